Background: an optimization exercise with open tools, aiming at a short achievable clock period and few clock cycles. Do not read the settings as production practice. Only simulation tests tie the RTL to the original design; equivalence was not proved. Order is by start time. A run may have started before the one above it ended, and the first run may already hold edits. The series may have gaps, and a smaller design here may also do less where the tests do not look. Power is estimated from default activity; no workload was simulated.

==> design/flow/flow/run.sh <==
#!/bin/bash
set -euo pipefail
bash standard.sh SETUP_SLACK_MARGIN=10 finish > standard_flow.log 2>&1
==> design/flow/standard.sh <==
#!/bin/bash
# synth_recipe.tcl (not shown) runs the flow's synth.tcl, then flattens the netlist and writes it again
# the make line also repeats each setting of config.mk as NAME=value (left out here)
make -C /OpenROAD-flow-scripts/flow DESIGN_CONFIG=/design/flow/config.mk WORK_HOME=/design/flow/orfs CLKGATE_MAP_FILE= SYNTH_SCRIPT=/design/flow/synth_recipe.tcl "${@:-finish}"
==> design/flow/config.mk <==
export PLATFORM = sky130hd
export DESIGN_NAME = dgd_raster
export DESIGN_NICKNAME = dgd_raster
export VERILOG_FILES = /design/flow/design.v
export SDC_FILE = /design/flow/constraint.sdc
export NUM_CORES = 4
export LEC_CHECK = 0
export ABC_CLOCK_PERIOD_IN_PS = 3000
export CAP_MARGIN = 20
export CORE_MARGIN = 2
export CORE_UTILIZATION = 40
export SLEW_MARGIN = 20
==> design/flow/constraint.sdc <==
create_clock -name core_clock -period 14.0 [get_ports {clk}]
set_input_delay 2.8000 -clock core_clock [delete_from_list [all_inputs] [get_ports {clk}]]
set_output_delay 2.8000 -clock core_clock [all_outputs]
set_load 0.01 [all_outputs]
==> design/flow/design.v <==
module dgd_raster (
    input  wire        clk,
    input  wire        rst,           
    input  wire        cmd_valid,
    output wire        cmd_ready,
    input  wire [2:0]  cmd_op,        
    input  wire        cmd_value,
    input  wire        cmd_filled,
    input  wire [15:0] cmd_h0,
    input  wire [15:0] cmd_h1,
    input  wire [15:0] cmd_h2,
    input  wire [15:0] cmd_h3,
    input  wire [15:0] cmd_h4,
    input  wire [7:0]  cv_width,
    input  wire [5:0]  cv_pages,
    output wire        pix_valid,
    input  wire        pix_ready,
    output wire [7:0]  pix_x,
    output wire [8:0]  pix_y,
    output wire [13:0] pix_addr,
    output wire        pix_v
);
    localparam OP_SETPIX = 3'd0;
    localparam OP_LINE   = 3'd1;
    localparam OP_CIRCLE = 3'd2;
    localparam OP_RECT   = 3'd3;
    localparam OP_CROSS  = 3'd4;
    localparam OP_ARROW  = 3'd5;
    localparam CW = 18;    
    localparam DW = 19;    
    localparam AW = 21;    
    localparam NW = 18;    
    reg  s_valid;
    wire adv = !s_valid;
    wire front_adv;      
    reg        cmd_ready_r;
    reg        cr_valid;
    reg [2:0]  cr_op;
    reg        cr_v, cr_f;
    reg [15:0] cr_h0, cr_h1, cr_h2, cr_h3, cr_h4;
    reg [7:0]  cr_w;
    reg [5:0]  cr_p;
    assign cmd_ready = cmd_ready_r;
    wire cr_take;    
    always @(posedge clk) begin
        if (cmd_ready_r) begin
            cr_op <= cmd_op; cr_v <= cmd_value; cr_f <= cmd_filled;
            cr_h0 <= cmd_h0; cr_h1 <= cmd_h1; cr_h2 <= cmd_h2; cr_h3 <= cmd_h3; cr_h4 <= cmd_h4;
            cr_w <= cv_width; cr_p <= cv_pages;
        end
    end
    wire cr_valid_n = (cmd_ready_r && cmd_valid) || (cr_valid && !cr_take);
    always @(posedge clk) begin
        if (rst) begin
            cr_valid    <= 1'b0;
            cmd_ready_r <= 1'b1;
        end else begin
            cr_valid    <= cr_valid_n;
            cmd_ready_r <= !cr_valid_n;
        end
    end
    reg        sg_busy;
    reg [2:0]  sg_op;
    reg        sg_v, sg_f;
    reg [7:0]  sg_w;
    reg [5:0]  sg_p;
    reg [1:0]  sg_seg;
    reg signed [CW-1:0] ga_x, gb_x, ga_y, gb_y, gc_x, gc_y;
    reg signed [CW-1:0] ar_bx, ar_by, ar_half;
    reg        ar_uxp, ar_uxn, ar_uyp, ar_uyn;
    reg signed [CW-1:0] cX0, cX1, cX2, cX3, cY0, cY1, cY2, cY3;
    reg signed [CW+1:0] c_d, c_u, c_w2, c_t, c_tm1, c_tm2;
    reg signed [CW-1:0] r_y;
    reg signed [CW-1:0] r_left;
    reg        sgo_valid;
    reg        sgo_grp;               
    reg signed [CW-1:0] sgo_X0, sgo_X1, sgo_X2, sgo_X3, sgo_Y0, sgo_Y1, sgo_Y2, sgo_Y3;
    reg        sgo_v;
    reg [7:0]  sgo_w;
    reg [5:0]  sgo_p;
    wire signed [CW-1:0] e0 = {{(CW-16){cr_h0[15]}}, cr_h0};
    wire signed [CW-1:0] e1 = {{(CW-16){cr_h1[15]}}, cr_h1};
    wire signed [CW-1:0] e2 = {{(CW-16){cr_h2[15]}}, cr_h2};
    wire signed [CW-1:0] e3 = {{(CW-16){cr_h3[15]}}, cr_h3};
    wire signed [CW-1:0] e4 = {{(CW-16){cr_h4[15]}}, cr_h4};
    wire signed [CW+1:0] e2w = {{(CW+2-16){cr_h2[15]}}, cr_h2};
    reg        g_emit, g_last, g_grp, g_cstep, g_rrow;
    reg signed [CW-1:0] g_X0, g_X1, g_Y0, g_Y1;
    wire signed [CW-1:0] ar_bxp = ar_bx + ar_half;
    wire signed [CW-1:0] ar_bxm = ar_bx - ar_half;
    wire signed [CW-1:0] ar_byp = ar_by + ar_half;
    wire signed [CW-1:0] ar_bym = ar_by - ar_half;
    wire signed [CW-1:0] ar_x1a = ar_uyp ? ar_bxm : ar_uyn ? ar_bxp : ar_bx;
    wire signed [CW-1:0] ar_y1a = ar_uxp ? ar_byp : ar_uxn ? ar_bym : ar_by;
    wire signed [CW-1:0] ar_x1b = ar_uyp ? ar_bxp : ar_uyn ? ar_bxm : ar_bx;
    wire signed [CW-1:0] ar_y1b = ar_uxp ? ar_bym : ar_uxn ? ar_byp : ar_by;
    wire c_dneg  = c_d[CW+1];
    wire c_lastk = c_dneg ? c_tm1[CW+1] : c_tm2[CW+1];    
    always @(*) begin
        g_emit = 1'b0; g_last = 1'b0; g_grp = 1'b0; g_cstep = 1'b0; g_rrow = 1'b0;
        g_X0 = ga_x; g_Y0 = ga_y; g_X1 = gb_x; g_Y1 = gb_y;
        case (sg_op)
            OP_SETPIX: begin
                g_emit = 1'b1; g_last = 1'b1; g_X1 = ga_x; g_Y1 = ga_y;
            end
            OP_LINE: begin
                g_emit = 1'b1; g_last = 1'b1;
            end
            OP_ARROW: begin
                g_emit = 1'b1;
                case (sg_seg)
                    2'd0: ;
                    2'd1: begin g_X0 = gb_x; g_Y0 = gb_y; g_X1 = ar_x1a; g_Y1 = ar_y1a; end
                    default: begin g_X0 = gb_x; g_Y0 = gb_y; g_X1 = ar_x1b; g_Y1 = ar_y1b; g_last = 1'b1; end
                endcase
            end
            OP_CROSS: begin
                g_emit = 1'b1;
                if (sg_seg == 2'd0) begin g_Y0 = gc_y; g_Y1 = gc_y; end
                else begin g_X0 = gc_x; g_X1 = gc_x; g_last = 1'b1; end
            end
            OP_RECT: begin
                if (!sg_f) begin
                    g_emit = 1'b1;
                    case (sg_seg)
                        2'd0: begin g_Y1 = ga_y; end
                        2'd1: begin g_Y0 = gb_y; end
                        2'd2: begin g_X1 = ga_x; end
                        default: begin g_X0 = gb_x; g_last = 1'b1; end
                    endcase
                end else if (r_left[CW-1]) begin
                    g_last = 1'b1;
                end else begin
                    g_emit = 1'b1; g_rrow = 1'b1;
                    g_Y0 = r_y; g_Y1 = r_y;
                    g_last = (r_left == {CW{1'b0}});
                end
            end
            OP_CIRCLE: begin
                if (c_t[CW+1]) begin
                    g_last = 1'b1;
                end else if (!sg_f) begin
                    g_emit = 1'b1; g_grp = 1'b1; g_cstep = 1'b1; g_last = c_lastk;
                end else begin
                    g_emit = 1'b1;
                    case (sg_seg)
                        2'd0: begin g_X0 = cX1; g_Y0 = cY0; g_X1 = cX0; g_Y1 = cY0; end
                        2'd1: begin g_X0 = cX1; g_Y0 = cY1; g_X1 = cX0; g_Y1 = cY1; end
                        2'd2: begin g_X0 = cX3; g_Y0 = cY2; g_X1 = cX2; g_Y1 = cY2; end
                        default: begin g_X0 = cX3; g_Y0 = cY3; g_X1 = cX2; g_Y1 = cY3;
                                       g_cstep = 1'b1; g_last = c_lastk; end
                    endcase
                end
            end
            default: g_last = 1'b1;
        endcase
    end
    wire sg_go     = sg_busy;           
    wire sg_finish = sg_go && g_last;
    wire sg_load   = cr_valid && (!sg_busy || sg_finish);
    assign cr_take = front_adv && sg_load;
    always @(posedge clk) begin
        if (rst) begin
            sg_busy <= 1'b0;
        end else if (front_adv) begin
            if (sg_load) sg_busy <= 1'b1;
            else if (sg_finish) sg_busy <= 1'b0;
        end
    end
    always @(posedge clk) begin
        if (front_adv) begin
            if (sg_load) begin
                sg_op <= cr_op; sg_v <= cr_v; sg_f <= cr_f; sg_w <= cr_w; sg_p <= cr_p;
                sg_seg <= 2'd0;
                gc_x <= e0; gc_y <= e1;
                ga_x <= (cr_op == OP_CROSS) ? e0 - e2 : e0;
                gb_x <= (cr_op == OP_RECT || cr_op == OP_CROSS) ? e0 + e2 : e2;
                ga_y <= (cr_op == OP_CROSS) ? e1 - e2 : e1;
                gb_y <= (cr_op == OP_RECT) ? e1 + e3 : (cr_op == OP_CROSS) ? e1 + e2 : e3;
                ar_uxp <= e2 > e0; ar_uxn <= e2 < e0;
                ar_uyp <= e3 > e1; ar_uyn <= e3 < e1;
                ar_half <= (e4 + $signed({{(CW-1){1'b0}}, e4[CW-1]})) >>> 1;
                ar_bx <= (e2 > e0) ? e2 - e4 : (e2 < e0) ? e2 + e4 : e2;
                ar_by <= (e3 > e1) ? e3 - e4 : (e3 < e1) ? e3 + e4 : e3;
                cX0 <= e0; cX1 <= e0; cX2 <= e0 + e2; cX3 <= e0 - e2;
                cY0 <= e1 + e2; cY1 <= e1 - e2; cY2 <= e1; cY3 <= e1;
                c_d <= 20'sd1 - e2w;
                c_u <= 20'sd3;
                c_w2 <= 20'sd5 - (e2w <<< 1);
                c_t <= e2w;
                c_tm1 <= e2w - 20'sd1;
                c_tm2 <= e2w - 20'sd2;
                r_y <= e1;
                r_left <= e3;
            end else if (sg_go) begin
                sg_seg <= sg_seg + 2'd1;
                if (g_rrow) begin
                    r_y <= r_y + 1;
                    r_left <= r_left - 1;
                end
                if (g_cstep) begin
                    sg_seg <= 2'd0;
                    c_u <= c_u + 20'sd2;
                    cX0 <= cX0 + 1; cX1 <= cX1 - 1; cY2 <= cY2 + 1; cY3 <= cY3 - 1;
                    if (c_dneg) begin
                        c_d <= c_d + c_u;
                        c_w2 <= c_w2 + 20'sd2;
                        c_t <= c_tm1; c_tm1 <= c_tm1 - 20'sd1; c_tm2 <= c_tm1 - 20'sd2;
                    end else begin
                        c_d <= c_d + c_w2;
                        c_w2 <= c_w2 + 20'sd4;
                        c_t <= c_tm2; c_tm1 <= c_tm2 - 20'sd1; c_tm2 <= c_tm2 - 20'sd2;
                        cY0 <= cY0 - 1; cY1 <= cY1 + 1; cX2 <= cX2 - 1; cX3 <= cX3 + 1;
                    end
                end
            end
        end
    end
    always @(posedge clk) begin
        if (rst) begin
            sgo_valid <= 1'b0;
        end else if (front_adv) begin
            sgo_valid <= sg_busy && g_emit;
        end
    end
    always @(posedge clk) begin
        if (front_adv) begin
            sgo_grp <= g_grp;
            sgo_X0 <= g_grp ? cX0 : g_X0;
            sgo_X1 <= g_grp ? cX1 : g_X1;
            sgo_Y0 <= g_grp ? cY0 : g_Y0;
            sgo_Y1 <= g_grp ? cY1 : g_Y1;
            sgo_X2 <= cX2; sgo_X3 <= cX3; sgo_Y2 <= cY2; sgo_Y3 <= cY3;
            sgo_v <= sg_v; sgo_w <= sg_w; sgo_p <= sg_p;
        end
    end
    wire [8:0] ymax = {sgo_p, 3'b000};             
    wire [7:0] wm1  = sgo_w - 8'd1;
    wire [8:0] hm1  = ymax - 9'd1;
    function automatic neg_f(input signed [CW-1:0] a);
        neg_f = a[CW-1];
    endfunction
    function automatic gex_f(input signed [CW-1:0] a, input [7:0] lim);
        gex_f = !a[CW-1] && ((|a[CW-2:8]) || (a[7:0] >= lim));
    endfunction
    function automatic gey_f(input signed [CW-1:0] a, input [8:0] lim);
        gey_f = !a[CW-1] && ((|a[CW-2:9]) || (a[8:0] >= lim));
    endfunction
    wire x0n = neg_f(sgo_X0), x1n = neg_f(sgo_X1), x2n = neg_f(sgo_X2), x3n = neg_f(sgo_X3);
    wire y0n = neg_f(sgo_Y0), y1n = neg_f(sgo_Y1), y2n = neg_f(sgo_Y2), y3n = neg_f(sgo_Y3);
    wire x0g = gex_f(sgo_X0, sgo_w), x1g = gex_f(sgo_X1, sgo_w), x2g = gex_f(sgo_X2, sgo_w), x3g = gex_f(sgo_X3, sgo_w);
    wire y0g = gey_f(sgo_Y0, ymax), y1g = gey_f(sgo_Y1, ymax), y2g = gey_f(sgo_Y2, ymax), y3g = gey_f(sgo_Y3, ymax);
    wire x0i = !x0n && !x0g, x1i = !x1n && !x1g, x2i = !x2n && !x2g, x3i = !x3n && !x3g;
    wire y0i = !y0n && !y0g, y1i = !y1n && !y1g, y2i = !y2n && !y2g, y3i = !y3n && !y3g;
    wire [7:0] l1_mask = {x3i && y3i, x2i && y3i, x3i && y2i, x2i && y2i,
                          x1i && y1i, x0i && y1i, x1i && y0i, x0i && y0i};
    wire no_canvas = (sgo_w == 8'd0) || (sgo_p == 6'd0);
    wire l1_drop = sgo_grp ? (l1_mask == 8'd0)
                           : (no_canvas || (x0n && x1n) || (x0g && x1g) || (y0n && y1n) || (y0g && y1g));
    wire signed [DW-1:0] dX0 = {sgo_X0[CW-1], sgo_X0};
    wire signed [DW-1:0] dX1 = {sgo_X1[CW-1], sgo_X1};
    wire signed [DW-1:0] dY0 = {sgo_Y0[CW-1], sgo_Y0};
    wire signed [DW-1:0] dY1 = {sgo_Y1[CW-1], sgo_Y1};
    wire x_lt = sgo_X0 < sgo_X1;
    wire y_lt = sgo_Y0 < sgo_Y1;
    reg        ls1_valid;
    reg        ls1_grp;
    reg signed [CW-1:0] ls1_X0, ls1_X1, ls1_X2, ls1_X3, ls1_Y0, ls1_Y1, ls1_Y2, ls1_Y3;
    reg signed [DW-1:0] ls1_ddx, ls1_nddx, ls1_ddy, ls1_nddy;
    reg        ls1_sxn, ls1_syn, ls1_hz, ls1_vt;
    reg        ls1_xin, ls1_yin;      
    reg signed [CW-1:0] ls1_cs, ls1_ce;        
    reg [7:0]  ls1_mask;
    reg        ls1_v;
    reg [7:0]  ls1_w;
    reg [5:0]  ls1_p;
    always @(posedge clk) begin
        if (rst) begin
            ls1_valid <= 1'b0;
        end else if (front_adv) begin
            ls1_valid <= sgo_valid && !l1_drop;
        end
    end
    always @(posedge clk) begin
        if (front_adv) begin
            ls1_grp <= sgo_grp;
            ls1_X0 <= sgo_X0; ls1_X1 <= sgo_X1; ls1_X2 <= sgo_X2; ls1_X3 <= sgo_X3;
            ls1_Y0 <= sgo_Y0; ls1_Y1 <= sgo_Y1; ls1_Y2 <= sgo_Y2; ls1_Y3 <= sgo_Y3;
            ls1_ddx <= dX1 - dX0; ls1_nddx <= dX0 - dX1;
            ls1_ddy <= dY1 - dY0; ls1_nddy <= dY0 - dY1;
            ls1_sxn <= !x_lt; ls1_syn <= !y_lt;
            ls1_hz <= sgo_Y0 == sgo_Y1;
            ls1_vt <= sgo_X0 == sgo_X1;
            if (sgo_Y0 == sgo_Y1) begin
                if (x_lt) begin
                    ls1_cs <= x0n ? {CW{1'b0}} : sgo_X0;
                    ls1_ce <= x1g ? {{(CW-8){1'b0}}, wm1} : sgo_X1;
                end else begin
                    ls1_cs <= x0g ? {{(CW-8){1'b0}}, wm1} : sgo_X0;
                    ls1_ce <= x1n ? {CW{1'b0}} : sgo_X1;
                end
            end else begin
                if (y_lt) begin
                    ls1_cs <= y0n ? {CW{1'b0}} : sgo_Y0;
                    ls1_ce <= y1g ? {{(CW-9){1'b0}}, hm1} : sgo_Y1;
                end else begin
                    ls1_cs <= y0g ? {{(CW-9){1'b0}}, hm1} : sgo_Y0;
                    ls1_ce <= y1n ? {CW{1'b0}} : sgo_Y1;
                end
            end
            ls1_mask <= l1_mask;
            ls1_xin <= x0i || (sgo_Y0 == sgo_Y1) && (sgo_X0 != sgo_X1);
            ls1_yin <= y0i || (sgo_X0 == sgo_X1) && (sgo_Y0 != sgo_Y1);
            ls1_v <= sgo_v; ls1_w <= sgo_w; ls1_p <= sgo_p;
        end
    end
    wire [DW-1:0] l2_dx = ls1_ddx[DW-1] ? ls1_nddx : ls1_ddx;      
    wire [DW-1:0] l2_D  = ls1_ddy[DW-1] ? ls1_nddy : ls1_ddy;      
    wire signed [AW-1:0] l2_dxw = {{(AW-DW){1'b0}}, l2_dx};
    wire signed [AW-1:0] l2_Dw  = {{(AW-DW){1'b0}}, l2_D};
    wire signed [DW:0]   l2_cmp = $signed({1'b0, l2_dx}) - $signed({1'b0, l2_D});
    wire signed [CW:0]   l2_ce_cs = {ls1_ce[CW-1], ls1_ce} - {ls1_cs[CW-1], ls1_cs};
    wire signed [CW:0]   l2_cs_ce = {ls1_cs[CW-1], ls1_cs} - {ls1_ce[CW-1], ls1_ce};
    wire [CW:0] l2_nc = ls1_sxn && ls1_hz || ls1_syn && !ls1_hz ? l2_cs_ce : l2_ce_cs;
    wire signed [CW-1:0] l2_x = (ls1_hz && !ls1_vt) ? ls1_cs : ls1_X0;
    wire signed [CW-1:0] l2_y = (ls1_vt && !ls1_hz) ? ls1_cs : ls1_Y0;
    wire signed [AW-1:0] l2_A  = (l2_dxw <<< 1) - l2_Dw;
    wire signed [AW-1:0] l2_B  = (l2_Dw <<< 1) - l2_dxw;
    wire signed [AW-1:0] l2_d1 = -(l2_Dw <<< 1);
    wire signed [AW-1:0] l2_d2 = (l2_dxw <<< 1);
    wire signed [AW-1:0] l2_d3 = (l2_dxw <<< 1) - (l2_Dw <<< 1);
    wire [NW-1:0] l2_n = (ls1_hz != ls1_vt) ? l2_nc[NW-1:0]
                       : (l2_cmp[DW] ? l2_D[NW-1:0] : l2_dx[NW-1:0]);
    localparam QW = 7 + 8 + 6 + 8 + 10*CW + 5*AW + NW;
    localparam QX = QW + 8 + 9;
    wire [QW-1:0] l2_q = {ls1_grp, ls1_sxn, ls1_syn, ls1_xin, ls1_yin, (l2_n == {NW{1'b0}}), ls1_v,
                          ls1_w, ls1_p, ls1_mask, l2_x, l2_y,
                          ls1_X0, ls1_X1, ls1_X2, ls1_X3, ls1_Y0, ls1_Y1, ls1_Y2, ls1_Y3,
                          l2_A, l2_B, l2_d1, l2_d2, l2_d3, l2_n};
    reg        ps_valid;
    reg        ps_grp, ps_sxn, ps_syn, ps_xin, ps_yin, ps_last, ps_v;
    reg [7:0]  ps_w;
    reg [5:0]  ps_p;
    reg [7:0]  ps_mask;
    reg signed [CW-1:0] ps_x, ps_y;
    reg signed [CW-1:0] ps_X0, ps_X1, ps_X2, ps_X3, ps_Y0, ps_Y1, ps_Y2, ps_Y3;
    reg signed [AW-1:0] ps_A, ps_B, ps_d1, ps_d2, ps_d3;
    reg [NW-1:0] ps_n;
    wire signed [CW-1:0] ps_nx, ps_ny;
    wire signed [AW-1:0] ps_nA, ps_nB;
    wire [NW-1:0] ps_nn;
    wire ps_nlast, ps_nxin, ps_nyin;
    dgd_raster_step #(.CW(CW), .AW(AW), .NW(NW)) u_ps_step (
        .x(ps_x), .y(ps_y), .A(ps_A), .B(ps_B), .d1(ps_d1), .d2(ps_d2), .d3(ps_d3), .n(ps_n),
        .sxn(ps_sxn), .syn(ps_syn), .xin(ps_xin), .yin(ps_yin), .w(ps_w), .p(ps_p),
        .nx(ps_nx), .ny(ps_ny), .nA(ps_nA), .nB(ps_nB), .nn(ps_nn),
        .nlast(ps_nlast), .nxin(ps_nxin), .nyin(ps_nyin));
    reg [QX-1:0] q0, q1, q2, q3;
    reg [1:0]  q_rd, q_wr;
    reg [2:0]  q_cnt;
    wire       ps_in   = ps_grp || (ps_xin && ps_yin);
    wire       q_push  = adv && ps_valid && ps_in && !q_cnt[2];
    wire       ps_drop = ps_valid && !ps_in && ps_last;
    wire       q_pop;
    assign front_adv = adv && (!ps_valid || q_push || ps_drop);
    always @(posedge clk) begin
        if (rst) begin
            ps_valid <= 1'b0;
        end else if (front_adv) begin
            ps_valid <= ls1_valid;
        end
    end
    always @(posedge clk) begin
        if (front_adv) begin
            {ps_grp, ps_sxn, ps_syn, ps_xin, ps_yin, ps_last, ps_v,
             ps_w, ps_p, ps_mask, ps_x, ps_y,
             ps_X0, ps_X1, ps_X2, ps_X3, ps_Y0, ps_Y1, ps_Y2, ps_Y3,
             ps_A, ps_B, ps_d1, ps_d2, ps_d3, ps_n} <= l2_q;
        end else if (adv && ps_valid && !ps_in) begin
            ps_A <= ps_nA;
            ps_B <= ps_nB;
            ps_x <= ps_nx;
            ps_y <= ps_ny;
            ps_xin <= ps_nxin;
            ps_yin <= ps_nyin;
            ps_n <= ps_nn;
            ps_last <= ps_nlast;
        end
    end
    wire [7:0] ps_rx = ps_sxn ? ps_x[7:0] : ps_w - 8'd1 - ps_x[7:0];
    wire [8:0] ps_ry = ps_syn ? ps_y[8:0] : {ps_p, 3'b000} - 9'd1 - ps_y[8:0];
    wire [QX-1:0] ps_q = {ps_rx, ps_ry, ps_grp, ps_sxn, ps_syn, (ps_rx == 8'd0), (ps_ry == 9'd0), ps_last, ps_v,
                          ps_w, ps_p, ps_mask, ps_x, ps_y,
                          ps_X0, ps_X1, ps_X2, ps_X3, ps_Y0, ps_Y1, ps_Y2, ps_Y3,
                          ps_A, ps_B, ps_d1, ps_d2, ps_d3, ps_n};
    always @(posedge clk) begin
        if (q_push) begin
            case (q_wr)
                2'd0: q0 <= ps_q;
                2'd1: q1 <= ps_q;
                2'd2: q2 <= ps_q;
                default: q3 <= ps_q;
            endcase
        end
    end
    always @(posedge clk) begin
        if (rst) begin
            q_rd <= 2'd0; q_wr <= 2'd0; q_cnt <= 3'd0;
        end else begin
            if (q_push) q_wr <= q_wr + 2'd1;
            if (q_pop)  q_rd <= q_rd + 2'd1;
            q_cnt <= q_cnt + {2'd0, q_push} - {2'd0, q_pop};
        end
    end
    reg [QX-1:0] qh;
    always @(*) begin
        case (q_rd)
            2'd0: qh = q0;
            2'd1: qh = q1;
            2'd2: qh = q2;
            default: qh = q3;
        endcase
    end
    reg        st_valid;
    reg        st_grp;
    reg signed [CW-1:0] st_x, st_y;
    reg signed [CW-1:0] st_X0, st_X1, st_X2, st_X3, st_Y0, st_Y1, st_Y2, st_Y3;
    reg signed [AW-1:0] st_A, st_B, st_d1, st_d2, st_d3;
    reg [NW-1:0] st_n;
    reg        st_last;          
    reg        st_sxn, st_syn;
    reg        st_xe, st_ye;     
    reg [7:0]  st_rx;
    reg [8:0]  st_ry;
    reg [7:0]  st_mask;
    reg        st_v;
    reg [7:0]  st_w;
    reg [5:0]  st_p;
    wire signed [CW-1:0] st_nx, st_ny;
    wire signed [AW-1:0] st_nA, st_nB;
    wire [NW-1:0] st_nn;
    wire st_nlast, nx_in, ny_in;
    dgd_raster_step #(.CW(CW), .AW(AW), .NW(NW)) u_st_step (
        .x(st_x), .y(st_y), .A(st_A), .B(st_B), .d1(st_d1), .d2(st_d2), .d3(st_d3), .n(st_n),
        .sxn(st_sxn), .syn(st_syn), .xin(1'b1), .yin(1'b1), .w(st_w), .p(st_p),
        .nx(st_nx), .ny(st_ny), .nA(st_nA), .nB(st_nB), .nn(st_nn),
        .nlast(st_nlast), .nxin(nx_in), .nyin(ny_in));
    wire st_c1 = !st_A[AW-1];
    wire st_c2 = !st_B[AW-1];
    wire st_exit = st_c1 && st_xe || st_c2 && st_ye;
    wire [7:0] st_mrest = st_mask & (st_mask - 8'd1);
    wire st_fin  = st_grp ? (st_mrest == 8'd0) : (st_last || st_exit);
    wire st_take = !st_valid || st_fin;
    wire q_nonempty = (q_cnt != 3'd0);
    assign q_pop = adv && st_take && q_nonempty;
    reg signed [CW-1:0] cp_x, cp_y;
    always @(*) begin
        casez (st_mask)
            8'b???????1: begin cp_x = st_X0; cp_y = st_Y0; end
            8'b??????10: begin cp_x = st_X1; cp_y = st_Y0; end
            8'b?????100: begin cp_x = st_X0; cp_y = st_Y1; end
            8'b????1000: begin cp_x = st_X1; cp_y = st_Y1; end
            8'b???10000: begin cp_x = st_X2; cp_y = st_Y2; end
            8'b??100000: begin cp_x = st_X3; cp_y = st_Y2; end
            8'b?1000000: begin cp_x = st_X2; cp_y = st_Y3; end
            default:     begin cp_x = st_X3; cp_y = st_Y3; end
        endcase
    end
    always @(posedge clk) begin
        if (rst) begin
            st_valid <= 1'b0;
        end else if (adv && st_take) begin
            st_valid <= q_nonempty;
        end
    end
    always @(posedge clk) begin
        if (adv) begin
            if (st_take) begin
                {st_rx, st_ry, st_grp, st_sxn, st_syn, st_xe, st_ye, st_last, st_v,
                 st_w, st_p, st_mask, st_x, st_y,
                 st_X0, st_X1, st_X2, st_X3, st_Y0, st_Y1, st_Y2, st_Y3,
                 st_A, st_B, st_d1, st_d2, st_d3, st_n} <= qh;
            end else begin
                st_mask <= st_mrest;
                st_A <= st_nA;
                st_B <= st_nB;
                st_x <= st_nx;
                st_y <= st_ny;
                if (st_c1) begin st_rx <= st_rx - 8'd1; st_xe <= (st_rx == 8'd1); end
                if (st_c2) begin st_ry <= st_ry - 9'd1; st_ye <= (st_ry == 9'd1); end
                st_n <= st_nn;
                st_last <= st_nlast;
            end
        end
    end
    reg        e_valid;
    reg signed [CW-1:0] e_x, e_y;
    reg        e_v;
    reg [7:0]  e_w;
    reg        m_valid;
    reg [7:0]  m_x;
    reg [8:0]  m_y;
    reg [13:0] m_prod;
    reg        m_v;
    always @(posedge clk) begin
        if (rst) begin
            e_valid <= 1'b0;
            m_valid <= 1'b0;
        end else if (adv) begin
            e_valid <= st_valid;
            m_valid <= e_valid;
        end
    end
    always @(posedge clk) begin
        if (adv) begin
            e_x <= st_grp ? cp_x : st_x;
            e_y <= st_grp ? cp_y : st_y;
            e_v <= st_v; e_w <= st_w;
            m_x <= e_x[7:0]; m_y <= e_y[8:0]; m_v <= e_v;
            m_prod <= e_y[8:3] * e_w;
        end
    end
    reg        o_valid;
    reg [7:0]  o_x;
    reg [8:0]  o_y;
    reg [13:0] o_addr;
    reg        o_v;
    reg [7:0]  s_x;
    reg [8:0]  s_y;
    reg [13:0] s_addr;
    reg        s_v;
    wire [13:0] n_addr  = m_prod + {6'd0, m_x};
    wire        o_free  = !o_valid || pix_ready;
    always @(posedge clk) begin
        if (rst) begin
            o_valid <= 1'b0;
            s_valid <= 1'b0;
        end else if (s_valid) begin
            if (o_free) begin
                o_valid <= 1'b1;
                s_valid <= 1'b0;
            end
        end else begin
            if (o_free) o_valid <= m_valid;
            else if (m_valid) s_valid <= 1'b1;
        end
    end
    always @(posedge clk) begin
        if (s_valid) begin
            if (o_free) begin
                o_x <= s_x; o_y <= s_y; o_addr <= s_addr; o_v <= s_v;
            end
        end else begin
            if (o_free) begin
                o_x <= m_x; o_y <= m_y; o_addr <= n_addr; o_v <= m_v;
            end else begin
                s_x <= m_x; s_y <= m_y; s_addr <= n_addr; s_v <= m_v;
            end
        end
    end
    assign pix_valid = o_valid;
    assign pix_x     = o_x;
    assign pix_y     = o_y;
    assign pix_addr  = o_addr;
    assign pix_v     = o_v;
endmodule
module dgd_raster_step #(parameter CW = 18, parameter AW = 21, parameter NW = 18) (
    input  wire signed [CW-1:0] x, y,
    input  wire signed [AW-1:0] A, B, d1, d2, d3,
    input  wire [NW-1:0] n,
    input  wire        sxn, syn, xin, yin,
    input  wire [7:0]  w,
    input  wire [5:0]  p,
    output wire signed [CW-1:0] nx, ny,
    output wire signed [AW-1:0] nA, nB,
    output wire [NW-1:0] nn,
    output wire        nlast, nxin, nyin
);
    function automatic inx_f(input signed [CW-1:0] a, input [7:0] lim);
        inx_f = !a[CW-1] && (a[CW-2:8] == 0) && (a[7:0] < lim);
    endfunction
    function automatic iny_f(input signed [CW-1:0] a, input [5:0] pg);
        iny_f = !a[CW-1] && (a[CW-2:9] == 0) && (a[8:0] < {pg, 3'b000});
    endfunction
    wire c1 = !A[AW-1];
    wire c2 = !B[AW-1];
    wire signed [AW-1:0] dA = c1 ? (c2 ? d3 : d1) : (c2 ? d2 : {AW{1'b0}});
    wire signed [CW-1:0] xp = x + 1;
    wire signed [CW-1:0] xm = x - 1;
    wire signed [CW-1:0] yp = y + 1;
    wire signed [CW-1:0] ym = y - 1;
    assign nA = A + dA;
    assign nB = B - dA;
    assign nx = c1 ? (sxn ? xm : xp) : x;
    assign ny = c2 ? (syn ? ym : yp) : y;
    assign nxin = c1 ? (sxn ? inx_f(xm, w) : inx_f(xp, w)) : xin;
    assign nyin = c2 ? (syn ? iny_f(ym, p) : iny_f(yp, p)) : yin;
    assign nn = n - 1;
    assign nlast = (n == {{(NW-1){1'b0}}, 1'b1});
endmodule
==> results of run 1 <==
## power by group
part,switching (uW),internal (uW)
sequential,1220,10400
clock,3200,4350
combinational,8210,5430
total,12600,20200
## logic make-up (layout without fill, tap and decap cells)
group                      count (synthesis)  after routing  synth area share [%]
AOI/OAI and AO/OA                       3089           3090                  15.1
xor gates and xnor gates                 725            725                  4.73
and+or+nand+nor                         3175           3184                  10.8
DFF                                     2540           2540                  56.7
adders and majority gates                738            738                  7.19
muxes                                    273            274                  2.12
other                                      0              7                     0
buffers and inverters                   1193           1628                  3.40
## stage by stage
stage	setup WS [ns]	area, um2	power (uW)
floorplan	8.65	134000	19600
global placement	8.42	140000	23800
detailed placement	8.31	140000	23900
CTS	9.57	152000	32200
global route	9.62	153000	34600
finish	9.66	153000	32800
## synth_stat cells, types with 84 or more instances
master	count
ha_1	680
o211ai_1	163
and3_1	84
inv_1	598
a222oi_1	271
xnor2_1	503
mux2i_1	179
a21oi_1	891
a31oi_1	108
nand2_1	979
nor3_1	278
a211oi_1	106
edfxtp_1	2522
xor2_1	222
clkbuf_1	491
o21ai_0	717
o21a_1	89
nor2b_1	115
a21o_1	115
nand2b_1	109
mux2_2	93
nand3_1	239
nor2_1	975
## routing by layer
metal	GRT usage [%]	routed length (um)	share of wire, %	vias up
met2	43.4	219000	47	4474
met1	34.7	191000	41	48800
met5	0	56	0.012	-
li1	-	-	-	44600
met4	12.3	26000	5.6	8
met3	3.28	31500	6.7	993
## timing repair
item,in CTS,in global routing
cloned,17,7
pin swaps,41,63
resized for setup,359,197
setup buffers,98,89
setup endpoints to repair,1561,840
## path summary, 6_finish.rpt
path	cells after the start	to	slack (ns)
setup / recovery	1	pix_addr[12]	9.66
hold / removal	0	ps_Y2[8]	0.38
setup reg to reg	9	sgo_Y1[13]	9.95
hold reg to reg	0	ps_Y2[8]	0.38
## sequential cells by signal (all words and copies together), names as in the netlist, 242 cells and up
signal / count
q2: 242
q1: 242
q0: 242
q3: 242
## layout by cell type (no fill, tap or decap), types with 114 or more instances in the layout
| cell type | instances |
|---|---|
| edfxtp_1 | 2522 |
| ha_1 | 647 |
| a222oi_1 | 271 |
| inv_1 | 573 |
| a21oi_1 | 860 |
| xnor2_1 | 499 |
| buf_4 | 297 |
| mux2i_1 | 157 |
| nor3_1 | 271 |
| nand3_1 | 237 |
| o21ai_0 | 685 |
| xor2_1 | 222 |
| a21o_1 | 114 |
| clkbuf_16 | 299 |
| nor2_1 | 960 |
| o211ai_1 | 163 |
| nand2_1 | 965 |
## area by class of cell
cell class	instances	area, um2	share of cell area [%]
Tap cell	4387	5490	3.58
Multi-Input combinational cell	8011	55400	36.1
Inverter	606	2380	1.55
Timing Repair inverter	2	15.0	0.00979
Clock inverter	155	1650	1.08
Clock buffer	365	7680	5.01
Antenna cell	7	17.5	0.0114
Timing Repair Buffer	500	4640	3.03
Sequential cell	2540	76100	49.6
==> qor.txt, run 1 <==
Worst EP arrival: 1.54 ns
Worst path bufs/invs: 1
Total core area: 334000 um2
Critical path's largest stage delay: 0.45 ns
Die area: 340000 um2
CP Capture Type: primary output
Ranking of synthesized cells by area: edfxtp_1 (56%), ha_1 (6.3%), a21oi_1 (3.3%)
Outcome: no timing/DRC/antenna violations
Row cnt: 212
Critical Path Source Type: flop
Worst R2R Start: sg_op[2]
Wire per inst: 28.2 um
Post-synth ARST share: 0%
Area leader, netlist: edfxtp_1
Synth Flop Type: edfxtp_1
Pwr dens: 214 nW/um2
Min Hold Slack: 0.378 ns
Vias in the first global route: 94500
Relative slew margins: 18.7%
Slew @ Worst Pin: 1.21 ns
Sequential area share after synthesis: 56.7%
Largest net degree at the start of global routing: 180
Initial Util: 40.2%
Final core utilization: 46.0%
Die W: 583 um
Worst-path cell chain: buf_2
Critical path class: reg -> out
Tcrit/Tclk final: 31.0%
Final net count: 12800
# IOs: 137
DPL Wire Length: 327000 um
Die height: 583 um
Dpl cells: 15800
Hold Vio Cnt, Final: 0
RSZ-0062 raised after global routing: true
Hold Startpoint: ls1_Y2[8]
Clk_skew: 0.0781 ns
Hold buffers post-CTS: 0
Worst min-delay path class: reg -> reg
Syn nets: 12600
Routed Antenna Nets: 0
Total Routing Usage GR: 26.4%
Ys Warns: 2
Fillers: 30300
Global-route wire length before repair: 663000 um
H-tree depth reported by CTS: 5
Average cell area after synthesis: 11.4 um2
Launch point of the worst path: o_addr[12]
First-pass DRT Iterations: 10
Number of port buffers: 136
Synth Cell Area: 134000 um2
Drt initial violations: 12000
CTS tree: built
Distinct cells, synth: 100
WP data required: 11.20 ns
Slew Viols, Final: 0
Share of cells above drive strength 1: 10.1%
Mapped Cells: 11700
Antenna violations before repair: 31
Root Buffer: clkbuf_16
Clk pin slew, worst setup/hold paths: 0.06 ns
Fmax: 230 MHz
# DRC: 0
Peak supply drop: 0.000153 V
Setup violators final: 0
Layout area overhead: 14.2%
Placer congestion estimate: 0.966
Min cycle time layout: 4.34 ns
Post-route setup TNS: 0 ns
Area share of the largest cell type after synthesis: 56.4%
GRT overflow: 0
Non-Filler Instances: 16600
Lkg Pwr: 0.0561 uW
Clock Path Buffers: 4
Via count: 98800
Worst-Skew Late Latency: 0.94 ns
Post-synth EDFFs: 2522
Final WL: 467000 um
Inserted Clock Buffers: 290
Vias per cell: 5.96
Max_cap viols: 0
Crit path max fanout: 1
Critical path's top delay family: flip-flops
Synth Register Bits: 2540
Sink Count: 2540
CP max stage cell: edfxtp_1
Testbench counts, summed over its fixed seeds: cycles 71,757.
==> inputs of run 2 (changes only) <==
--- a/design/flow/design.v
+++ b/design/flow/design.v
@@ -43,13 +43,13 @@
     assign cmd_ready = cmd_ready_r;
     wire cr_take;    
     always @(posedge clk) begin
-        if (cmd_ready_r) begin
+        if (!cr_valid) begin
             cr_op <= cmd_op; cr_v <= cmd_value; cr_f <= cmd_filled;
             cr_h0 <= cmd_h0; cr_h1 <= cmd_h1; cr_h2 <= cmd_h2; cr_h3 <= cmd_h3; cr_h4 <= cmd_h4;
             cr_w <= cv_width; cr_p <= cv_pages;
         end
     end
-    wire cr_valid_n = (cmd_ready_r && cmd_valid) || (cr_valid && !cr_take);
+    wire cr_valid_n = cr_valid ? !cr_take : cmd_valid;
     always @(posedge clk) begin
         if (rst) begin
             cr_valid    <= 1'b0;
@@ -72,6 +72,7 @@
     reg signed [CW+1:0] c_d, c_u, c_w2, c_t, c_tm1, c_tm2;
     reg signed [CW-1:0] r_y;
     reg signed [CW-1:0] r_left;
+    reg        r_lz;                 
     reg        sgo_valid;
     reg        sgo_grp;               
     reg signed [CW-1:0] sgo_X0, sgo_X1, sgo_X2, sgo_X3, sgo_Y0, sgo_Y1, sgo_Y2, sgo_Y3;
@@ -133,7 +134,7 @@
                 end else begin
                     g_emit = 1'b1; g_rrow = 1'b1;
                     g_Y0 = r_y; g_Y1 = r_y;
-                    g_last = (r_left == {CW{1'b0}});
+                    g_last = r_lz;
                 end
             end
             OP_CIRCLE: begin
@@ -192,11 +193,13 @@
                 c_tm2 <= e2w - 20'sd2;
                 r_y <= e1;
                 r_left <= e3;
+                r_lz <= (cr_h3 == 16'd0);
             end else if (sg_go) begin
                 sg_seg <= sg_seg + 2'd1;
                 if (g_rrow) begin
                     r_y <= r_y + 1;
                     r_left <= r_left - 1;
+                    r_lz <= (r_left == {{(CW-1){1'b0}}, 1'b1});
                 end
                 if (g_cstep) begin
                     sg_seg <= 2'd0;
@@ -266,7 +269,7 @@
     reg        ls1_valid;
     reg        ls1_grp;
     reg signed [CW-1:0] ls1_X0, ls1_X1, ls1_X2, ls1_X3, ls1_Y0, ls1_Y1, ls1_Y2, ls1_Y3;
-    reg signed [DW-1:0] ls1_ddx, ls1_nddx, ls1_ddy, ls1_nddy;
+    reg [DW-1:0] ls1_adx, ls1_ady;      
     reg        ls1_sxn, ls1_syn, ls1_hz, ls1_vt;
     reg        ls1_xin, ls1_yin;      
     reg signed [CW-1:0] ls1_cs, ls1_ce;        
@@ -286,8 +289,8 @@
             ls1_grp <= sgo_grp;
             ls1_X0 <= sgo_X0; ls1_X1 <= sgo_X1; ls1_X2 <= sgo_X2; ls1_X3 <= sgo_X3;
             ls1_Y0 <= sgo_Y0; ls1_Y1 <= sgo_Y1; ls1_Y2 <= sgo_Y2; ls1_Y3 <= sgo_Y3;
-            ls1_ddx <= dX1 - dX0; ls1_nddx <= dX0 - dX1;
-            ls1_ddy <= dY1 - dY0; ls1_nddy <= dY0 - dY1;
+            ls1_adx <= x_lt ? dX1 - dX0 : dX0 - dX1;
+            ls1_ady <= y_lt ? dY1 - dY0 : dY0 - dY1;
             ls1_sxn <= !x_lt; ls1_syn <= !y_lt;
             ls1_hz <= sgo_Y0 == sgo_Y1;
             ls1_vt <= sgo_X0 == sgo_X1;
@@ -314,8 +317,8 @@
             ls1_v <= sgo_v; ls1_w <= sgo_w; ls1_p <= sgo_p;
         end
     end
-    wire [DW-1:0] l2_dx = ls1_ddx[DW-1] ? ls1_nddx : ls1_ddx;      
-    wire [DW-1:0] l2_D  = ls1_ddy[DW-1] ? ls1_nddy : ls1_ddy;      
+    wire [DW-1:0] l2_dx = ls1_adx;
+    wire [DW-1:0] l2_D  = ls1_ady;
     wire signed [AW-1:0] l2_dxw = {{(AW-DW){1'b0}}, l2_dx};
     wire signed [AW-1:0] l2_Dw  = {{(AW-DW){1'b0}}, l2_D};
     wire signed [DW:0]   l2_cmp = $signed({1'b0, l2_dx}) - $signed({1'b0, l2_D});
@@ -331,19 +334,28 @@
     wire signed [AW-1:0] l2_d3 = (l2_dxw <<< 1) - (l2_Dw <<< 1);
     wire [NW-1:0] l2_n = (ls1_hz != ls1_vt) ? l2_nc[NW-1:0]
                        : (l2_cmp[DW] ? l2_D[NW-1:0] : l2_dx[NW-1:0]);
-    localparam QW = 7 + 8 + 6 + 8 + 10*CW + 5*AW + NW;
+    function automatic [AW-1:0] sx_f(input [CW-1:0] a);
+        sx_f = {{(AW-CW){a[CW-1]}}, a};
+    endfunction
+    wire [AW-1:0] u_A  = ls1_grp ? sx_f(ls1_X0) : l2_A;
+    wire [AW-1:0] u_B  = ls1_grp ? sx_f(ls1_X1) : l2_B;
+    wire [AW-1:0] u_d1 = ls1_grp ? sx_f(ls1_X2) : l2_d1;
+    wire [AW-1:0] u_d2 = ls1_grp ? sx_f(ls1_X3) : l2_d2;
+    wire [AW-1:0] u_d3 = ls1_grp ? sx_f(ls1_Y0) : l2_d3;
+    wire [NW-1:0] u_n  = ls1_grp ? ls1_Y1 : l2_n;
+    wire [CW-1:0] u_x  = ls1_grp ? ls1_Y2 : l2_x;
+    wire [CW-1:0] u_y  = ls1_grp ? ls1_Y3 : l2_y;
+    localparam QW = 7 + 8 + 6 + 8 + 2*CW + 5*AW + NW;
     localparam QX = QW + 8 + 9;
     wire [QW-1:0] l2_q = {ls1_grp, ls1_sxn, ls1_syn, ls1_xin, ls1_yin, (l2_n == {NW{1'b0}}), ls1_v,
-                          ls1_w, ls1_p, ls1_mask, l2_x, l2_y,
-                          ls1_X0, ls1_X1, ls1_X2, ls1_X3, ls1_Y0, ls1_Y1, ls1_Y2, ls1_Y3,
-                          l2_A, l2_B, l2_d1, l2_d2, l2_d3, l2_n};
+                          ls1_w, ls1_p, ls1_mask, u_x, u_y,
+                          u_A, u_B, u_d1, u_d2, u_d3, u_n};
     reg        ps_valid;
     reg        ps_grp, ps_sxn, ps_syn, ps_xin, ps_yin, ps_last, ps_v;
     reg [7:0]  ps_w;
     reg [5:0]  ps_p;
     reg [7:0]  ps_mask;
     reg signed [CW-1:0] ps_x, ps_y;
-    reg signed [CW-1:0] ps_X0, ps_X1, ps_X2, ps_X3, ps_Y0, ps_Y1, ps_Y2, ps_Y3;
     reg signed [AW-1:0] ps_A, ps_B, ps_d1, ps_d2, ps_d3;
     reg [NW-1:0] ps_n;
     wire signed [CW-1:0] ps_nx, ps_ny;
@@ -355,11 +367,11 @@
         .sxn(ps_sxn), .syn(ps_syn), .xin(ps_xin), .yin(ps_yin), .w(ps_w), .p(ps_p),
         .nx(ps_nx), .ny(ps_ny), .nA(ps_nA), .nB(ps_nB), .nn(ps_nn),
         .nlast(ps_nlast), .nxin(ps_nxin), .nyin(ps_nyin));
-    reg [QX-1:0] q0, q1, q2, q3;
+    reg [QX-1:0] q0, q1, q2;
     reg [1:0]  q_rd, q_wr;
     reg [2:0]  q_cnt;
     wire       ps_in   = ps_grp || (ps_xin && ps_yin);
-    wire       q_push  = adv && ps_valid && ps_in && !q_cnt[2];
+    wire       q_push  = adv && ps_valid && ps_in && (q_cnt != 3'd3);
     wire       ps_drop = ps_valid && !ps_in && ps_last;
     wire       q_pop;
     assign front_adv = adv && (!ps_valid || q_push || ps_drop);
@@ -374,7 +386,6 @@
         if (front_adv) begin
             {ps_grp, ps_sxn, ps_syn, ps_xin, ps_yin, ps_last, ps_v,
              ps_w, ps_p, ps_mask, ps_x, ps_y,
-             ps_X0, ps_X1, ps_X2, ps_X3, ps_Y0, ps_Y1, ps_Y2, ps_Y3,
              ps_A, ps_B, ps_d1, ps_d2, ps_d3, ps_n} <= l2_q;
         end else if (adv && ps_valid && !ps_in) begin
             ps_A <= ps_nA;
@@ -391,15 +402,13 @@
     wire [8:0] ps_ry = ps_syn ? ps_y[8:0] : {ps_p, 3'b000} - 9'd1 - ps_y[8:0];
     wire [QX-1:0] ps_q = {ps_rx, ps_ry, ps_grp, ps_sxn, ps_syn, (ps_rx == 8'd0), (ps_ry == 9'd0), ps_last, ps_v,
                           ps_w, ps_p, ps_mask, ps_x, ps_y,
-                          ps_X0, ps_X1, ps_X2, ps_X3, ps_Y0, ps_Y1, ps_Y2, ps_Y3,
                           ps_A, ps_B, ps_d1, ps_d2, ps_d3, ps_n};
     always @(posedge clk) begin
         if (q_push) begin
             case (q_wr)
                 2'd0: q0 <= ps_q;
                 2'd1: q1 <= ps_q;
-                2'd2: q2 <= ps_q;
-                default: q3 <= ps_q;
+                default: q2 <= ps_q;
             endcase
         end
     end
@@ -407,8 +416,8 @@
         if (rst) begin
             q_rd <= 2'd0; q_wr <= 2'd0; q_cnt <= 3'd0;
         end else begin
-            if (q_push) q_wr <= q_wr + 2'd1;
-            if (q_pop)  q_rd <= q_rd + 2'd1;
+            if (q_push) q_wr <= (q_wr == 2'd2) ? 2'd0 : q_wr + 2'd1;
+            if (q_pop)  q_rd <= (q_rd == 2'd2) ? 2'd0 : q_rd + 2'd1;
             q_cnt <= q_cnt + {2'd0, q_push} - {2'd0, q_pop};
         end
     end
@@ -417,14 +426,12 @@
         case (q_rd)
             2'd0: qh = q0;
             2'd1: qh = q1;
-            2'd2: qh = q2;
-            default: qh = q3;
+            default: qh = q2;
         endcase
     end
     reg        st_valid;
     reg        st_grp;
     reg signed [CW-1:0] st_x, st_y;
-    reg signed [CW-1:0] st_X0, st_X1, st_X2, st_X3, st_Y0, st_Y1, st_Y2, st_Y3;
     reg signed [AW-1:0] st_A, st_B, st_d1, st_d2, st_d3;
     reg [NW-1:0] st_n;
     reg        st_last;          
@@ -454,6 +461,10 @@
     wire q_nonempty = (q_cnt != 3'd0);
     assign q_pop = adv && st_take && q_nonempty;
     reg signed [CW-1:0] cp_x, cp_y;
+    wire signed [CW-1:0] st_X0 = st_A[CW-1:0],  st_X1 = st_B[CW-1:0];
+    wire signed [CW-1:0] st_X2 = st_d1[CW-1:0], st_X3 = st_d2[CW-1:0];
+    wire signed [CW-1:0] st_Y0 = st_d3[CW-1:0], st_Y1 = st_n;
+    wire signed [CW-1:0] st_Y2 = st_x,          st_Y3 = st_y;
     always @(*) begin
         casez (st_mask)
             8'b???????1: begin cp_x = st_X0; cp_y = st_Y0; end
@@ -478,10 +489,10 @@
             if (st_take) begin
                 {st_rx, st_ry, st_grp, st_sxn, st_syn, st_xe, st_ye, st_last, st_v,
                  st_w, st_p, st_mask, st_x, st_y,
-                 st_X0, st_X1, st_X2, st_X3, st_Y0, st_Y1, st_Y2, st_Y3,
                  st_A, st_B, st_d1, st_d2, st_d3, st_n} <= qh;
-            end else begin
+            end else if (st_grp) begin
                 st_mask <= st_mrest;
+            end else begin
                 st_A <= st_nA;
                 st_B <= st_nB;
                 st_x <= st_nx;
@@ -521,10 +532,10 @@
         end
     end
     reg        o_valid;
-    reg [7:0]  o_x;
-    reg [8:0]  o_y;
-    reg [13:0] o_addr;
-    reg        o_v;
+    reg [7:0]  o_x, h_x;
+    reg [8:0]  o_y, h_y;
+    reg [13:0] o_addr, h_addr;
+    reg        o_v, h_v;
     reg [7:0]  s_x;
     reg [8:0]  s_y;
     reg [13:0] s_addr;
@@ -545,17 +556,21 @@
             else if (m_valid) s_valid <= 1'b1;
         end
     end
-    always @(posedge clk) begin
-        if (s_valid) begin
-            if (o_free) begin
-                o_x <= s_x; o_y <= s_y; o_addr <= s_addr; o_v <= s_v;
-            end
-        end else begin
-            if (o_free) begin
-                o_x <= m_x; o_y <= m_y; o_addr <= n_addr; o_v <= m_v;
-            end else begin
-                s_x <= m_x; s_y <= m_y; s_addr <= n_addr; s_v <= m_v;
-            end
+    wire [7:0]  ld_x    = s_valid ? s_x : m_x;
+    wire [8:0]  ld_y    = s_valid ? s_y : m_y;
+    wire [13:0] ld_addr = s_valid ? s_addr : n_addr;
+    wire        ld_v    = s_valid ? s_v : m_v;
+    always @(posedge clk) begin
+        o_x <= o_free ? ld_x : h_x;
+        o_y <= o_free ? ld_y : h_y;
+        o_addr <= o_free ? ld_addr : h_addr;
+        o_v <= o_free ? ld_v : h_v;
+        h_x <= o_free ? ld_x : o_x;
+        h_y <= o_free ? ld_y : o_y;
+        h_addr <= o_free ? ld_addr : o_addr;
+        h_v <= o_free ? ld_v : o_v;
+        if (!s_valid && !o_free) begin
+            s_x <= m_x; s_y <= m_y; s_addr <= n_addr; s_v <= m_v;
         end
     end
     assign pix_valid = o_valid;
--- a/design/flow/config.mk
+++ b/design/flow/config.mk
@@ -5,8 +5,8 @@
 export SDC_FILE = /design/flow/constraint.sdc
 export NUM_CORES = 4
 export LEC_CHECK = 0
-export ABC_CLOCK_PERIOD_IN_PS = 3000
 export CAP_MARGIN = 20
 export CORE_MARGIN = 2
 export CORE_UTILIZATION = 40
+export PLACE_DENSITY = 0.45
 export SLEW_MARGIN = 20
==> run 2 against run 1 <==
Compared with the run above: largest power group unchanged; critical path type unchanged; worst setup slack improved by 0.18 ns; non-clock buffer count fell by 23; wire length fell by 4.7%; clock skew rose by 0.00096 ns; sequential share of layout area fell by 5.0 points; die area fell by 11%.
==> qor.txt, run 2 <==
Final WL: 445000 um (-4.7%)
Die W: 550 um (-5.7%)
Clk pin slew, worst setup/hold paths: 0.06 ns (about the same)
Worst-Skew Late Latency: 0.94 ns (about the same)
Syn nets: 12100 (-3.4%)
GRT overflow: 0 (unchanged)
Pwr dens: 215 nW/um2 (+0.59%)
# DRC: 0 (unchanged)
Lkg Pwr: 0.0508 uW (-9.5%)
Tcrit/Tclk final: 29.7% (-1.3 points)
Die height: 550 um (-5.7%)
Hold buffers post-CTS: 0 (unchanged)
Row cnt: 200 (-5.7%)
Synth Flop Type: edfxtp_1
Initial Util: 40.2% (about the same)
Crit path max fanout: 2 (+1)
Total Routing Usage GR: 28.8% (+2.4 points)
Peak supply drop: 0.000147 V (-3.5%)
Sink Count: 2046 (-19%)
Min cycle time layout: 4.16 ns (-0.183 ns)
Vias in the first global route: 88500 (-6.3%)
Average cell area after synthesis: 10.6 um2 (-7.8%)
Worst EP arrival: 1.36 ns (-0.18 ns)
Die area: 303000 um2 (-11%)
Fmax: 240 MHz (+4.4%)
Clock Path Buffers: 4 (unchanged)
Root Buffer: clkbuf_16
Worst-path cell chain: buf_6
Synth Register Bits: 2046 (-19%)
Vias per cell: 5.80 (-2.8%)
Drt initial violations: 8208 (-31%)
Most common cell after layout, fill and taps aside: edfxtp_1
Ranking of synthesized cells by area: edfxtp_1 (49%), ha_1 (7.1%), a21oi_1 (4.3%)
Ys Warns: 2 (unchanged)
RSZ-0062 raised after global routing: true
Relative slew margins: 16.3% (-2.4 points)
Largest net degree at the start of global routing: 131 (-27%)
Antenna violations before repair: 21 (-32%)
Area leader, netlist: edfxtp_1
Post-route cell area: 136000 um2 (-11%)
CTS tree: built
Worst path bufs/invs: 1 (unchanged)
Post-DP Area: 125000 um2 (-11%)
Most common cell in the netlist: edfxtp_1
Sequential area share after synthesis: 50.8% (-5.9 points)
Area share of the largest cell type after synthesis: 49.4% (-7.0 points)
First-pass DRT Iterations: 9 (-1)
Share of cells above drive strength 1: 9.47% (-0.63 points)
WP data required: 11.20 ns (about the same)
Post-synth ARST share: 0% (unchanged)
Max_cap viols: 0 (unchanged)
Post-route setup TNS: 0 ns (unchanged)
Area of the multi-input gates: 55500 um2 (+0.17%)
Register area: 60700 um2 (-20%)
Non-Filler Instances: 15600 (-5.8%)
Inserted Clock Buffers: 236 (-19%)
Dpl cells: 15000 (-5.3%)
Fillers: 27800 (-8.2%)
Mapped Cells: 11300 (-3.6%)
Synth cell count leaders: edfxtp_1 (1964), a21oi_1 (1022), nand2_1 (974), nor2_1 (942), o21ai_0 (714)
Post-synth EDFFs: 1964 (-22%)
Distinct cells, synth: 107 (+7.0%)
Routed Antenna Nets: 0 (unchanged)
Global-route wire length before repair: 638000 um (-3.8%)
Setup violators final: 0 (unchanged)
Final net count: 12300 (-3.8%)
Regs by FF count: q0 (181), q1 (181), q2 (181)
Number of port buffers: 136 (unchanged)
Clk_skew: 0.0790 ns (+0.000960 ns)
Placer congestion estimate: 0.952 (-1.4%)
CP Capture Type: primary output
Slew @ Worst Pin: 1.25 ns (+0.0398 ns)
Slew Viols, Final: 0 (unchanged)
Total core area: 297000 um2 (-11%)
Commonest non-fill, non-tap cells in the layout: edfxtp_1 (1964), a21oi_1 (995), nand2_1 (964)
Worst min-delay path class: reg -> reg
Layout area overhead: 13.8%
Hold Vio Cnt, Final: 0 (unchanged)
Critical path's largest stage delay: 0.34 ns (-0.11 ns)
Outcome: no timing/DRC/antenna violations
Critical path's top delay family: flip-flops
Via count: 90500 (-8.4%)
DPL Wire Length: 331000 um (+1.3%)
# IOs: 137 (unchanged)
Synth Cell Area: 119000 um2 (-11%)
Critical Path Source Type: flop
CP max stage cell: dfxtp_2
Wire per inst: 28.5 um (+1.1%)
H-tree depth reported by CTS: 4 (-1)
Critical path class: reg -> out
## run 2: worst paths after layout
check             depth (start not counted)     start  slack (ns)         end
setup / recovery                          1       o_v        9.84       pix_v
hold / removal                            0  ls1_p[0]        0.38     ps_p[0]
setup reg to reg                         17    e_y[3]        9.94  m_prod[13]
hold reg to reg                           0  ls1_p[0]        0.38     ps_p[0]
## run 2: kinds of logic after synthesis
| kind of cell | Yosys count | share of synthesized area [%] |
|---|---|---|
| muxes | 471 | 4.02 |
| adders and majority gates | 733 | 8.05 |
| buffers and inverters | 1157 | 3.72 |
| DFF | 2046 | 50.8 |
| xor gates and xnor gates | 708 | 5.20 |
| and+or+nand+nor | 3076 | 11.8 |
| AOI/OAI and AO/OA | 3120 | 16.4 |
## run 2: power by group
part	switching, uW	internal, uW	total (uW)	leakage (uW)
sequential	1390	8570	9960	0.0200
combinational	7840	5090	12900	0.0270
clock	2660	3690	6350	0.00379
## run 2: cell type report
cell class,count,area share [%]
Tap cell,3939,3.63
Clock buffer,282,4.55
Sequential cell,2046,44.7
Inverter,591,1.68
Clock inverter,151,1.26
Timing Repair inverter,2,0.0111
Antenna cell,13,0.0239
Multi-Input combinational cell,8115,40.8
Timing Repair Buffer,477,3.36
## run 2: routing by layer
metal | vias up | track usage [%] | wire length (um)
li1 | 42200 | - | -
met1 | 44600 | 37.1 | 186000
met2 | 2930 | 47.3 | 207000
met3 | 843 | 2.83 | 20700
met4 | 8 | 16.7 | 30300
met5 | - | 0 | 62
## run 2: per-stage QoR
| step | utilization, % | hold slack (ns) | setup slack (ns) | total power (uW) |
|---|---|---|---|---|
| 2_1_floorplan | - | 0.399 | 8.19 | 17700 |
| 3_3_place_gp | 42.1 | 0.402 | 8.62 | 21900 |
| 3_5_place_dp | 42.2 | 0.405 | 8.57 | 22000 |
| 4_1_cts | 45.3 | 0.363 | 9.74 | 29000 |
| 5_1_grt | 45.8 | 0.389 | 9.77 | 31000 |
| 6_report | 45.8 | 0.380 | 9.84 | 29200 |
## run 2: what timing repair did
action,4_1_cts,5_1_grt
endpoints found under the setup margin,1089,425
hold endpoints to repair,0,0
pin swaps,26,20
setup buffers,54,101
cloned,12,2
gates resized for setup,372,134
Testbench counts for the RTL of run 2, summed over its fixed seeds: cycles 71,829.
==> inputs of run 3 (changes only) <==
--- a/design/flow/design.v
+++ b/design/flow/design.v
@@ -367,11 +367,11 @@
         .sxn(ps_sxn), .syn(ps_syn), .xin(ps_xin), .yin(ps_yin), .w(ps_w), .p(ps_p),
         .nx(ps_nx), .ny(ps_ny), .nA(ps_nA), .nB(ps_nB), .nn(ps_nn),
         .nlast(ps_nlast), .nxin(ps_nxin), .nyin(ps_nyin));
-    reg [QX-1:0] q0, q1, q2;
+    reg [QX-1:0] q0, q1, q2, q3;
     reg [1:0]  q_rd, q_wr;
     reg [2:0]  q_cnt;
     wire       ps_in   = ps_grp || (ps_xin && ps_yin);
-    wire       q_push  = adv && ps_valid && ps_in && (q_cnt != 3'd3);
+    wire       q_push  = adv && ps_valid && ps_in && !q_cnt[2];
     wire       ps_drop = ps_valid && !ps_in && ps_last;
     wire       q_pop;
     assign front_adv = adv && (!ps_valid || q_push || ps_drop);
@@ -408,7 +408,8 @@
             case (q_wr)
                 2'd0: q0 <= ps_q;
                 2'd1: q1 <= ps_q;
-                default: q2 <= ps_q;
+                2'd2: q2 <= ps_q;
+                default: q3 <= ps_q;
             endcase
         end
     end
@@ -416,8 +417,8 @@
         if (rst) begin
             q_rd <= 2'd0; q_wr <= 2'd0; q_cnt <= 3'd0;
         end else begin
-            if (q_push) q_wr <= (q_wr == 2'd2) ? 2'd0 : q_wr + 2'd1;
-            if (q_pop)  q_rd <= (q_rd == 2'd2) ? 2'd0 : q_rd + 2'd1;
+            if (q_push) q_wr <= q_wr + 2'd1;
+            if (q_pop)  q_rd <= q_rd + 2'd1;
             q_cnt <= q_cnt + {2'd0, q_push} - {2'd0, q_pop};
         end
     end
@@ -426,7 +427,8 @@
         case (q_rd)
             2'd0: qh = q0;
             2'd1: qh = q1;
-            default: qh = q2;
+            2'd2: qh = q2;
+            default: qh = q3;
         endcase
     end
     reg        st_valid;
@@ -508,18 +510,25 @@
     reg signed [CW-1:0] e_x, e_y;
     reg        e_v;
     reg [7:0]  e_w;
+    reg        p_valid;
+    reg [7:0]  p_x;
+    reg [8:0]  p_y;
+    reg [10:0] p_lo, p_hi;
+    reg        p_v;
     reg        m_valid;
     reg [7:0]  m_x;
     reg [8:0]  m_y;
-    reg [13:0] m_prod;
+    reg [13:0] m_addr;
     reg        m_v;
     always @(posedge clk) begin
         if (rst) begin
             e_valid <= 1'b0;
+            p_valid <= 1'b0;
             m_valid <= 1'b0;
         end else if (adv) begin
             e_valid <= st_valid;
-            m_valid <= e_valid;
+            p_valid <= e_valid;
+            m_valid <= p_valid;
         end
     end
     always @(posedge clk) begin
@@ -527,8 +536,11 @@
             e_x <= st_grp ? cp_x : st_x;
             e_y <= st_grp ? cp_y : st_y;
             e_v <= st_v; e_w <= st_w;
-            m_x <= e_x[7:0]; m_y <= e_y[8:0]; m_v <= e_v;
-            m_prod <= e_y[8:3] * e_w;
+            p_x <= e_x[7:0]; p_y <= e_y[8:0]; p_v <= e_v;
+            p_lo <= e_y[5:3] * e_w;
+            p_hi <= e_y[8:6] * e_w;
+            m_x <= p_x; m_y <= p_y; m_v <= p_v;
+            m_addr <= {3'd0, p_lo} + {p_hi, 3'd0} + {6'd0, p_x};
         end
     end
     reg        o_valid;
@@ -540,7 +552,7 @@
     reg [8:0]  s_y;
     reg [13:0] s_addr;
     reg        s_v;
-    wire [13:0] n_addr  = m_prod + {6'd0, m_x};
+    wire [13:0] n_addr  = m_addr;
     wire        o_free  = !o_valid || pix_ready;
     always @(posedge clk) begin
         if (rst) begin
==> run 3 against run 2 <==
Compared with the run above: clock skew fell by 0.030 ns; still clean; via count is 4.2% higher; non-clock buffer count decreased by 27; register-to-register slack better by 0.08 ns; largest power group unchanged; sequential cell count up 222; first-iteration DRC count rose by 14%; utilization barely moved; critical endpoint is now pix_addr[8]; sequential share of layout area up 2.1 points; sequential power grew about 10%; critical path type unchanged.
==> qor.txt, run 3 <==
Clk_skew: 0.0486 ns (-0.0304 ns)
Largest net degree at the start of global routing: 162 (+24%)
Worst EP arrival: 1.35 ns (about the same)
Min cycle time layout: 4.15 ns (-0.0113 ns)
Vias in the first global route: 91500 (+3.3%)
First-pass DRT Iterations: 10 (+1)
Max_cap viols: 0 (unchanged)
Hold buffers post-CTS: 0 (unchanged)
Initial Util: 40.1% (-0.093 points)
Synth cell count leaders: edfxtp_1 (2185), a21oi_1 (1042), nand2_1 (993), nor2_1 (874), ha_1 (689)
Die W: 565 um (+2.8%)
Most common cell in the netlist: edfxtp_1
Setup violators final: 0 (unchanged)
Clock Path Buffers: 4 (unchanged)
Synth Cell Area: 126000 um2 (+5.6%)
Average cell area after synthesis: 10.9 um2 (+3.5%)
Area leader, netlist: edfxtp_1
RSZ-0062 raised after global routing: true
Critical path class: reg -> out
Post-route setup TNS: 0 ns (unchanged)
Hold Vio Cnt, Final: 0 (unchanged)
WP data required: 11.20 ns (about the same)
Root Buffer: clkbuf_16
Distinct cells, synth: 90 (-16%)
Share of cells above drive strength 1: 9.18% (-0.28 points)
Peak supply drop: 0.000127 V (-14%)
Outcome: no timing/DRC/antenna violations
Row cnt: 206 (+3.0%)
Antenna violations before repair: 14 (-33%)
Mapped Cells: 11500 (+2.1%)
Total Routing Usage GR: 28.2% (-0.62 points)
Sink Count: 2268 (+11%)
Worst path bufs/invs: 1 (unchanged)
Post-synth EDFFs: 2185 (+11%)
Final WL: 463000 um (+4.0%)
Fillers: 29000 (+4.3%)
Via count: 94300 (+4.2%)
Routed Antenna Nets: 0 (unchanged)
Placer congestion estimate: 0.951 (-0.12%)
Critical path's top delay family: flip-flops
Commonest non-fill, non-tap cells in the layout: edfxtp_1 (2185), a21oi_1 (1026), nand2_1 (986)
Ranking of synthesized cells by area: edfxtp_1 (52%), ha_1 (6.8%), a21oi_1 (4.1%)
Synth Flop Type: edfxtp_1
Lkg Pwr: 0.0535 uW (+5.4%)
Final net count: 12500 (+2.0%)
Critical Path Source Type: flop
Area share of the largest cell type after synthesis: 52.0% (+2.6 points)
# DRC: 0 (unchanged)
Syn nets: 12400 (+2.0%)
Crit path max fanout: 2 (unchanged)
Tcrit/Tclk final: 29.6% (-0.081 points)
Fmax: 241 MHz (+0.27%)
H-tree depth reported by CTS: 5 (+1)
Die area: 320000 um2 (+5.6%)
Synth Register Bits: 2268 (+11%)
Final core utilization: 45.8% (about the same)
Die height: 565 um (+2.8%)
Post-synth ARST share: 0% (unchanged)
Slew Viols, Final: 0 (unchanged)
Ys Warns: 2 (unchanged)
Vias per cell: 5.86 (+1.1%)
Worst-Skew Late Latency: 0.93 ns (about the same)
GRT overflow: 0 (unchanged)
# IOs: 137 (unchanged)
Pwr dens: 216 nW/um2 (+0.45%)
CP Capture Type: primary output
Critical path's largest stage delay: 0.35 ns (about the same)
Worst min-delay path class: reg -> reg
Global-route wire length before repair: 658000 um (+3.2%)
CP max stage cell: dfxtp_2
Sequential area share after synthesis: 53.4% (+2.6 points)
Min Hold Slack: 0.406 ns (+0.0258 ns)
Clk pin slew, worst setup/hold paths: 0.06 ns (about the same)
Drt initial violations: 9344 (+14%)
Slew @ Worst Pin: 1.17 ns (-0.0778 ns)
Inserted Clock Buffers: 276 (+17%)
Most common cell after layout, fill and taps aside: edfxtp_1
Layout area overhead: 14.1%
Relative slew margins: 21.4% (+5.1 points)
CTS tree: built
Worst-path cell chain: buf_6
Number of port buffers: 136 (unchanged)
Total core area: 314000 um2 (+5.9%)
Wire per inst: 28.8 um (+0.95%)
DPL Wire Length: 337000 um (+1.9%)
run 3: changes by cell type in the layout (fill, tap and decap cells not counted), moves of 27 or more:
cell / previous run / this run
a211oi_1: 193 / 123
a21o_1: 170 / 140
a21oi_1: 995 / 1026
a222oi_1: 42 / 223
buf_4: 279 / 252
clkbuf_16: 241 / 283
edfxtp_1: 1964 / 2185
mux2i_1: 412 / 244
nand2b_1: 122 / 182
nor2_1: 926 / 862
o21ai_0: 685 / 643
run 3: power by group:
group          total [uW]  internal, uW  switching [uW]
combinational       12800          4980            7850
sequential          11000          9450            1520
clock                7300          4280            3020
run 3: metrics by stage:
step                      power, uW  cell area, um2  setup slack (ns)  instances
after detailed placement      23100          132000              8.50      15500
after global routing          32800          144000              9.64      16100
after CTS                     30900          143000              9.75      16000
final                         31100          144000              9.85      16100
after floorplan               18600          126000              8.10      11500
after global placement        23000          132000              8.54      15500
run 3: final timing paths:
check,slack [ns],cells after the start,startpoint,end
worst max-delay path,9.85,1,o_addr[8],pix_addr[8]
worst min register to register,0.41,0,st_w[7],e_w[7]
worst max register to register,10.02,13,sgo_X1[11],ls1_ce[7]
worst min-delay path,0.41,0,st_w[7],e_w[7]
run 3: metal layers:
metal  vias to the layer above  track usage (%)  wire, um
li1                      43500                -         -
met1                     46700             36.1    192000
met2                      3183             47.1    220000
met3                       857             2.49     21000
met4                         2             15.5     30300
met5                         -                0        11
run 3: logic make-up (layout without fill, tap and decap cells):
| kind of cell | after synthesis | count (layout) | synth area share [%] |
|---|---|---|---|
| multiplexers | 312 | 312 | 2.54 |
| flip-flops | 2268 | 2268 | 53.4 |
| AO/OA/AOI/OAI | 3187 | 3190 | 16.3 |
| XOR/XNOR | 710 | 710 | 4.93 |
| buffers and inverters | 1185 | 1555 | 3.55 |
| adder cells (fa/ha/maj) | 742 | 742 | 7.67 |
| other | 0 | 11 | 0 |
| AND/OR/NAND/NOR | 3143 | 3146 | 11.6 |
run 3: repair_timing:
item / 4_1_cts / 5_1_grt
endpoints found under the setup margin: 1060 / 647
pin swaps: 10 / 24
setup buffers: 46 / 58
gates resized for setup: 352 / 118
gates cloned: 8 / 7
run 3: layout make-up:
class,count,area (um2),area share (%)
Sequential cell,2268,67300,46.8
Multi-Input combinational cell,8100,55400,38.5
Clock buffer,343,7290,5.07
Tap cell,4160,5200,3.62
Timing Repair Buffer,450,4370,3.04
Inverter,606,2340,1.63
Clock inverter,155,1860,1.29
Antenna cell,11,27.5,0.0191
Timing Repair inverter,1,7.51,0.00522
Testbench counts for the RTL of run 3, summed over its fixed seeds: cycles 71,765.
==> inputs of run 4 (changes only) <==
==> design/flow/design.v: back to that of run 2 <==
==> design/flow/run.sh (new file) <==
#!/bin/bash
# synth_recipe.tcl (not shown) runs the flow's synth.tcl, then flattens the netlist and writes it again
# the make line also repeats each setting of config.mk as NAME=value (left out here)
make -C /OpenROAD-flow-scripts/flow DESIGN_CONFIG=/design/flow/config.mk WORK_HOME=/design/flow/orfs CLKGATE_MAP_FILE= SYNTH_SCRIPT=/design/flow/synth_recipe.tcl finish
--- a/design/flow/config.mk
+++ b/design/flow/config.mk
@@ -9,4 +9,5 @@
 export CORE_MARGIN = 2
 export CORE_UTILIZATION = 40
 export PLACE_DENSITY = 0.45
+export SETUP_SLACK_MARGIN = 5
 export SLEW_MARGIN = 20
removed: design/flow/flow/run.sh
removed: design/flow/standard.sh
==> run 4 against run 3 <==
Compared with the run above: global-route usage hardly changed; largest cell class unchanged; wire length is 6.3% lower; non-clock buffer count is 146 lower; maximum frequency is 26% lower; synthesized cell count is 2.0% lower; die area is 5.3% lower; worst hold slack better by 0.0026 ns; critical endpoint is now cX2[15].
==> qor.txt, run 4 <==
Via count: 89000 (-5.6%)
Syn nets: 12100 (-2.0%)
Regs by FF count: q0 (181), q1 (181), q2 (181)
Hold depth: 0 (unchanged)
Worst EP arrival: 6.33 ns (+4.98 ns)
Die height: 550 um (-2.7%)
Ranking of synthesized cells by area: edfxtp_1 (49%), ha_1 (7.1%), a21oi_1 (4.3%)
Outcome: no timing/DRC/antenna violations
Fmax: 179 MHz (-26%)
Mapped Cells: 11300 (-2.0%)
Area of the multi-input gates: 54500 um2 (-1.5%)
Vias in the first global route: 87400 (-4.4%)
Distinct cells, synth: 107 (+19%)
Total core area: 297000 um2 (-5.5%)
Slew Viols, Final: 0 (unchanged)
Clk pin slew, worst setup/hold paths: 0.07 ns (about the same)
Largest net degree at the start of global routing: 133 (-18%)
Hold buffers post-CTS: 0 (unchanged)
Die area: 303000 um2 (-5.3%)
Row cnt: 200 (-2.9%)
Synth Flop Type: edfxtp_1
Tcrit/Tclk final: 40.0% (+10 points)
Clock power share: 22.6% (-0.9 points)
WP data required: 14.73 ns (+3.53 ns)
Clock Path Buffers: 4 (unchanged)
RR Endpoint: cX2[15]
Number of port buffers: 136 (unchanged)
CP Capture Type: flop
DPL Wire Length: 329000 um (-2.5%)
Sequential area share after synthesis: 50.8% (-2.6 points)
Synth Register Bits: 2046 (-9.8%)
Post-DP Area: 125000 um2 (-5.5%)
Min cycle time layout: 5.60 ns (+1.45 ns)
FF-to-FF path depth: 12 (-1)
Drt initial violations: 8208 (-12%)
Hold-critical path endpoint: ps_mask[5]
Commonest non-fill, non-tap cells in the layout: edfxtp_1 (1964), a21oi_1 (1020), nand2_1 (969)
Die W: 550 um (-2.7%)
First-pass DRT Iterations: 9 (-1)
Resize count post-CTS: 0 (-100%)
Synth cell count leaders: edfxtp_1 (1964), a21oi_1 (1022), nand2_1 (974), nor2_1 (942), o21ai_0 (714)
Setup violators final: 0 (unchanged)
Placer congestion estimate: 0.951 (unchanged)
Post-synth ARST share: 0% (unchanged)
Most common cell in the netlist: edfxtp_1
Sink Count: 2046 (-9.8%)
Comb pwr share: 42.1% (+0.8 points)
CTS tree: built
Peak supply drop: 0.000127 V (about the same)
Initial Util: 40.2% (+0.093 points)
Pwr dens: 213 nW/um2 (-1.6%)
Worst-Skew Late Latency: 0.93 ns (about the same)
Average cell area after synthesis: 10.6 um2 (-3.3%)
Antenna violations before repair: 15 (+1)
Critical Path Source Type: flop
Crit path max fanout: 89 (+87)
Area leader, netlist: edfxtp_1
Post-route cell area: 133000 um2 (-7.5%)
RSZ-0062 raised after global routing: false
Worst R2R Start: sg_op[1]
Launch point of the worst path: sg_op[1]
Root Buffer: clkbuf_16
Post-CTS Setup Inserts: 0 (-100%)
Share of cells above drive strength 1: 6.08% (-3.1 points)
Ys Warns: 2 (unchanged)
Layout area overhead: 11.5%
Lkg Pwr: 0.0496 uW (-7.3%)
Worst min-delay path class: reg -> reg
Total Routing Usage GR: 28.2% (about the same)
Fillers: 28000 (-3.5%)
Routed Antenna Nets: 0 (unchanged)
Final WL: 434000 um (-6.3%)
Critical path class: reg -> reg
Hold Startpoint: ls1_mask[5]
Post-synth EDFFs: 1964 (-10%)
Post-route setup TNS: 0 ns (unchanged)
Area share of the largest cell type after synthesis: 49.4% (-2.6 points)
Psw: 11400 uW (-7.6%)
Switching Fraction: 40.4% (+0.58 points)
# DRC: 0 (unchanged)
Most common cell after layout, fill and taps aside: edfxtp_1
Relative slew margins: 23.5% (+2.1 points)
Wire per inst: 28.1 um (-2.3%)
Global-route wire length before repair: 625000 um (-5.1%)
Slew @ Worst Pin: 1.14 ns (-0.0335 ns)
Final net count: 12100 (-3.4%)
# IOs: 137 (unchanged)
Sequential fraction of design power: 35.4% (about the same)
Pint: 16900 uW (-9.8%)
Synth Cell Area: 119000 um2 (-5.3%)
Flop2flop setup slack: 8.40 ns (-1.62 ns)
Inserted Clock Buffers: 239 (-13%)
Vias per cell: 5.77 (-1.6%)
Hold Vio Cnt, Final: 0 (unchanged)
Clk_skew: 0.0727 ns (+0.0240 ns)
GRT overflow: 0 (unchanged)
H-tree depth reported by CTS: 4 (-1)
Max_cap viols: 0 (unchanged)
Register area: 60600 um2 (-9.9%)
==> run 4: changes by cell type after synthesis, moves of 30 or more <==
cell	previous run	this run
edfxtp_1	2185	1964
a222oi_1	223	42
mux2i_1	247	414
nor2_1	874	942
a211oi_1	135	197
nand2b_1	183	124
o21ai_0	664	714
clkbuf_1	492	443
a21o_1	140	170
==> run 4: worst max-delay path, stage by stage (launching register included) <==
cell	delay [ns]
edfxtp_1	0.33
buf_4	0.33
clkinv_1	0.64
nor2_1	0.73
nor2_1	0.17
nor2_1	0.28
nand3_1	0.21
nand2_4	0.55
buf_4	0.59
buf_4	0.84
nor3_1	0.10
mux2_2	0.31
a211oi_1	0.23
==> run 4: layout make-up <==
| cell class | instances | share of cell area (%) |
|---|---|---|
| antenna | 9 | 0.0169 |
| clock buffer | 287 | 4.72 |
| clock inverter | 156 | 1.26 |
| inverter | 591 | 1.68 |
| multi-input combinational | 8108 | 41.0 |
| sequential | 2046 | 45.6 |
| tap | 3939 | 3.70 |
| timing repair buffer | 304 | 2.05 |
==> run 4: how the worst max path moves through the flow <==
stage / to / slack (ns) / cells past startpoint
5_1_grt: cX2[15] / 8.20 / 12
4_1_cts: cX2[15] / 8.53 / 12
2_1_floorplan: ls1_X0[0] / 5.14 / 9
6_report: cX2[15] / 8.40 / 12
3_3_place_gp: cX2[15] / 8.63 / 12
3_5_place_dp: cX2[15] / 8.50 / 12
==> run 4: power groups by stage <==
stage	registers (uW)	logic, uW	clock network, uW
floorplan	9290	8440	0
global placement	10100	11800	0
detailed placement	10100	11900	0
CTS	10000	11900	6530
global route	10100	13200	6750
finish	10000	11900	6390
==> run 4: per-layer routing <==
layer,share of wire [%],vias to the layer above,track usage (%)
met1,42,43700,36.5
met2,47,2724,46.6
met3,4.3,751,2.62
li1,-,41800,-
met4,6.2,10,15.1
met5,0.014,-,0
==> run 4: metrics by stage <==
step           setup WS (ns)  util, %  hold slack, ns  total power (uW)  std cells
2_1_floorplan           5.14        -           0.399             17700      11300
3_3_place_gp            8.63     42.1           0.402             21900      15000
3_5_place_dp            8.50     42.1           0.405             22000      15000
4_1_cts                 8.53     44.8           0.401             28500      15400
5_1_grt                 8.20     44.8           0.417             30100      15400
6_report                8.40     44.8           0.408             28300      15400
==> run 4: kinds of logic after synthesis <==
kind of cell             share of synthesized area (%)
buffers and inverters                             3.72
AO/OA/AOI/OAI                                     16.4
multiplexers                                      4.02
flip-flops                                        50.8
XOR/XNOR                                          5.20
AND/OR/NAND/NOR                                   11.8
adder cells (fa/ha/maj)                           8.05
Testbench counts for the RTL of run 4, summed over its fixed seeds: cycles 71,829.

==> port drivers added, routing unchanged <==
The flow's constraints put no driver on any port. The routed layouts listed below were extracted and timed again, unchanged, in two steps.
Step 1 assumes that a clkbuf_16 drives the clock port and a buf_2 every other input.
Step 2, shift: input delay + t, output delay - t, t = (earliest + latest rising clock arrival at the registers) / 2. This alone moves slack from input paths to output paths.
Three values: ideal, step 1, step 2; two values: the first two.
| run | shift t [ns] | setup WS [ns] | cell pins on the clock port's net |
|---|---|---|---|
| run 1 | 1.019 | 9.658 / 9.547 / 9.207 | 1 |
| run 2 | 1.004 | 9.841 / 9.733 / 9.216 | 1 |
| run 3 | 1.012 | 9.852 / 9.744 / 9.266 | 1 |
| run 4 | 1.000 | 8.402 / 8.402 / 8.402 | 1 |
After both steps every run listed still meets setup and hold. The setup slack of run 2, which loses most, moves by -0.108 ns with the drivers and by -0.625 ns with both steps.
